This design comes from an exercise in tuning for small area on the open sky130 flow, not from production work.
RTL that was checked went through simulation tests only; none was proved equivalent to the original.
Order is by start time. A run may have started before the one above it ended, and the first run may already hold edits.
Some runs may be left out. An edit can pass the tests and still lose a function that they never use.
The RTL of runs 2 and 3 was laid out without a check of its function.
No activity file was given, so power comes from the tool's default toggle rates.

==> design/flow/design.v <==
module fenc_crc8 (
    input  wire [7:0] x,
    output wire [7:0] y
);
    wire [7:0] s [0:8];
    assign s[0] = x;
    genvar i;
    generate
        for (i = 0; i < 8; i = i + 1) begin : g_step
            assign s[i+1] = s[i][7] ? ({s[i][6:0], 1'b0} ^ 8'hD5) : {s[i][6:0], 1'b0};
        end
    endgenerate
    assign y = s[8];
endmodule
module fenc_clamp (
    input  wire [15:0] v,
    input  wire        rng,
    input  wire        force_lo,
    input  wire        force_hi,
    output wire [10:0] c
);
    wire signed [15:0] sv = v;
    wire [10:0] lo = rng ? 11'd191  : 11'd1000;
    wire [10:0] hi = rng ? 11'd1792 : 11'd2000;
    wire below = rng ? (sv < 16'sd191)  : (sv < 16'sd1000);
    wire above = rng ? (sv > 16'sd1792) : (sv > 16'sd2000);
    wire lt = force_lo | (!force_hi & below);
    wire gt = force_hi | above;
    assign c = lt ? lo : gt ? hi : v[10:0];
endmodule
module fenc (
    input  wire        clk,
    input  wire        rst,           
    input  wire        cmd_valid,
    output wire        cmd_ready,
    input  wire [31:0] cmd,
    output wire        rsp_valid,
    output wire        rsp_ok,
    output wire [15:0] rsp_data
);
    localparam [7:0] OP_NOP    = 8'h00, OP_LDAX   = 8'h01, OP_LDCH   = 8'h02,
                     OP_SETARM = 8'h03, OP_CSRW   = 8'h04, OP_CSRR   = 8'h05,
                     OP_RDAX   = 8'h06, OP_RDCH   = 8'h07, OP_RDFB   = 8'h08,
                     OP_POP    = 8'h09, OP_REWIND = 8'h0A, OP_RST    = 8'h0F,
                     OP_XORI   = 8'h10, OP_XORB   = 8'h11, OP_CRCI   = 8'h12,
                     OP_CRCB   = 8'h13, OP_MAPM   = 8'h20, OP_MAPC   = 8'h21,
                     OP_FMTM   = 8'h30, OP_FMTC   = 8'h31, OP_ENC    = 8'h40;
    localparam [4:0] S_IDLE = 5'd0,  S_EXEC = 5'd1,  S_RESP = 5'd2,  S_CLR  = 5'd3,
                     S_AXW  = 5'd4,  S_AXS  = 5'd5,  S_CHW  = 5'd6,  S_POLW = 5'd7,
                     S_FBW  = 5'd8,  S_FBS  = 5'd9,  S_MW   = 5'd10, S_MC   = 5'd11,
                     S_MCL  = 5'd12, S_MMIN = 5'd13, S_MINS = 5'd14, S_MAUX = 5'd15,
                     S_MAUXI= 5'd16, S_MREST= 5'd17, S_FW   = 5'd18, S_FR   = 5'd19,
                     S_FEND = 5'd20;
    reg  [7:0] pos;                   
    reg  [3:0] pi;                    
    reg  [3:0] pj;                    
    wire       pos_end = (pos == 8'd175);
    wire [3:0] hch = pos[3:0] + {pos[2:0], 1'b0} + 4'd3;    
    reg [255:0] chr;
    reg [175:0] fbr;
    reg [15:0]  ax0, ax1, ax2, ax3;
    reg [43:0]  polr;
    wire [15:0] chh  = chr[15:0];
    wire        fbh  = fbr[0];
    wire [10:0] polh = polr[10:0];
    reg [4:0]  state;
    reg [4:0]  k;
    reg [15:0] T;                     
    reg [7:0]  op, idx;
    reg        ok_q;
    reg [7:0]  xsum, crc, chk;
    reg [5:0]  optr;
    reg [2:0]  ecode;
    reg        fvalid, fproto, fn16;
    reg [3:0]  cfg;                   
    reg        armed;
    reg        pp;                    
    reg        clr_rsp;
    reg        c1, c2, c3, sgn;
    assign cmd_ready = (state == S_IDLE) && !rst;
    assign rsp_valid = (state == S_RESP) && !rst;
    assign rsp_ok    = ok_q;
    assign rsp_data  = T;
    wire idx0 = (idx == 8'd0);
    wire imm0 = (T == 16'd0);
    reg legal;
    always @* begin
        case (op)
            OP_NOP, OP_POP, OP_REWIND, OP_RST, OP_XORI, OP_CRCI,
            OP_MAPM, OP_MAPC, OP_FMTM, OP_FMTC, OP_ENC:
                           legal = idx0 && imm0;
            OP_LDAX:       legal = (idx[7:2] == 6'd0);
            OP_LDCH:       legal = (idx[7:4] == 4'd0);
            OP_SETARM:     legal = idx0 && (T[15:1] == 15'd0);
            OP_CSRW:       legal = 1'b1;
            OP_CSRR:       legal = imm0;
            OP_RDAX:       legal = (idx[7:2] == 6'd0) && imm0;
            OP_RDCH:       legal = (idx[7:4] == 4'd0) && imm0;
            OP_RDFB:       legal = imm0;
            OP_XORB, OP_CRCB:
                           legal = idx0 && (T[15:8] == 8'd0);
            default:       legal = 1'b0;
        endcase
    end
    wire [5:0] flen = !fvalid ? 6'd0 : fproto ? 6'd26 : fn16 ? 6'd38 : 6'd22;
    wire       err  = (ecode != 3'd0);
    wire       csr_lo  = (idx[7:3] == 5'd0) && (idx[2:0] <= 3'd5);
    wire       csr_pol = (idx[7:2] == 6'b000010);
    reg [15:0] csr_rdata;
    always @* begin
        case (idx[2:0])
            3'd0:    csr_rdata = {12'd0, cfg};
            3'd1:    csr_rdata = {8'd0, 1'b0, ecode, 1'b0, err, fproto, fvalid};
            3'd2:    csr_rdata = {10'd0, flen};
            3'd3:    csr_rdata = {10'd0, optr};
            3'd4:    csr_rdata = {8'd0, xsum};
            default: csr_rdata = {8'd0, crc};
        endcase
    end
    wire in_fmt = (state == S_FW) || (state == S_FR);
    wire [15:0] cl_in  = in_fmt ? chh : T;
    wire        cl_rng = (state == S_CLR) ? pos[1] : (state == S_POLW) ? idx[1] : pp;
    wire        cl_flo = ((state == S_CLR) && !pos[0]) || (state == S_MAUXI);
    wire        cl_fhi = ((state == S_CLR) &&  pos[0]) || (state == S_MAUX);
    wire [10:0] cl_out;
    fenc_clamp u_clamp (.v(cl_in), .rng(cl_rng), .force_lo(cl_flo), .force_hi(cl_fhi), .c(cl_out));
    wire       in_fr  = (state == S_FR);
    wire [2:0] bi     = pp ? pos[2:0] : pj[2:0];
    wire       incl   = pp | cfg[1] | !pi[3];
    wire [7:0] e_fmt  = {7'd0, T[0] & incl} << bi;
    wire [7:0] eng_x  = in_fr ? chk : crc;
    wire [7:0] eng_e  = in_fr ? e_fmt : T[7:0];
    wire [7:0] eng_y  = eng_x ^ eng_e;
    wire [7:0] eng_f;
    fenc_crc8 u_crc (.x(eng_y), .y(eng_f));
    wire       eng_usef = in_fr ? (pp && (pos[2:0] == 3'd7)) : 1'b1;
    wire [7:0] eng_z  = eng_usef ? eng_f : eng_y;
    reg [15:0] axa;
    always @* begin
        case (idx[1:0])
            2'd0: axa = ax0;
            2'd1: axa = ax1;
            2'd2: axa = ax2;
            default: axa = ax3;
        endcase
    end
    wire axh = axa[0];
    wire thr = (idx[1:0] == 2'd3);
    function automatic xterm(input [4:0] kk, input [4:0] o, input tap, input sg);
        xterm = (kk < o) ? 1'b0 : (kk > 5'd15 + o) ? sg : tap;
    endfunction
    wire [4:0]  s_sh = pp ? (thr ? 5'd6 : 5'd7) : (thr ? 5'd9 : 5'd10);
    wire [10:0] cst  = pp ? (thr ? 11'd191 : 11'd992) : (thr ? 11'd1000 : 11'd1500);
    wire [4:0]  kr   = k - s_sh;
    wire        kge  = (k >= s_sh);
    wire        dbit = kge && (kr < 5'd11) && cst[kr[3:0]];
    wire xa  = armed & (pp ? xterm(k, 5'd4, axa[12], sgn) : xterm(k, 5'd7, axa[9], sgn));
    wire xbr = armed & (pp ? xterm(k, 5'd3, axa[13], sgn) : xterm(k, 5'd1, axa[15], sgn));
    wire xcr = armed & xterm(k, 5'd0, axa[0], sgn);
    wire xb  = pp ? xbr : ~xbr;
    wire xc  = pp ? xcr : ~xcr;
    wire s1  = xa ^ xb ^ c1;
    wire s2  = s1 ^ xc ^ c2;
    wire rb  = s2 ^ dbit ^ c3;
    wire c1n = (xa & xb) | (xa & c1) | (xb & c1);
    wire c2n = (s1 & xc) | (s1 & c2) | (xc & c2);
    wire c3n = (s2 & dbit) | (s2 & c3) | (dbit & c3);
    wire ord = pp ? cfg[3] : cfg[2];
    wire [3:0] tgt = {idx[3:1], idx[0] ^ (ord & idx[1] & (state == S_MINS))};
    wire ch_hit = (hch == tgt);
    wire       is_pop = (op == OP_POP);
    wire [5:0] K      = is_pop ? optr : idx[5:0];
    wire [5:0] Km5    = K - 6'd5;
    wire [5:0] Km3    = K - 6'd3;
    wire       fb_hdr = fproto ? (K < 6'd3) : (K < 6'd5);
    wire       fb_chk = fproto ? (K == 6'd25) : (K == (fn16 ? 6'd37 : 6'd21));
    reg  [7:0] fb_cbyte;
    always @* begin
        if (fb_chk) fb_cbyte = chk;
        else if (fproto) begin
            case (K[1:0])
                2'd0:    fb_cbyte = 8'hC8;
                2'd1:    fb_cbyte = 8'h18;
                default: fb_cbyte = 8'h16;
            endcase
        end else begin
            case (K[2:0])
                3'd0:    fb_cbyte = 8'h24;
                3'd1:    fb_cbyte = 8'h4D;
                3'd2:    fb_cbyte = 8'h3C;
                3'd3:    fb_cbyte = fn16 ? 8'h20 : 8'h10;
                default: fb_cbyte = 8'hC8;
            endcase
        end
    end
    wire fb_start = fproto ? (pos == {Km3[4:0], 3'b000})
                           : ((pi == Km5[4:1]) && (pj == {Km5[0], 3'b000}));
    wire fb_mask  = fproto | !Km5[0] | pj[3];
    wire ax_go  = (pos[3:0] == 4'd0);
    wire pol_go = (pos[1:0] == idx[1:0]);
    always @(posedge clk) begin
        chr  <= {chr[15:0], chr[255:16]};
        fbr  <= {fbr[0], fbr[175:1]};
        ax0  <= {ax0[0], ax0[15:1]};
        ax1  <= {ax1[0], ax1[15:1]};
        ax2  <= {ax2[0], ax2[15:1]};
        ax3  <= {ax3[0], ax3[15:1]};
        polr <= {polr[10:0], polr[43:11]};
        if (rst) begin
            pos <= 8'd0; pi <= 4'd0; pj <= 4'd0;
        end else begin
            pos <= pos_end ? 8'd0 : pos + 8'd1;
            if (pj == 4'd10) begin pj <= 4'd0; pi <= pi + 4'd1; end
            else pj <= pj + 4'd1;
        end
        if (rst) begin
            state   <= S_CLR;
            k       <= 5'd0;
            clr_rsp <= 1'b0;
            T       <= 16'd0;
        end else begin
            case (state)
                S_IDLE: begin
                    T   <= cmd[15:0];
                    op  <= cmd[31:24];
                    idx <= cmd[23:16];
                    if (cmd_valid) state <= S_EXEC;
                end
                S_EXEC: begin
                    ok_q  <= 1'b1;
                    state <= S_RESP;
                    if (!legal) begin
                        ok_q <= 1'b0; T <= 16'd0;
                        if (!err) ecode <= 3'd1;
                    end else begin
                        case (op)
                            OP_LDAX, OP_RDAX: state <= S_AXW;
                            OP_LDCH, OP_RDCH: state <= S_CHW;
                            OP_SETARM: begin armed <= T[0]; T <= 16'd0; end
                            OP_CSRW: begin
                                if (idx0) begin cfg <= T[3:0]; T <= 16'd0; end
                                else if (csr_pol) state <= S_POLW;
                                else begin
                                    ok_q <= 1'b0; T <= 16'd0;
                                    if (!err) ecode <= 3'd2;
                                end
                            end
                            OP_CSRR: begin
                                if (csr_lo) T <= csr_rdata;
                                else if (csr_pol) state <= S_POLW;
                                else begin
                                    ok_q <= 1'b0;
                                    if (!err) ecode <= 3'd2;
                                end
                            end
                            OP_RDFB, OP_POP: begin
                                if (!fvalid) begin
                                    ok_q <= 1'b0;
                                    if (!err) ecode <= 3'd4;
                                end else if (is_pop ? (optr == flen) : ({2'b00, flen} <= idx)) begin
                                    ok_q <= 1'b0;
                                    if (!err) ecode <= 3'd3;
                                end else state <= S_FBW;
                            end
                            OP_REWIND: optr <= 6'd0;
                            OP_RST: begin clr_rsp <= 1'b1; k <= 5'd0; state <= S_CLR; end
                            OP_XORI: xsum <= 8'd0;
                            OP_XORB: begin xsum <= xsum ^ T[7:0]; T <= 16'd0; end
                            OP_CRCI: crc <= 8'd0;
                            OP_CRCB: begin crc <= eng_z; T <= 16'd0; end
                            OP_MAPM, OP_MAPC: begin pp <= op[0]; state <= S_MW; end
                            OP_ENC: begin pp <= cfg[0]; state <= S_MW; end
                            OP_FMTM, OP_FMTC: begin pp <= op[0]; state <= S_FW; end
                            default: ;
                        endcase
                    end
                end
                S_CLR: begin
                    cfg <= 4'b1000; armed <= 1'b0; xsum <= 8'd0; crc <= 8'd0;
                    optr <= 6'd0; ecode <= 3'd0; fvalid <= 1'b0; fproto <= 1'b0; fn16 <= 1'b0;
                    ok_q <= 1'b1;
                    k <= k + 5'd1;
                    if (k == 5'd15) state <= clr_rsp ? S_RESP : S_IDLE;
                end
                S_AXW, S_AXS: begin
                    if (state == S_AXS || ax_go) begin
                        T <= {(op == OP_RDAX) & axh, T[15:1]};
                        k <= (state == S_AXW) ? 5'd1 : k + 5'd1;
                        state <= S_AXS;
                        if (state == S_AXS && k == 5'd15) state <= S_RESP;
                    end
                end
                S_CHW: begin
                    if (ch_hit) begin
                        T <= (op == OP_RDCH) ? chh : 16'd0;
                        state <= S_RESP;
                    end
                end
                S_POLW: begin
                    if (pol_go) begin
                        T <= (op == OP_CSRR) ? {5'd0, polh} : 16'd0;
                        state <= S_RESP;
                    end
                end
                S_FBW: begin
                    if (fb_hdr || fb_chk) begin
                        T <= {8'd0, fb_cbyte};
                        if (is_pop) optr <= optr + 6'd1;
                        state <= S_RESP;
                    end else if (fb_start) begin
                        T <= {fbh & fb_mask, T[15:1]};
                        k <= 5'd1;
                        state <= S_FBS;
                    end
                end
                S_FBS: begin
                    T <= {(k < 5'd8) & fbh & fb_mask, T[15:1]};
                    k <= k + 5'd1;
                    if (k == 5'd15) begin
                        if (is_pop) optr <= optr + 6'd1;
                        state <= S_RESP;
                    end
                end
                S_MW: begin
                    c1 <= !pp; c2 <= !pp; c3 <= 1'b0;
                    k <= 5'd0;
                    if (pos[3:0] == 4'd15) state <= S_MC;
                end
                S_MC: begin
                    c1 <= c1n; c2 <= c2n; c3 <= c3n;
                    if (k == 5'd15) sgn <= axh;
                    if (kge) T <= {rb, T[15:1]};
                    k <= k + 5'd1;
                    if (k == s_sh + 5'd15) state <= S_MCL;
                end
                S_MCL: begin
                    T <= {5'd0, cl_out};
                    state <= thr ? S_MMIN : S_MINS;
                end
                S_MMIN: begin
                    if (pos[1:0] == {pp, 1'b1}) begin
                        if (polh < T[10:0]) T <= {5'd0, polh};
                        state <= S_MINS;
                    end
                end
                S_MINS: begin
                    if (ch_hit) begin
                        idx <= idx + 8'd1;
                        state <= (idx[1:0] == 2'd3) ? S_MAUX : S_MW;
                    end
                end
                S_MAUX: begin
                    if (armed) begin
                        T <= {5'd0, cl_out};
                        state <= S_MAUXI;
                    end else if (pos[1:0] == {pp, 1'b0}) begin
                        T <= {5'd0, polh};
                        state <= S_MAUXI;
                    end
                end
                S_MAUXI: begin
                    if (ch_hit) begin
                        T <= {5'd0, cl_out};
                        k <= 5'd0;
                        state <= S_MREST;
                    end
                end
                S_MREST: begin
                    k <= k + 5'd1;
                    if (k == 5'd15) begin
                        T <= 16'd0;
                        state <= (op == OP_ENC) ? S_FW : S_RESP;
                    end
                end
                S_FW: begin
                    chk <= pp ? 8'hD3 : (cfg[1] ? 8'hE8 : 8'hD8);
                    if (pos_end) begin
                        T <= {5'd0, cl_out};
                        state <= S_FR;
                    end
                end
                S_FR: begin
                    chk <= eng_z;
                    if (pj == 4'd10 && !pos_end) T <= {5'd0, cl_out};
                    else T <= {1'b0, T[15:1]};
                    if (pos_end) state <= S_FEND;
                end
                S_FEND: begin
                    if (pp) crc <= chk; else xsum <= chk;
                    fvalid <= 1'b1; fproto <= pp; fn16 <= cfg[1]; optr <= 6'd0;
                    state <= S_RESP;
                end
                default: begin   
                    state <= S_IDLE;
                end
            endcase
        end
        if (!rst) begin
            if ((state == S_CLR) ||
                (state == S_CHW && ch_hit && op == OP_LDCH) ||
                ((state == S_MINS || state == S_MAUXI) && ch_hit) ||
                (state == S_MREST && hch >= 4'd5))
                chr[255:240] <= T;
            if (state == S_FR)
                fbr[175] <= T[0];
            if ((state == S_CLR) || (state == S_POLW && pol_go && op == OP_CSRW))
                polr[43:33] <= cl_out;
            if ((state == S_CLR) ||
                (((state == S_AXW && ax_go) || state == S_AXS) && op == OP_LDAX)) begin
                if (state == S_CLR || idx[1:0] == 2'd0) ax0[15] <= T[0];
                if (state == S_CLR || idx[1:0] == 2'd1) ax1[15] <= T[0];
                if (state == S_CLR || idx[1:0] == 2'd2) ax2[15] <= T[0];
                if (state == S_CLR || idx[1:0] == 2'd3) ax3[15] <= T[0];
            end
        end
    end
endmodule
==> design/flow/run.sh <==
#!/bin/bash
# synth_recipe.tcl (not shown) runs the flow's synth.tcl, then flattens the netlist and writes it again
# the make line also repeats each setting of config.mk as NAME=value (left out here)
make -C /OpenROAD-flow-scripts/flow DESIGN_CONFIG=/design/flow/config.mk WORK_HOME=/design/flow/orfs CLKGATE_MAP_FILE= SYNTH_SCRIPT=/design/flow/synth_recipe.tcl finish
==> design/flow/config.mk <==
export PLATFORM = sky130hd
export DESIGN_NAME = fenc
export DESIGN_NICKNAME = fenc
export VERILOG_FILES = /design/flow/design.v
export SDC_FILE = /design/flow/constraint.sdc
export NUM_CORES = 4
export LEC_CHECK = 0
export CAP_MARGIN = 20
export CORE_MARGIN = 2
export CORE_UTILIZATION = 40
export SLEW_MARGIN = 20
==> design/flow/constraint.sdc <==
create_clock -name core_clock -period 20.0 [get_ports {clk}]
set_input_delay 4.0000 -clock core_clock [delete_from_list [all_inputs] [get_ports {clk}]]
set_output_delay 4.0000 -clock core_clock [all_outputs]
set_load 0.01 [all_outputs]
==> flow_summary.ini, run 1 <==
[setup_path]
critPathMaxFanout = 9
worstSetupStartpointType = primary input
path_delay_family = buffers and inverters
path_buf_inv = 2
slowest_delay_ns = 0.67
arrival_ns = 5.39
rr_worst_depth = 15
worstSetupPathType = primary input to primary output
r2r_slack_ns = 14.27
r2r_start = op[0]
crit_required_ns = 16.00
cp_slowest_cell = clkdlybuf4s50_1
cp-end-kind = primary output
cp_cell_sequence = buf_2 -> nor2_1 -> clkdlybuf4s50_1
worst_r2r_endpoint = T[2]

[die]
ios = 54
rows = 85
dieArea_um2 = 55900
core-area_um2 = 53600
initial_core_util_pct = 40.3
die_y_um = 236
die_w_um = 236

[logic_synthesis]
synth-seq-area-share_pct = 62.8
syn-num-nets = 2055
synthArstFlopShare_pct = 0
syn_avg_cell_area_um2 = 11.0
synth_edf_count = 63
netlist_area_um2 = 21600
ys.warnings.count = 2
synthFlopType = dfxtp_1
synth.distinct_cells = 88
synthCells = 1966
yosys_register_bits = 646

[clock_network]
clk_pin_slew_worst_paths_ns = 0.06
cts_hold_buf = 0
cts_sinks = 646
htree_num_levels = 3
clock_latency_ns = 0.61
cts_resized = 0
post_cts_buffers = 0
cts_buffer_depth = 3
cts_buffers = 66
ctsRootBufferMaster = clkbuf_16
cts_tree = built

[grt]
overflow = 0
grt_pass1_wl_um = 88400
grtUsageTotal_pct = 20.6
antenna_found_initial = 1
grt_max_degree = 58
grt_pass1_vias = 14700

[place]
post-place-ws_ns = 10.57
io_buffers = 53
dp.cells = 2637
dp_hpwl_um = 39400
gp_congestion = 0.948
dpl-instance-area_um2 = 22800

[pwr]
power_density_nw_per_um2 = 154
total_power_mw = 3.86
p_leak_nw = 9.62
ir_drop_uv = 65.6

[timing]
min_period_ns = 9.39
setup-violations-final = 0
slew_headroom_pct = 23.7
fin_skew_ns = 0.0281
timing.hold.ws_ns = 0.305
clock.fmax_ghz = 0.106
hold_viol = 0
fin_crit_sh_pct = 47.0
setup_slack_ns = 10.61
slew_viol_final = 0
worst_pin_slew_ns = 1.14
rsz0062_at_grt = no
tns_ns = 0

[drt]
viasPerCell = 5.45
first_iter_violations = 1295
routed_wl_um = 57400
detail-route-antenna-nets = 0
route.detailed.drc = 0
post_drt_wl_per_cell_um = 20.8
dr.pass1.iters = 7
vias = 15000

[cells_and_area]
diodes = 0
nets = 2098
syn_to_final_growth_pct = 16.2
final_common_cell = dfxtp_1
final_cell_mix = dfxtp_1 (583), nand2_1 (177), nor2_1 (138), o21ai_0 (105), a21oi_1 (102)
final_area_um2 = 25100
drive_above_1_share_pct = 9.13
final_util_pct = 46.8
final_cells = 2756

[worst_hold_path]
hold_path.class = flip-flop to flip-flop
worstHoldStart = chr[16]
hold_path_depth = 0
hold_end = chr[0]

[job]
cap_viol_max_count = 0

[outcome]
status = finished clean
[synthesized netlist by cell type (10+ instances only)]
library cell  number  share of area [%]
dfxtp_1          583                 54
nand2_1          177                3.1
nor2_1           138                2.4
o21ai_0          105                2.4
a21oi_1          102                2.4
clkbuf_1          83                1.4
edfxtp_1          63                8.8
inv_1             56               0.97
xnor2_1           52                2.1
nand3_1           51                1.2
ha_1              50                2.9
nor3_1            47                1.1
xor2_1            29                1.2
mux2_2            23                1.2
a31oi_1           19               0.55
nand4_1           17               0.49
nor4_1            17               0.49
a211oi_1          15               0.52
nor2b_1           15               0.43
a21o_1            13               0.45
nand2b_1          13               0.38
mux2i_1           12               0.56
nand3b_1          12               0.42
o31ai_1           12               0.42
a221oi_1          11               0.45
and2_1            11               0.32
o211ai_1          11               0.38
o22ai_1           11               0.32
buf_1             10               0.17
[flip-flops by register name, indices dropped and copies added (netlist names), 5 cells and up]
register / flops
idx: 8
ax3: 16
polr: 44
fbr: 176
crc: 8
pos: 8
ax2: 16
ax1: 16
state: 5
chr: 256
k: 5
op: 8
xsum: 8
ax0: 16
optr: 6
T: 16
chk: 8
[power breakdown]
| part | internal, mW | total, mW | leakage, nW | switching [mW] |
|---|---|---|---|---|
| sequential | 1.58 | 1.73 | 5.32 | 0.149 |
| combinational | 0.322 | 0.874 | 3.16 | 0.551 |
| clock | 0.750 | 1.26 | 1.13 | 0.508 |
[cell families (layout without fill, tap and decap cells)]
kind of cell    count (synthesis)  after routing  synth area share, %
simple gates                  559            559                 12.5
flops                         646            646                 62.8
mux                            35             35                 1.76
xor+xnor                       85             85                 3.71
buf+inv                       163            257                 2.94
compound gates                423            423                 13.0
fa+ha+maj                      55             55                 3.31
[layout make-up]
type,count,area [µm²]
Clock buffer,89,1970
Clock inverter,30,325
Fill cell,4930,28500
Inverter,59,221
Multi-Input combinational cell,1157,7440
Sequential cell,646,13600
Tap cell,696,871
Timing Repair Buffer,79,721
[how the worst max path moves through the flow]
stage / startpoint / endpoint / slack (ns) / depth (start not counted)
global placement: rst / cmd_ready / 10.65 / 3
detailed placement: rst / cmd_ready / 10.57 / 3
CTS: rst / cmd_ready / 10.58 / 3
global route: rst / cmd_ready / 10.49 / 3
floorplan: rst / cmd_ready / 11.11 / 3
finish: rst / cmd_ready / 10.61 / 3
[metal layers]
layer / part of all wire [%] / vias to the layer above / routed length (µm) / track usage [%]
met5: 0 / - / 0 / 0
met4: 4.2 / 0 / 2380 / 10.3
met3: 7.1 / 134 / 4050 / 3.67
met2: 46 / 592 / 26100 / 32.5
met1: 43 / 7270 / 24800 / 27.2
li1: - / 7024 / - / -
==> run 2: changes to the inputs <==
--- a/design/flow/design.v
+++ b/design/flow/design.v
@@ -45,7 +45,7 @@
                      OP_XORI   = 8'h10, OP_XORB   = 8'h11, OP_CRCI   = 8'h12,
                      OP_CRCB   = 8'h13, OP_MAPM   = 8'h20, OP_MAPC   = 8'h21,
                      OP_FMTM   = 8'h30, OP_FMTC   = 8'h31, OP_ENC    = 8'h40;
-    localparam [4:0] S_IDLE = 5'd0,  S_EXEC = 5'd1,  S_RESP = 5'd2,  S_CLR  = 5'd3,
+    localparam [4:0] S_IDLE = 5'd0,  S_RESP = 5'd2,  S_CLR  = 5'd3,
                      S_AXW  = 5'd4,  S_AXS  = 5'd5,  S_CHW  = 5'd6,  S_POLW = 5'd7,
                      S_FBW  = 5'd8,  S_FBS  = 5'd9,  S_MW   = 5'd10, S_MC   = 5'd11,
                      S_MCL  = 5'd12, S_MMIN = 5'd13, S_MINS = 5'd14, S_MAUX = 5'd15,
@@ -66,7 +66,8 @@
     reg [4:0]  state;
     reg [4:0]  k;
     reg [15:0] T;                     
-    reg [7:0]  op, idx;
+    reg [5:0]  idx;                   
+    reg        f;                     
     reg        ok_q;
     reg [7:0]  xsum, crc, chk;
     reg [5:0]  optr;
@@ -75,40 +76,44 @@
     reg [3:0]  cfg;                   
     reg        armed;
     reg        pp;                    
-    reg        clr_rsp;
     reg        c1, c2, c3, sgn;
-    assign cmd_ready = (state == S_IDLE) && !rst;
+    wire idle = (state == S_IDLE);
+    wire fire = idle && cmd_valid;
+    assign cmd_ready = idle && !rst;
     assign rsp_valid = (state == S_RESP) && !rst;
     assign rsp_ok    = ok_q;
     assign rsp_data  = T;
-    wire idx0 = (idx == 8'd0);
-    wire imm0 = (T == 16'd0);
+    wire [7:0]  op   = cmd[31:24];
+    wire [7:0]  cidx = cmd[23:16];
+    wire [15:0] imm  = cmd[15:0];
+    wire idx0 = (cidx == 8'd0);
+    wire imm0 = (imm == 16'd0);
     reg legal;
     always @* begin
         case (op)
             OP_NOP, OP_POP, OP_REWIND, OP_RST, OP_XORI, OP_CRCI,
             OP_MAPM, OP_MAPC, OP_FMTM, OP_FMTC, OP_ENC:
                            legal = idx0 && imm0;
-            OP_LDAX:       legal = (idx[7:2] == 6'd0);
-            OP_LDCH:       legal = (idx[7:4] == 4'd0);
-            OP_SETARM:     legal = idx0 && (T[15:1] == 15'd0);
+            OP_LDAX:       legal = (cidx[7:2] == 6'd0);
+            OP_LDCH:       legal = (cidx[7:4] == 4'd0);
+            OP_SETARM:     legal = idx0 && (imm[15:1] == 15'd0);
             OP_CSRW:       legal = 1'b1;
             OP_CSRR:       legal = imm0;
-            OP_RDAX:       legal = (idx[7:2] == 6'd0) && imm0;
-            OP_RDCH:       legal = (idx[7:4] == 4'd0) && imm0;
+            OP_RDAX:       legal = (cidx[7:2] == 6'd0) && imm0;
+            OP_RDCH:       legal = (cidx[7:4] == 4'd0) && imm0;
             OP_RDFB:       legal = imm0;
             OP_XORB, OP_CRCB:
-                           legal = idx0 && (T[15:8] == 8'd0);
+                           legal = idx0 && (imm[15:8] == 8'd0);
             default:       legal = 1'b0;
         endcase
     end
     wire [5:0] flen = !fvalid ? 6'd0 : fproto ? 6'd26 : fn16 ? 6'd38 : 6'd22;
     wire       err  = (ecode != 3'd0);
-    wire       csr_lo  = (idx[7:3] == 5'd0) && (idx[2:0] <= 3'd5);
-    wire       csr_pol = (idx[7:2] == 6'b000010);
+    wire       csr_lo  = (cidx[7:3] == 5'd0) && (cidx[2:0] <= 3'd5);
+    wire       csr_pol = (cidx[7:2] == 6'b000010);
     reg [15:0] csr_rdata;
     always @* begin
-        case (idx[2:0])
+        case (cidx[2:0])
             3'd0:    csr_rdata = {12'd0, cfg};
             3'd1:    csr_rdata = {8'd0, 1'b0, ecode, 1'b0, err, fproto, fvalid};
             3'd2:    csr_rdata = {10'd0, flen};
@@ -129,11 +134,11 @@
     wire       incl   = pp | cfg[1] | !pi[3];
     wire [7:0] e_fmt  = {7'd0, T[0] & incl} << bi;
     wire [7:0] eng_x  = in_fr ? chk : crc;
-    wire [7:0] eng_e  = in_fr ? e_fmt : T[7:0];
+    wire [7:0] eng_e  = in_fr ? e_fmt : imm[7:0];
     wire [7:0] eng_y  = eng_x ^ eng_e;
     wire [7:0] eng_f;
     fenc_crc8 u_crc (.x(eng_y), .y(eng_f));
-    wire       eng_usef = in_fr ? (pp && (pos[2:0] == 3'd7)) : 1'b1;
+    wire       eng_usef = !in_fr || (pp && (pos[2:0] == 3'd7));
     wire [7:0] eng_z  = eng_usef ? eng_f : eng_y;
     reg [15:0] axa;
     always @* begin
@@ -168,8 +173,7 @@
     wire ord = pp ? cfg[3] : cfg[2];
     wire [3:0] tgt = {idx[3:1], idx[0] ^ (ord & idx[1] & (state == S_MINS))};
     wire ch_hit = (hch == tgt);
-    wire       is_pop = (op == OP_POP);
-    wire [5:0] K      = is_pop ? optr : idx[5:0];
+    wire [5:0] K      = f ? optr : idx;
     wire [5:0] Km5    = K - 6'd5;
     wire [5:0] Km3    = K - 6'd3;
     wire       fb_hdr = fproto ? (K < 6'd3) : (K < 6'd5);
@@ -214,65 +218,66 @@
             else pj <= pj + 4'd1;
         end
         if (rst) begin
-            state   <= S_CLR;
-            k       <= 5'd0;
-            clr_rsp <= 1'b0;
-            T       <= 16'd0;
+            state <= S_CLR;
+            k     <= 5'd0;
+            f     <= 1'b0;
+            T     <= 16'd0;
         end else begin
             case (state)
                 S_IDLE: begin
-                    T   <= cmd[15:0];
-                    op  <= cmd[31:24];
-                    idx <= cmd[23:16];
-                    if (cmd_valid) state <= S_EXEC;
-                end
-                S_EXEC: begin
-                    ok_q  <= 1'b1;
-                    state <= S_RESP;
-                    if (!legal) begin
-                        ok_q <= 1'b0; T <= 16'd0;
-                        if (!err) ecode <= 3'd1;
-                    end else begin
-                        case (op)
-                            OP_LDAX, OP_RDAX: state <= S_AXW;
-                            OP_LDCH, OP_RDCH: state <= S_CHW;
-                            OP_SETARM: begin armed <= T[0]; T <= 16'd0; end
-                            OP_CSRW: begin
-                                if (idx0) begin cfg <= T[3:0]; T <= 16'd0; end
-                                else if (csr_pol) state <= S_POLW;
-                                else begin
-                                    ok_q <= 1'b0; T <= 16'd0;
-                                    if (!err) ecode <= 3'd2;
+                    T   <= imm;
+                    idx <= cidx[5:0];
+                    if (cmd_valid) begin
+                        ok_q  <= 1'b1;
+                        state <= S_RESP;
+                        if (!legal) begin
+                            ok_q <= 1'b0; T <= 16'd0;
+                            if (!err) ecode <= 3'd1;
+                        end else begin
+                            case (op)
+                                OP_LDAX, OP_RDAX: begin f <= !op[2]; state <= S_AXW; end
+                                OP_LDCH, OP_RDCH: begin f <= !op[2]; state <= S_CHW; end
+                                OP_SETARM: begin armed <= imm[0]; T <= 16'd0; end
+                                OP_CSRW: begin
+                                    f <= 1'b1;
+                                    if (idx0) begin cfg <= imm[3:0]; T <= 16'd0; end
+                                    else if (csr_pol) state <= S_POLW;
+                                    else begin
+                                        ok_q <= 1'b0; T <= 16'd0;
+                                        if (!err) ecode <= 3'd2;
+                                    end
+                                end
+                                OP_CSRR: begin
+                                    f <= 1'b0;
+                                    if (csr_lo) T <= csr_rdata;
+                                    else if (csr_pol) state <= S_POLW;
+                                    else begin
+                                        ok_q <= 1'b0;
+                                        if (!err) ecode <= 3'd2;
+                                    end
                                 end
-                            end
-                            OP_CSRR: begin
-                                if (csr_lo) T <= csr_rdata;
-                                else if (csr_pol) state <= S_POLW;
-                                else begin
-                                    ok_q <= 1'b0;
-                                    if (!err) ecode <= 3'd2;
+                                OP_RDFB, OP_POP: begin
+                                    f <= op[0];
+                                    if (!fvalid) begin
+                                        ok_q <= 1'b0;
+                                        if (!err) ecode <= 3'd4;
+                                    end else if (op[0] ? (optr == flen) : ({2'b00, flen} <= cidx)) begin
+                                        ok_q <= 1'b0;
+                                        if (!err) ecode <= 3'd3;
+                                    end else state <= S_FBW;
                                 end
-                            end
-                            OP_RDFB, OP_POP: begin
-                                if (!fvalid) begin
-                                    ok_q <= 1'b0;
-                                    if (!err) ecode <= 3'd4;
-                                end else if (is_pop ? (optr == flen) : ({2'b00, flen} <= idx)) begin
-                                    ok_q <= 1'b0;
-                                    if (!err) ecode <= 3'd3;
-                                end else state <= S_FBW;
-                            end
-                            OP_REWIND: optr <= 6'd0;
-                            OP_RST: begin clr_rsp <= 1'b1; k <= 5'd0; state <= S_CLR; end
-                            OP_XORI: xsum <= 8'd0;
-                            OP_XORB: begin xsum <= xsum ^ T[7:0]; T <= 16'd0; end
-                            OP_CRCI: crc <= 8'd0;
-                            OP_CRCB: begin crc <= eng_z; T <= 16'd0; end
-                            OP_MAPM, OP_MAPC: begin pp <= op[0]; state <= S_MW; end
-                            OP_ENC: begin pp <= cfg[0]; state <= S_MW; end
-                            OP_FMTM, OP_FMTC: begin pp <= op[0]; state <= S_FW; end
-                            default: ;
-                        endcase
+                                OP_REWIND: optr <= 6'd0;
+                                OP_RST: begin f <= 1'b1; k <= 5'd0; state <= S_CLR; end
+                                OP_XORI: xsum <= 8'd0;
+                                OP_XORB: begin xsum <= xsum ^ imm[7:0]; T <= 16'd0; end
+                                OP_CRCI: crc <= 8'd0;
+                                OP_CRCB: begin crc <= eng_z; T <= 16'd0; end
+                                OP_MAPM, OP_MAPC: begin pp <= op[0]; f <= 1'b0; state <= S_MW; end
+                                OP_ENC: begin pp <= cfg[0]; f <= 1'b1; state <= S_MW; end
+                                OP_FMTM, OP_FMTC: begin pp <= op[0]; state <= S_FW; end
+                                default: ;
+                            endcase
+                        end
                     end
                 end
                 S_CLR: begin
@@ -280,11 +285,11 @@
                     optr <= 6'd0; ecode <= 3'd0; fvalid <= 1'b0; fproto <= 1'b0; fn16 <= 1'b0;
                     ok_q <= 1'b1;
                     k <= k + 5'd1;
-                    if (k == 5'd15) state <= clr_rsp ? S_RESP : S_IDLE;
+                    if (k == 5'd15) state <= f ? S_RESP : S_IDLE;
                 end
                 S_AXW, S_AXS: begin
                     if (state == S_AXS || ax_go) begin
-                        T <= {(op == OP_RDAX) & axh, T[15:1]};
+                        T <= {!f & axh, T[15:1]};
                         k <= (state == S_AXW) ? 5'd1 : k + 5'd1;
                         state <= S_AXS;
                         if (state == S_AXS && k == 5'd15) state <= S_RESP;
@@ -292,20 +297,20 @@
                 end
                 S_CHW: begin
                     if (ch_hit) begin
-                        T <= (op == OP_RDCH) ? chh : 16'd0;
+                        T <= f ? 16'd0 : chh;
                         state <= S_RESP;
                     end
                 end
                 S_POLW: begin
                     if (pol_go) begin
-                        T <= (op == OP_CSRR) ? {5'd0, polh} : 16'd0;
+                        T <= f ? 16'd0 : {5'd0, polh};
                         state <= S_RESP;
                     end
                 end
                 S_FBW: begin
                     if (fb_hdr || fb_chk) begin
                         T <= {8'd0, fb_cbyte};
-                        if (is_pop) optr <= optr + 6'd1;
+                        if (f) optr <= optr + 6'd1;
                         state <= S_RESP;
                     end else if (fb_start) begin
                         T <= {fbh & fb_mask, T[15:1]};
@@ -317,7 +322,7 @@
                     T <= {(k < 5'd8) & fbh & fb_mask, T[15:1]};
                     k <= k + 5'd1;
                     if (k == 5'd15) begin
-                        if (is_pop) optr <= optr + 6'd1;
+                        if (f) optr <= optr + 6'd1;
                         state <= S_RESP;
                     end
                 end
@@ -345,7 +350,7 @@
                 end
                 S_MINS: begin
                     if (ch_hit) begin
-                        idx <= idx + 8'd1;
+                        idx <= idx + 6'd1;
                         state <= (idx[1:0] == 2'd3) ? S_MAUX : S_MW;
                     end
                 end
@@ -369,7 +374,7 @@
                     k <= k + 5'd1;
                     if (k == 5'd15) begin
                         T <= 16'd0;
-                        state <= (op == OP_ENC) ? S_FW : S_RESP;
+                        state <= f ? S_FW : S_RESP;
                     end
                 end
                 S_FW: begin
@@ -397,16 +402,16 @@
         end
         if (!rst) begin
             if ((state == S_CLR) ||
-                (state == S_CHW && ch_hit && op == OP_LDCH) ||
+                (state == S_CHW && ch_hit && f) ||
                 ((state == S_MINS || state == S_MAUXI) && ch_hit) ||
                 (state == S_MREST && hch >= 4'd5))
                 chr[255:240] <= T;
             if (state == S_FR)
                 fbr[175] <= T[0];
-            if ((state == S_CLR) || (state == S_POLW && pol_go && op == OP_CSRW))
+            if ((state == S_CLR) || (state == S_POLW && pol_go && f))
                 polr[43:33] <= cl_out;
             if ((state == S_CLR) ||
-                (((state == S_AXW && ax_go) || state == S_AXS) && op == OP_LDAX)) begin
+                (((state == S_AXW && ax_go) || state == S_AXS) && f)) begin
                 if (state == S_CLR || idx[1:0] == 2'd0) ax0[15] <= T[0];
                 if (state == S_CLR || idx[1:0] == 2'd1) ax1[15] <= T[0];
                 if (state == S_CLR || idx[1:0] == 2'd2) ax2[15] <= T[0];
--- a/design/flow/config.mk
+++ b/design/flow/config.mk
@@ -7,5 +7,6 @@
 export LEC_CHECK = 0
 export CAP_MARGIN = 20
 export CORE_MARGIN = 2
-export CORE_UTILIZATION = 40
+export CORE_UTILIZATION = 65
+export CTS_BUF_LIST = sky130_fd_sc_hd__clkbuf_4 sky130_fd_sc_hd__clkbuf_8
 export SLEW_MARGIN = 20
==> flow_summary.ini, run 2 <==
[setup_path]
worstSetupStartpointType = primary input
cp-end-kind = primary output
arrival_ns = 5.71
crit_required_ns = 16.00
cp_cell_sequence = buf_2 -> buf_4 -> nor4_1 -> clkdlybuf4s50_1
path_buf_inv = 3
slowest_delay_ns = 0.66
critPathMaxFanout = 49
worstSetupPathType = primary input to primary output
cp_slowest_cell = clkdlybuf4s50_1
path_delay_family = buffers and inverters

[drt]
viasPerCell = 6.19
route.detailed.drc = 0
routed_wl_um = 57000
first_iter_violations = 1852
post_drt_wl_per_cell_um = 22.6
dr.pass1.iters = 6
detail-route-antenna-nets = 0
vias = 15600

[logic_synthesis]
synthArstFlopShare_pct = 0
synth.distinct_cells = 94
synthFlopType = dfxtp_1
syn_avg_cell_area_um2 = 11.1
syn-num-nets = 2033
netlist.area_leader.share_pct = 54.2
synth_edf_count = 53
ys.warnings.count = 2
synth-seq-area-share_pct = 61.6
synth_area_leaders = dfxtp_1 (54%), edfxtp_1 (7.4%), ha_1 (2.8%), nor2_1 (2.6%), a21oi_1 (2.3%)
yosys.area.top_type = dfxtp_1
synthMostInstantiatedCell = dfxtp_1
netlist_area_um2 = 21500
ys_top_cells_by_count = dfxtp_1 (583), nor2_1 (150), nand2_1 (121)
yosys_register_bits = 636
synthCells = 1945

[die]
core-area_um2 = 32600
ios = 54
die_w_um = 186
rows = 66
initial_core_util_pct = 66.0
die_y_um = 186
dieArea_um2 = 34600

[place]
dp_hpwl_um = 37700
io_buffers = 53
gp_congestion = 0.981

[grt]
grtUsageTotal_pct = 33.4
grt_pass1_vias = 15400
antenna_found_initial = 0
grt_pass1_wl_um = 87400
overflow = 0
grt_max_degree = 50

[timing]
setup-violations-final = 0
fin_skew_ns = 0.0337
slew_viol_final = 0
hold_viol = 0
clock.fmax_ghz = 0.103
slew_headroom_pct = 26.9
tns_ns = 0
rsz0062_at_grt = no
fin_crit_sh_pct = 48.5
worst_pin_slew_ns = 1.09
min_period_ns = 9.71

[outcome]
status = finished clean

[pwr]
p_leak_nw = 9.40
ir_drop_uv = 106
power_density_nw_per_um2 = 146

[cells_and_area]
nets = 2099
fill_cells = 2047
multiInputGateArea_um2 = 7660
regArea_um2 = 13300
final_cell_mix = dfxtp_1 (583), nor2_1 (150), nand2_1 (121), clkbuf_8 (109), a21oi_1 (98)
largestRegisters = chr x256, fbr x176, polr x44
drive_above_1_share_pct = 12.3
syn_to_final_growth_pct = 13.1
final_util_pct = 74.7
top_register = chr
final_common_cell = dfxtp_1
diodes = 0
largest_reg_flops = 256

[clock_network]
post_cts_buffers = 0
cts_resized = 0
cts_hold_buf = 0
ctsRootBufferMaster = clkbuf_8
clk_pin_slew_worst_paths_ns = 0.06
cts_buffers = 90
cts_tree = built
htree_num_levels = 3
cts_buffer_depth = 3
cts_sinks = 636
clock_latency_ns = 0.68

[worst_hold_path]
hold_path.class = flip-flop to flip-flop

[job]
cap_viol_max_count = 0
## run 2: final timing paths
kind	start	to	slack [ns]	cells past startpoint
setup reg to reg	idx[1]	T[15]	14.33	14
setup / recovery	rst	cmd_ready	10.29	4
hold / removal	chr[89]	chr[73]	0.31	0
hold reg to reg	chr[89]	chr[73]	0.31	0
## run 2: per-layer routing
layer | vias up | part of all wire, % | GRT usage, %
li1 | 7108 | - | -
met1 | 7420 | 41 | 44.9
met2 | 890 | 46 | 51.8
met3 | 184 | 8.5 | 6.14
met4 | 0 | 4.3 | 16.9
met5 | - | 0 | 0
## run 2: through the flow
stage	instances	total power [mW]	hold WS [ns]	area, µm²	setup slack (ns)
2_1_floorplan	1945	2.17	0.310	21500	11.29
3_3_place_gp	2360	2.41	0.309	22400	10.43
3_5_place_dp	2360	2.44	0.312	22400	10.34
4_1_cts	2521	3.54	0.311	24300	10.33
5_1_grt	2522	3.69	0.321	24400	10.17
6_report	2522	3.55	0.313	24400	10.29
## run 2: where the power goes
part           total (mW)  internal (mW)  leakage, nW  switching [mW]
logic               0.752          0.291         3.12           0.461
clock network        1.09          0.601         1.05           0.486
registers            1.71           1.55         5.23           0.164
## run 2: kinds of logic after synthesis
family | after synthesis | share of synthesized area (%)
DFF | 636 | 61.6
muxes | 53 | 2.68
AOI/OAI and AO/OA | 446 | 14.2
buffers and inverters | 161 | 3.05
xor gates and xnor gates | 74 | 3.20
and+or+nand+nor | 522 | 12.0
adders and majority gates | 53 | 3.22
## run 2: worst register-to-register path: cells and delay by family (launching register included)
kind                       cells  cell delay, ns
buffers and inverters          2            0.44
DFF                            1            0.60
AOI/OAI and AO/OA              7            2.21
and+or+nand+nor                1            0.15
adders and majority gates      4            2.10
## run 2: layout make-up
cell class	instances	share of cell area (%)
clock inverter	26	1.13
timing repair buffer	73	2.76
clock buffer	135	6.96
multi-input combinational	1148	31.5
tap	442	2.27
sequential	636	54.5
inverter	62	0.956
==> run 3: changes to the inputs <==
--- a/design/flow/design.v
+++ b/design/flow/design.v
@@ -50,7 +50,7 @@
                      S_FBW  = 5'd8,  S_FBS  = 5'd9,  S_MW   = 5'd10, S_MC   = 5'd11,
                      S_MCL  = 5'd12, S_MMIN = 5'd13, S_MINS = 5'd14, S_MAUX = 5'd15,
                      S_MAUXI= 5'd16, S_MREST= 5'd17, S_FW   = 5'd18, S_FR   = 5'd19,
-                     S_FEND = 5'd20;
+                     S_FC   = 5'd20;
     reg  [7:0] pos;                   
     reg  [3:0] pi;                    
     reg  [3:0] pj;                    
@@ -69,7 +69,7 @@
     reg [5:0]  idx;                   
     reg        f;                     
     reg        ok_q;
-    reg [7:0]  xsum, crc, chk;
+    reg [7:0]  xsum, crc;
     reg [5:0]  optr;
     reg [2:0]  ecode;
     reg        fvalid, fproto, fn16;
@@ -130,16 +130,21 @@
     wire [10:0] cl_out;
     fenc_clamp u_clamp (.v(cl_in), .rng(cl_rng), .force_lo(cl_flo), .force_hi(cl_fhi), .c(cl_out));
     wire       in_fr  = (state == S_FR);
-    wire [2:0] bi     = pp ? pos[2:0] : pj[2:0];
-    wire       incl   = pp | cfg[1] | !pi[3];
-    wire [7:0] e_fmt  = {7'd0, T[0] & incl} << bi;
-    wire [7:0] eng_x  = in_fr ? chk : crc;
-    wire [7:0] eng_e  = in_fr ? e_fmt : imm[7:0];
+    wire       in_fc  = (state == S_FC);
+    wire       pass   = in_fr | in_fc;
+    wire       ebit   = in_fr ? T[0] : fbh;
+    wire [2:0] bi     = fproto ? pos[2:0] : pj[2:0];
+    wire       incl   = fproto | fn16 | !pi[3];
+    wire [7:0] e_fmt  = {7'd0, ebit & incl} << bi;
+    wire       sel_crc = in_fr ? fproto : op[1];
+    wire [7:0] eng_x  = in_fc ? T[7:0] : sel_crc ? crc : xsum;
+    wire [7:0] eng_e  = pass ? e_fmt : imm[7:0];
     wire [7:0] eng_y  = eng_x ^ eng_e;
     wire [7:0] eng_f;
     fenc_crc8 u_crc (.x(eng_y), .y(eng_f));
-    wire       eng_usef = !in_fr || (pp && (pos[2:0] == 3'd7));
+    wire       eng_usef = pass ? (fproto && (pos[2:0] == 3'd7)) : op[1];
     wire [7:0] eng_z  = eng_usef ? eng_f : eng_y;
+    wire [7:0] chk_init = fproto ? 8'hD3 : (fn16 ? 8'hE8 : 8'hD8);
     reg [15:0] axa;
     always @* begin
         case (idx[1:0])
@@ -154,11 +159,9 @@
     function automatic xterm(input [4:0] kk, input [4:0] o, input tap, input sg);
         xterm = (kk < o) ? 1'b0 : (kk > 5'd15 + o) ? sg : tap;
     endfunction
-    wire [4:0]  s_sh = pp ? (thr ? 5'd6 : 5'd7) : (thr ? 5'd9 : 5'd10);
-    wire [10:0] cst  = pp ? (thr ? 11'd191 : 11'd992) : (thr ? 11'd1000 : 11'd1500);
-    wire [4:0]  kr   = k - s_sh;
-    wire        kge  = (k >= s_sh);
-    wire        dbit = kge && (kr < 5'd11) && cst[kr[3:0]];
+    wire [25:0] csh  = pp ? (thr ? 26'h0002FC0 : 26'h001F000) : (thr ? 26'h007D000 : 26'h0177000);
+    wire        dbit = csh[k];
+    wire        mc_end = (k == (pp ? (thr ? 5'd21 : 5'd22) : (thr ? 5'd24 : 5'd25)));
     wire xa  = armed & (pp ? xterm(k, 5'd4, axa[12], sgn) : xterm(k, 5'd7, axa[9], sgn));
     wire xbr = armed & (pp ? xterm(k, 5'd3, axa[13], sgn) : xterm(k, 5'd1, axa[15], sgn));
     wire xcr = armed & xterm(k, 5'd0, axa[0], sgn);
@@ -180,8 +183,7 @@
     wire       fb_chk = fproto ? (K == 6'd25) : (K == (fn16 ? 6'd37 : 6'd21));
     reg  [7:0] fb_cbyte;
     always @* begin
-        if (fb_chk) fb_cbyte = chk;
-        else if (fproto) begin
+        if (fproto) begin
             case (K[1:0])
                 2'd0:    fb_cbyte = 8'hC8;
                 2'd1:    fb_cbyte = 8'h18;
@@ -269,7 +271,7 @@
                                 OP_REWIND: optr <= 6'd0;
                                 OP_RST: begin f <= 1'b1; k <= 5'd0; state <= S_CLR; end
                                 OP_XORI: xsum <= 8'd0;
-                                OP_XORB: begin xsum <= xsum ^ imm[7:0]; T <= 16'd0; end
+                                OP_XORB: begin xsum <= eng_z; T <= 16'd0; end
                                 OP_CRCI: crc <= 8'd0;
                                 OP_CRCB: begin crc <= eng_z; T <= 16'd0; end
                                 OP_MAPM, OP_MAPC: begin pp <= op[0]; f <= 1'b0; state <= S_MW; end
@@ -308,7 +310,12 @@
                     end
                 end
                 S_FBW: begin
-                    if (fb_hdr || fb_chk) begin
+                    if (fb_chk) begin
+                        if (pos_end) begin
+                            T <= {8'd0, chk_init};
+                            state <= S_FC;
+                        end
+                    end else if (fb_hdr) begin
                         T <= {8'd0, fb_cbyte};
                         if (f) optr <= optr + 6'd1;
                         state <= S_RESP;
@@ -334,9 +341,9 @@
                 S_MC: begin
                     c1 <= c1n; c2 <= c2n; c3 <= c3n;
                     if (k == 5'd15) sgn <= axh;
-                    if (kge) T <= {rb, T[15:1]};
+                    T <= {rb, T[15:1]};
                     k <= k + 5'd1;
-                    if (k == s_sh + 5'd15) state <= S_MCL;
+                    if (mc_end) state <= S_MCL;
                 end
                 S_MCL: begin
                     T <= {5'd0, cl_out};
@@ -350,7 +357,7 @@
                 end
                 S_MINS: begin
                     if (ch_hit) begin
-                        idx <= idx + 6'd1;
+                        idx[2:0] <= idx[2:0] + 3'd1;
                         state <= (idx[1:0] == 2'd3) ? S_MAUX : S_MW;
                     end
                 end
@@ -378,22 +385,28 @@
                     end
                 end
                 S_FW: begin
-                    chk <= pp ? 8'hD3 : (cfg[1] ? 8'hE8 : 8'hD8);
+                    fproto <= pp; fn16 <= cfg[1];
+                    if (pp) crc <= 8'hD3; else xsum <= cfg[1] ? 8'hE8 : 8'hD8;
                     if (pos_end) begin
                         T <= {5'd0, cl_out};
                         state <= S_FR;
                     end
                 end
                 S_FR: begin
-                    chk <= eng_z;
+                    if (fproto) crc <= eng_z; else xsum <= eng_z;
                     if (pj == 4'd10 && !pos_end) T <= {5'd0, cl_out};
                     else T <= {1'b0, T[15:1]};
-                    if (pos_end) state <= S_FEND;
+                    if (pos_end) begin
+                        fvalid <= 1'b1; optr <= 6'd0;
+                        state <= S_RESP;
+                    end
                 end
-                S_FEND: begin
-                    if (pp) crc <= chk; else xsum <= chk;
-                    fvalid <= 1'b1; fproto <= pp; fn16 <= cfg[1]; optr <= 6'd0;
-                    state <= S_RESP;
+                S_FC: begin
+                    T <= {8'd0, eng_z};
+                    if (pos_end) begin
+                        if (f) optr <= optr + 6'd1;
+                        state <= S_RESP;
+                    end
                 end
                 default: begin   
                     state <= S_IDLE;
==> design/flow/flow/run.sh (new file) <==
#!/bin/bash
# Standard ORFS layout with two changes:
#  - synthesis maps the logic with flow/abc_map.script (area only: no ABC buffering or
#    gate sizing); everything else in synthesis, registers included, is unchanged;
#  - CTS uses larger sink clusters and no dummy loads.
set -euo pipefail
here=$(pwd)
rm -rf scripts_map
cp -r "$FLOW_HOME/scripts" scripts_map
cp flow/abc_map.script scripts_map/abc_speed.script
bash standard.sh SCRIPTS_DIR="$here/scripts_map" synth > synth.log 2>&1
export CTS_ARGS="-sink_clustering_enable -repair_clock_nets -dont_use_dummy_load -buf_list {sky130_fd_sc_hd__clkbuf_8 sky130_fd_sc_hd__clkbuf_16} -sink_clustering_size 30 -sink_clustering_max_diameter 60"
bash standard.sh > layout.log 2>&1
==> design/flow/flow/abc_map.script (new file) <==
&get -n
&st
&dch
&nf -R 1000
&st
&syn2
&dch -f
&nf -R 1000
&st
&syn2
&dch -f
&nf -R 1000
&put
topo
==> design/flow/standard.sh (new file) <==
#!/bin/bash
# synth_recipe.tcl (not shown) runs the flow's synth.tcl, then flattens the netlist and writes it again
# the make line also repeats each setting of config.mk as NAME=value (left out here)
make -C /OpenROAD-flow-scripts/flow DESIGN_CONFIG=/design/flow/config.mk WORK_HOME=/design/flow/orfs CLKGATE_MAP_FILE= SYNTH_SCRIPT=/design/flow/synth_recipe.tcl "${@:-finish}"
--- a/design/flow/config.mk
+++ b/design/flow/config.mk
@@ -8,5 +8,4 @@
 export CAP_MARGIN = 20
 export CORE_MARGIN = 2
 export CORE_UTILIZATION = 65
-export CTS_BUF_LIST = sky130_fd_sc_hd__clkbuf_4 sky130_fd_sc_hd__clkbuf_8
 export SLEW_MARGIN = 20
removed: design/flow/run.sh
==> flow_summary.ini, run 3 <==
[clock_network]
cts_hold_buf = 0
clock_latency_ns = 0.62
clk_pin_slew_worst_paths_ns = 0.09
htree_num_levels = 1
cts_resized = 0
cts_buffer_depth = 3
post_cts_buffers = 0
cts_buffers = 30
cts_tree = built
cts_sinks = 628
ctsRootBufferMaster = clkbuf_16

[die]
initial_core_util_pct = 65.7
core-area_um2 = 29600
die_y_um = 177
ios = 54
die_w_um = 177
rows = 63
dieArea_um2 = 31300

[pwr]
power_density_nw_per_um2 = 113
ir_drop_uv = 100
p_leak_nw = 8.14
combinationalPowerShare_pct = 10.9
seqPwrFrac_pct = 63.0
netSwitchingPower_uw = 614
power.share.switching_pct = 25.5
internal-power_mw = 1.79
p_clk_share_pct = 26.1

[place]
dp_hpwl_um = 36300
gp_congestion = 0.998
io_buffers = 53
dpl-instance-area_um2 = 20600

[setup_path]
worstSetupStartpointType = primary input
arrival_ns = 5.43
rr_worst_depth = 19
worstSetupPathType = primary input to primary output
critPathMaxFanout = 48
cp-end-kind = primary output
crit_required_ns = 16.00

[drt]
dr.pass1.iters = 9
viasPerCell = 6.30
first_iter_violations = 1954
route.detailed.drc = 0
detail-route-antenna-nets = 0
routed_wl_um = 51800
post_drt_wl_per_cell_um = 23.9
vias = 13700

[grt]
overflow = 0
grt_pass1_wl_um = 78100
antenna_found_initial = 2
grtUsageTotal_pct = 33.0
grt_pass1_vias = 13300
grt_max_degree = 49

[timing]
slew_viol_final = 0
setup-violations-final = 0
tns_ns = 0
slew_headroom_pct = 27.8
fin_skew_ns = 0.0935
rsz0062_at_grt = no
hold_viol = 0
min_period_ns = 9.43
worst_pin_slew_ns = 1.08
clock.fmax_ghz = 0.106
fin_crit_sh_pct = 47.1

[logic_synthesis]
synthArstFlopShare_pct = 0
ys_top_cells_by_count = dfxtp_1 (583), nor2_1 (172), nand2_1 (117)
syn-num-nets = 1758
synth.distinct_cells = 57
yosys.area.top_type = dfxtp_1
synth_area_leaders = dfxtp_1 (60%), edfxtp_1 (7.0%), nor2_1 (3.3%), ha_1 (2.9%), a21oi_1 (2.9%)
ys.warnings.count = 2
yosys_register_bits = 628
netlist.area_leader.share_pct = 60.1
synth-seq-area-share_pct = 67.0
synthMostInstantiatedCell = dfxtp_1
netlist_area_um2 = 19400
synthFlopType = dfxtp_1
synth_edf_count = 45
syn_avg_cell_area_um2 = 11.6
synthCells = 1675

[cells_and_area]
drive_above_1_share_pct = 3.10
syn_to_final_growth_pct = 9.93
largestRegisters = chr x256, fbr x176, polr x44
final_cell_mix = dfxtp_1 (583), nor2_1 (171), nand2_1 (117), a21oi_1 (111), o21ai_0 (77)
fill_cells = 2003
largest_reg_flops = 256
multiInputGateArea_um2 = 6250
regArea_um2 = 13000
nets = 1861
final_area_um2 = 21400
top_register = chr
diodes = 0
final_common_cell = dfxtp_1

[outcome]
status = finished clean

[worst_hold_path]
hold_path_depth = 0
hold_path.class = flip-flop to flip-flop

[job]
cap_viol_max_count = 0
[run 3: cell types whose count changed after synthesis, moves of 17 or more]
cell / before / now
o21ai_0: 95 / 77
clkbuf_1: 63 / 0
mux2_1: 0 / 18
mux2_2: 35 / 0
clkinv_1: 0 / 50
nor2_1: 150 / 172
inv_1: 61 / 0
buf_2: 17 / 0
[run 3: worst paths after layout]
check                              start         to  slack [ns]
worst min register to register   fbr[14]    fbr[13]        0.28
worst max-delay path                 rst  cmd_ready       10.57
worst min-delay path             fbr[14]    fbr[13]        0.28
worst max register to register  state[1]       T[7]       14.14
[run 3: logic make-up (layout without fill, tap and decap cells)]
family          after synthesis  count (layout)  synth area share, %
flops                       628             628                 67.0
compound gates              362             362                 12.1
fa+ha+maj                    48              48                 3.21
simple gates                477             477                 11.4
xor+xnor                     64              64                 2.88
buf+inv                      50             151                0.966
mux                          46              46                 2.49
[run 3: worst max-delay path, cell delays in order]
cell	delay, ns
buf_2	0.10
buf_4	0.31
nor2_1	0.39
clkdlybuf4s50_1	0.61
[run 3: power groups by stage]
stage                     Sequential (mW)  Clock [mW]  Combinational, mW
after floorplan                      1.50           0              0.160
after global placement               1.52           0              0.242
after detailed placement             1.54           0              0.250
after CTS                            1.51       0.632              0.256
after global routing                 1.53       0.672              0.283
final                                1.52       0.627              0.263
[run 3: layer usage]
layer	vias to the layer above	global-route usage (%)	routed length (µm)
li1	6141	-	-
met3	205	6.08	5370
met1	6389	44.4	20400
met4	4	13.5	2440
met5	-	0	21
met2	911	53.0	23500
[run 3: area by class of cell]
type	instances	share of cell area (%)
Clock buffer	30	3.51
Inverter	50	0.878
Multi-Input combinational cell	997	29.3
Sequential cell	628	61.0
Tap cell	390	2.28
Timing Repair Buffer	71	3.09
[run 3: through the flow]
step / cells / power [mW] / utilization (%) / setup slack [ns] / hold slack, ns
final: 2166 / 2.41 / 72.3 / 10.57 / 0.283
after global routing: 2166 / 2.48 / 72.3 / 10.52 / 0.271
after CTS: 2166 / 2.40 / 72.2 / 10.60 / 0.267
after detailed placement: 2136 / 1.79 / 69.7 / 10.59 / 0.312
after global placement: 2136 / 1.76 / 69.7 / 10.64 / 0.310
after floorplan: 1675 / 1.66 / - / 11.59 / 0.310
==> run 4: changes to the inputs <==
--- a/design/flow/design.v
+++ b/design/flow/design.v
@@ -52,7 +52,6 @@
                      S_MAUXI= 5'd16, S_MREST= 5'd17, S_FW   = 5'd18, S_FR   = 5'd19,
                      S_FC   = 5'd20;
     reg  [7:0] pos;                   
-    reg  [3:0] pi;                    
     reg  [3:0] pj;                    
     wire       pos_end = (pos == 8'd175);
     wire [3:0] hch = pos[3:0] + {pos[2:0], 1'b0} + 4'd3;    
@@ -122,8 +121,7 @@
             default: csr_rdata = {8'd0, crc};
         endcase
     end
-    wire in_fmt = (state == S_FW) || (state == S_FR);
-    wire [15:0] cl_in  = in_fmt ? chh : T;
+    wire [15:0] cl_in  = T;
     wire        cl_rng = (state == S_CLR) ? pos[1] : (state == S_POLW) ? idx[1] : pp;
     wire        cl_flo = ((state == S_CLR) && !pos[0]) || (state == S_MAUXI);
     wire        cl_fhi = ((state == S_CLR) &&  pos[0]) || (state == S_MAUX);
@@ -132,9 +130,10 @@
     wire       in_fr  = (state == S_FR);
     wire       in_fc  = (state == S_FC);
     wire       pass   = in_fr | in_fc;
-    wire       ebit   = in_fr ? T[0] : fbh;
+    wire       fb_din = (pj == 4'd0) ? cl_out[0] : T[1];    
+    wire       ebit   = in_fr ? fb_din : fbh;
     wire [2:0] bi     = fproto ? pos[2:0] : pj[2:0];
-    wire       incl   = fproto | fn16 | !pi[3];
+    wire       incl   = fproto | fn16 | !k[3];           
     wire [7:0] e_fmt  = {7'd0, ebit & incl} << bi;
     wire       sel_crc = in_fr ? fproto : op[1];
     wire [7:0] eng_x  = in_fc ? T[7:0] : sel_crc ? crc : xsum;
@@ -159,12 +158,12 @@
     function automatic xterm(input [4:0] kk, input [4:0] o, input tap, input sg);
         xterm = (kk < o) ? 1'b0 : (kk > 5'd15 + o) ? sg : tap;
     endfunction
-    wire [25:0] csh  = pp ? (thr ? 26'h0002FC0 : 26'h001F000) : (thr ? 26'h007D000 : 26'h0177000);
+    wire [25:0] csh  = pp ? (thr ? 26'h0017E00 : 26'h00F8000) : (thr ? 26'h007D000 : 26'h0177000);
     wire        dbit = csh[k];
-    wire        mc_end = (k == (pp ? (thr ? 5'd21 : 5'd22) : (thr ? 5'd24 : 5'd25)));
-    wire xa  = armed & (pp ? xterm(k, 5'd4, axa[12], sgn) : xterm(k, 5'd7, axa[9], sgn));
-    wire xbr = armed & (pp ? xterm(k, 5'd3, axa[13], sgn) : xterm(k, 5'd1, axa[15], sgn));
-    wire xcr = armed & xterm(k, 5'd0, axa[0], sgn);
+    wire        mc_end = (k == (thr ? 5'd24 : 5'd25));
+    wire xa  = armed & xterm(k, 5'd7, axa[9], sgn);
+    wire xbr = armed & (pp ? xterm(k, 5'd6, axa[10], sgn) : xterm(k, 5'd1, axa[15], sgn));
+    wire xcr = armed & (pp ? xterm(k, 5'd3, axa[13], sgn) : xterm(k, 5'd0, axa[0], sgn));
     wire xb  = pp ? xbr : ~xbr;
     wire xc  = pp ? xcr : ~xcr;
     wire s1  = xa ^ xb ^ c1;
@@ -173,6 +172,19 @@
     wire c1n = (xa & xb) | (xa & c1) | (xb & c1);
     wire c2n = (s1 & xc) | (s1 & c2) | (xc & c2);
     wire c3n = (s2 & dbit) | (s2 & c3) | (dbit & c3);
+    function automatic lt11(input [10:0] a, input [10:0] b);
+        integer n;
+        reg l, e;
+        begin
+            l = 1'b0; e = 1'b1;
+            for (n = 10; n >= 0; n = n - 1) begin
+                l = l | (e & ~a[n] & b[n]);
+                e = e & ~(a[n] ^ b[n]);
+            end
+            lt11 = l;
+        end
+    endfunction
+    wire pol_lt = lt11(polh, T[10:0]);
     wire ord = pp ? cfg[3] : cfg[2];
     wire [3:0] tgt = {idx[3:1], idx[0] ^ (ord & idx[1] & (state == S_MINS))};
     wire ch_hit = (hch == tgt);
@@ -200,7 +212,7 @@
         end
     end
     wire fb_start = fproto ? (pos == {Km3[4:0], 3'b000})
-                           : ((pi == Km5[4:1]) && (pj == {Km5[0], 3'b000}));
+                           : (!k[4] && (k[3:0] == Km5[4:1]) && (pj == {Km5[0], 3'b000}));
     wire fb_mask  = fproto | !Km5[0] | pj[3];
     wire ax_go  = (pos[3:0] == 4'd0);
     wire pol_go = (pos[1:0] == idx[1:0]);
@@ -213,10 +225,10 @@
         ax3  <= {ax3[0], ax3[15:1]};
         polr <= {polr[10:0], polr[43:11]};
         if (rst) begin
-            pos <= 8'd0; pi <= 4'd0; pj <= 4'd0;
+            pos <= 8'd0; pj <= 4'd0;
         end else begin
             pos <= pos_end ? 8'd0 : pos + 8'd1;
-            if (pj == 4'd10) begin pj <= 4'd0; pi <= pi + 4'd1; end
+            if (pj == 4'd10) pj <= 4'd0;
             else pj <= pj + 4'd1;
         end
         if (rst) begin
@@ -259,11 +271,12 @@
                                     end
                                 end
                                 OP_RDFB, OP_POP: begin
-                                    f <= op[0];
+                                    f <= op[0]; k <= 5'd16;
                                     if (!fvalid) begin
                                         ok_q <= 1'b0;
                                         if (!err) ecode <= 3'd4;
-                                    end else if (op[0] ? (optr == flen) : ({2'b00, flen} <= cidx)) begin
+                                    end else if (op[0] ? (fproto ? (optr == 6'd26) : fn16 ? (optr == 6'd38) : (optr == 6'd22))
+                                                          : (fproto ? (cidx >= 8'd26) : fn16 ? (cidx >= 8'd38) : (cidx >= 8'd22))) begin
                                         ok_q <= 1'b0;
                                         if (!err) ecode <= 3'd3;
                                     end else state <= S_FBW;
@@ -310,6 +323,8 @@
                     end
                 end
                 S_FBW: begin
+                    if (pos_end) k <= 5'd0;
+                    else if (pj == 4'd10 && !k[4]) k <= k + 5'd1;
                     if (fb_chk) begin
                         if (pos_end) begin
                             T <= {8'd0, chk_init};
@@ -351,7 +366,7 @@
                 end
                 S_MMIN: begin
                     if (pos[1:0] == {pp, 1'b1}) begin
-                        if (polh < T[10:0]) T <= {5'd0, polh};
+                        if (pol_lt) T <= {5'd0, polh};
                         state <= S_MINS;
                     end
                 end
@@ -387,14 +402,18 @@
                 S_FW: begin
                     fproto <= pp; fn16 <= cfg[1];
                     if (pp) crc <= 8'hD3; else xsum <= cfg[1] ? 8'hE8 : 8'hD8;
+                    k <= 5'd0;
                     if (pos_end) begin
-                        T <= {5'd0, cl_out};
+                        T <= chh;
                         state <= S_FR;
                     end
                 end
                 S_FR: begin
                     if (fproto) crc <= eng_z; else xsum <= eng_z;
-                    if (pj == 4'd10 && !pos_end) T <= {5'd0, cl_out};
+                    if (pj == 4'd10) k <= k + 5'd1;
+                    if (pos_end) T <= 16'd0;
+                    else if (pj == 4'd10) T <= chh;
+                    else if (pj == 4'd0) T <= {5'd0, cl_out};
                     else T <= {1'b0, T[15:1]};
                     if (pos_end) begin
                         fvalid <= 1'b1; optr <= 6'd0;
@@ -403,6 +422,7 @@
                 end
                 S_FC: begin
                     T <= {8'd0, eng_z};
+                    if (pj == 4'd10) k <= k + 5'd1;
                     if (pos_end) begin
                         if (f) optr <= optr + 6'd1;
                         state <= S_RESP;
@@ -420,7 +440,7 @@
                 (state == S_MREST && hch >= 4'd5))
                 chr[255:240] <= T;
             if (state == S_FR)
-                fbr[175] <= T[0];
+                fbr[175] <= fb_din;
             if ((state == S_CLR) || (state == S_POLW && pol_go && f))
                 polr[43:33] <= cl_out;
             if ((state == S_CLR) ||
==> design/flow/flow/run.sh (replaced) <==
#!/bin/bash
# Standard ORFS layout with these changes:
#  - synthesis maps the logic with flow/abc_map.script (area only: no ABC buffering or
#    gate sizing); everything else in synthesis, registers included, is unchanged;
#  - the port buffers are the smallest buffer cell;
#  - CTS uses larger sink clusters and no dummy loads.
set -euo pipefail
here=$(pwd)
rm -rf scripts_map
cp -r "$FLOW_HOME/scripts" scripts_map
cp flow/abc_map.script scripts_map/abc_speed.script
bash standard.sh SCRIPTS_DIR="$here/scripts_map" synth > synth.log 2>&1
export BUFFER_PORTS_ARGS="-buffer_cell sky130_fd_sc_hd__buf_1"
export CTS_ARGS="-sink_clustering_enable -repair_clock_nets -dont_use_dummy_load -buf_list {sky130_fd_sc_hd__clkbuf_8} -sink_clustering_size 16 -sink_clustering_max_diameter 50"
bash standard.sh > layout.log 2>&1
--- a/design/flow/config.mk
+++ b/design/flow/config.mk
@@ -8,4 +8,5 @@
 export CAP_MARGIN = 20
 export CORE_MARGIN = 2
 export CORE_UTILIZATION = 65
+export GPL_TIMING_DRIVEN = 0
 export SLEW_MARGIN = 20
==> flow_summary.ini, run 4 <==
[logic_synthesis]
synth_edf_count = 45
ys_top_cells_by_count = dfxtp_1 (579), nor2_1 (148), nand2_1 (135)
syn_avg_cell_area_um2 = 11.5
ys.warnings.count = 2
yosys.area.top_type = dfxtp_1
netlist.area_leader.share_pct = 60.9
netlist_area_um2 = 19000
synth_area_leaders = dfxtp_1 (61%), edfxtp_1 (7.1%), o21ai_0 (3.1%), nor2_1 (2.9%), a21oi_1 (2.8%)
synthMostInstantiatedCell = dfxtp_1
synth-seq-area-share_pct = 68.0
synthArstFlopShare_pct = 0
syn-num-nets = 1717
synth.distinct_cells = 58
synthCells = 1649
yosys_register_bits = 624
synthFlopType = dfxtp_1

[cells_and_area]
final_util_pct = 71.3
multiInputGateArea_um2 = 5970
top_register = chr
regArea_um2 = 12900
largestRegisters = chr x256, fbr x176, polr x44
nets = 1826
drive_above_1_share_pct = 3.64
largest_reg_flops = 256
final_common_cell = dfxtp_1
fill_cells = 2004
syn_to_final_growth_pct = 7.74
final_cells = 2141
final_cell_mix = dfxtp_1 (579), nor2_1 (147), nand2_1 (135), o21ai_0 (116), a21oi_1 (108)

[clock_network]
clk_pin_slew_worst_paths_ns = 0.08
clock_latency_ns = 0.62
cts_resized = 0
cts_sinks = 624
cts_hold_buf = 0
cts_buffer_depth = 3
cts_buffers = 49
htree_num_levels = 2
ctsRootBufferMaster = clkbuf_8
post_cts_buffers = 0
cts_tree = built

[setup_path]
critPathMaxFanout = 29
worstSetupPathType = primary input to primary output
slowest_delay_ns = 0.62
path_buf_inv = 3
cp_cell_sequence = buf_2 -> buf_12 -> nor4_1 -> buf_1
cp_slowest_cell = nor4_1
arrival_ns = 5.26
worstSetupStartpointType = primary input
rr_worst_depth = 22
path_delay_family = buffers and inverters
crit_required_ns = 16.00
r2r_slack_ns = 12.14
cp-end-kind = primary output
path_depth = 4

[drt]
detail-route-antenna-nets = 0
post_drt_wl_per_cell_um = 21.6
top_layer_used = met4
wl_met3_um = 4680
dr.pass1.iters = 8
route.detailed.drc = 0
wirelength_met1_um = 19700
routed_wl_um = 46300
wl_met2_um = 20300
viasPerCell = 6.08
first_iter_violations = 1696
vias = 13000

[die]
dieArea_um2 = 30700
rows = 62
die_w_um = 175
initial_core_util_pct = 66.2
core-area_um2 = 28800
die_y_um = 175
ios = 54

[timing]
tns_ns = 0
fin_crit_sh_pct = 46.3
rsz0062_at_grt = no
min_period_ns = 9.26
clock.fmax_ghz = 0.108
setup-violations-final = 0
slew_headroom_pct = 24.5
fin_skew_ns = 0.112
worst_pin_slew_ns = 1.13
slew_viol_final = 0
hold_viol = 0

[grt]
overflow = 0
grt_pass1_wl_um = 70900
antenna_found_initial = 1
grt_pass1_vias = 12500
grt_max_degree = 30
grtUsageTotal_pct = 30.1

[pwr]
power_density_nw_per_um2 = 114
netSwitchingPower_uw = 604
combinationalPowerShare_pct = 10.9
seqPwrFrac_pct = 64.7
ir_drop_uv = 110
p_clk_share_pct = 24.4
internal-power_mw = 1.74
power.share.switching_pct = 25.8
p_leak_nw = 7.75

[worst_hold_path]
hold_path.class = flip-flop to flip-flop
hold_path_depth = 0

[outcome]
status = finished clean

[place]
dp.cells = 2091
io_buffers = 53
dp_hpwl_um = 32900
gp_congestion = 0.992

[job]
cap_viol_max_count = 0
run 4: cell types whose count changed after synthesis, moves of 8 or more:
cell,previous run,this run
a22oi_1,21,4
ha_1,45,30
maj3_1,0,8
nand2_1,117,135
nand2b_1,22,13
nor2_1,172,148
o21ai_0,77,117
o32ai_1,9,1
run 4: through the flow:
| stage | instance area (µm²) | setup WS (ns) | total power [mW] | hold WS (ns) |
|---|---|---|---|---|
| 2_1_floorplan | 19000 | 11.57 | 1.68 | 0.310 |
| 3_3_place_gp | 19700 | 9.92 | 1.77 | 0.310 |
| 3_5_place_dp | 19800 | 10.82 | 1.79 | 0.312 |
| 4_1_cts | 20500 | 10.81 | 2.35 | 0.300 |
| 5_1_grt | 20500 | 10.72 | 2.44 | 0.303 |
| 6_report | 20500 | 10.74 | 2.35 | 0.303 |
run 4: power groups by stage:
stage	clock (mW)	sequential (mW)	combinational, mW
after floorplan	0	1.51	0.169
after global routing	0.624	1.53	0.279
after CTS	0.583	1.52	0.249
after global placement	0	1.53	0.239
after detailed placement	0	1.55	0.247
final	0.572	1.52	0.256
run 4: cell type report:
class / count / share of cell area, %
diodes: 1 / 0.0122
well taps: 384 / 2.34
multi-input cells: 973 / 29.1
inverters: 52 / 0.951
repair buffers: 58 / 1.26
flip-flops and latches: 624 / 63.1
clock buffers: 49 / 3.29
run 4: cells by family (layout without fill, tap and decap cells):
logic type                 Yosys count  in the layout  share of synthesized area [%]
DFF                                624            624                           68.0
adders and majority gates           41             41                           2.71
muxes                               37             37                           2.04
AOI/OAI and AO/OA                  377            377                           12.3
xor gates and xnor gates            70             70                           3.22
and+or+nand+nor                    448            448                           10.7
buffers and inverters               52            159                           1.02
other                                0              1                              0
run 4: worst paths after layout:
path	from	end
setup / recovery	rst	rsp_valid
hold / removal	fbr[129]	fbr[128]
setup reg to reg	state[0]	crc[4]
hold reg to reg	fbr[129]	fbr[128]
run 4: metal layers:
layer  track usage, %  vias up
met2             45.8      716
met3             6.40      141
met4             11.7        0
met1             42.4     6139
li1                 -     6024
met5                0        -
==> run 5: changes to the inputs <==
--- a/design/flow/flow/run.sh
+++ b/design/flow/flow/run.sh
@@ -11,5 +11,5 @@
 cp flow/abc_map.script scripts_map/abc_speed.script
 bash standard.sh SCRIPTS_DIR="$here/scripts_map" synth > synth.log 2>&1
 export BUFFER_PORTS_ARGS="-buffer_cell sky130_fd_sc_hd__buf_1"
-export CTS_ARGS="-sink_clustering_enable -repair_clock_nets -dont_use_dummy_load -buf_list {sky130_fd_sc_hd__clkbuf_8} -sink_clustering_size 16 -sink_clustering_max_diameter 50"
+export CTS_ARGS="-sink_clustering_enable -repair_clock_nets -dont_use_dummy_load -buf_list {sky130_fd_sc_hd__clkbuf_4} -sink_clustering_size 10 -sink_clustering_max_diameter 40"
 bash standard.sh > layout.log 2>&1
==> flow_summary.ini, run 5 <==
[timing]
setup-violations-final = 0
clock.fmax_ghz = 0.109
tns_ns = 0
slew_viol_final = 0
min_period_ns = 9.21
hold_viol = 0
slew_headroom_pct = 22.4
fin_skew_ns = 0.105
fin_crit_sh_pct = 46.0
rsz0062_at_grt = no
worst_pin_slew_ns = 1.15

[clock_network]
cts_sinks = 624
htree_num_levels = 3
cts_buffer_depth = 3
clk_pin_slew_worst_paths_ns = 0.10
post_cts_buffers = 0
cts_buffers = 77
cts_tree = built
ctsRootBufferMaster = clkbuf_4
cts_hold_buf = 0
clock_latency_ns = 0.74
cts_resized = 0

[grt]
grt_pass1_wl_um = 71900
overflow = 0
grtUsageTotal_pct = 30.6
grt_max_degree = 30
grt_pass1_vias = 12800
antenna_found_initial = 2

[setup_path]
worstSetupStartpointType = primary input
cp_cell_sequence = buf_2 -> buf_12 -> nor4_1 -> buf_1
crit_required_ns = 16.00
arrival_ns = 5.21
slowest_delay_ns = 0.57
worstSetupPathType = primary input to primary output
cp_slowest_cell = nor4_1
critPathMaxFanout = 29
cp-end-kind = primary output

[logic_synthesis]
synth_edf_count = 45
ys.warnings.count = 2
synth-seq-area-share_pct = 68.0
ys_top_cells_by_count = dfxtp_1 (579), nor2_1 (148), nand2_1 (135)
netlist.area_leader.share_pct = 60.9
synth_area_leaders = dfxtp_1 (61%), edfxtp_1 (7.1%), o21ai_0 (3.1%), nor2_1 (2.9%), a21oi_1 (2.8%)
synthArstFlopShare_pct = 0
syn_avg_cell_area_um2 = 11.5
yosys.area.top_type = dfxtp_1
syn-num-nets = 1717
yosys_register_bits = 624
netlist_area_um2 = 19000
synthMostInstantiatedCell = dfxtp_1
synth.distinct_cells = 58
synthFlopType = dfxtp_1
synthCells = 1649

[pwr]
ir_drop_uv = 95.8
p_leak_nw = 7.75
power_density_nw_per_um2 = 113

[die]
core-area_um2 = 28800
die_y_um = 175
ios = 54
dieArea_um2 = 30700
rows = 62
die_w_um = 175
initial_core_util_pct = 66.2

[cells_and_area]
final_common_cell = dfxtp_1
syn_to_final_growth_pct = 7.26
nets = 1854
largest_reg_flops = 256
drive_above_1_share_pct = 5.21
final_cells = 2169
largestRegisters = chr x256, fbr x176, polr x44
final_cell_mix = dfxtp_1 (579), nor2_1 (147), nand2_1 (135), o21ai_0 (116), a21oi_1 (108)
top_register = chr

[outcome]
status = finished clean

[job]
cap_viol_max_count = 0

[place]
io_buffers = 53
dp_hpwl_um = 32900
dp.cells = 2091
gp_congestion = 0.992

[drt]
post_drt_wl_per_cell_um = 21.5
routed_wl_um = 46600
first_iter_violations = 1637
dr.pass1.iters = 6
detail-route-antenna-nets = 0
vias = 13200
route.detailed.drc = 0
viasPerCell = 6.09

[worst_hold_path]
hold_path.class = flip-flop to flip-flop
-- run 5: final cells by class --
class                           count  area [µm²]
Antenna cell                        1        2.50
Fill cell                        2006        8350
Timing Repair Buffer               58         259
Clock buffer                       77         578
Multi-Input combinational cell    973        5970
Sequential cell                   624       12900
Inverter                           52         195
Tap cell                          384         480
-- run 5: logic make-up (layout without fill, tap and decap cells) --
group	Yosys count	in the layout	synth area share [%]
compound gates	377	377	12.3
xor+xnor	70	70	3.22
fa+ha+maj	41	41	2.71
buf+inv	52	187	1.02
flops	624	624	68.0
mux	37	37	2.04
other cells	0	1	0
simple gates	448	448	10.7
-- run 5: path summary, 6_finish.rpt --
kind,endpoint,cells after the start,from,slack [ns]
setup / recovery,rsp_valid,4,rst,10.79
hold / removal,fbr[169],0,fbr[170],0.26
setup reg to reg,xsum[6],22,state[2],12.17
hold reg to reg,fbr[169],0,fbr[170],0.26
-- run 5: power breakdown --
part | switching [mW] | internal [mW]
registers | 0.0820 | 1.44
logic | 0.169 | 0.0870
clock network | 0.355 | 0.178
-- run 5: stage by stage --
| stage | setup slack [ns] | utilization [%] | total power, mW | area (µm²) | hold slack [ns] |
|---|---|---|---|---|---|
| 4_1_cts | 10.80 | 70.9 | 2.32 | 20400 | 0.266 |
| 6_report | 10.79 | 71.0 | 2.31 | 20400 | 0.260 |
| 2_1_floorplan | 11.57 | - | 1.68 | 19000 | 0.310 |
| 3_5_place_dp | 10.82 | 68.9 | 1.79 | 19800 | 0.312 |
| 5_1_grt | 10.76 | 71.0 | 2.41 | 20400 | 0.243 |
| 3_3_place_gp | 9.92 | 68.5 | 1.77 | 19700 | 0.310 |
-- run 5: worst max-delay path, delay by kind of cell --
kind,cells,cell delay [ns]
and+or+nand+nor,1,0.57
buffers and inverters,3,0.62
-- run 5: routing by layer --
metal	vias up	track usage [%]	share of wire (%)
met3	143	7.16	10
met4	2	13.6	3.9
met2	721	45.6	44
met5	-	1.76	0.15
li1	6116	-	-
met1	6224	42.7	42
==> run 6: changes to the inputs <==
--- a/design/flow/flow/run.sh
+++ b/design/flow/flow/run.sh
@@ -1,6 +1,6 @@
 #!/bin/bash
 # Standard ORFS layout with these changes:
-#  - synthesis maps the logic with flow/abc_map.script (area only: no ABC buffering or
+#  - synthesis maps the logic with flow/abc_map.script (area only: deepsyn, then mapping; no ABC buffering or
 #    gate sizing); everything else in synthesis, registers included, is unchanged;
 #  - the port buffers are the smallest buffer cell;
 #  - CTS uses larger sink clusters and no dummy loads.
==> design/flow/flow/abc_map.script (replaced) <==
&get -n
&st
&deepsyn -T 60
&dch -f
&nf -R 1000
&put
topo
==> flow_summary.ini, run 6 <==
[setup_path]
crit_required_ns = 16.00
critPathMaxFanout = 27
worstSetupPathType = primary input to primary output
arrival_ns = 5.29
r2r_start = state[0]
worstSetupStartpointType = primary input
r2r_slack_ns = 12.92
worst_r2r_endpoint = T[2]
cp-end-kind = primary output
rr_worst_depth = 27

[clock_network]
clk_pin_slew_worst_paths_ns = 0.10
cts_sinks = 624
htree_num_levels = 3
clock_latency_ns = 0.74
post_cts_buffers = 0
cts_buffers = 76
cts_buffer_depth = 3
cts_tree = built
cts_resized = 0
cts_hold_buf = 0
ctsRootBufferMaster = clkbuf_4

[die]
ios = 54
die_w_um = 173
rows = 61
dieArea_um2 = 29800
initial_core_util_pct = 66.3
die_y_um = 173
core-area_um2 = 27900

[worst_hold_path]
hold_path_depth = 0
hold_path.class = flip-flop to flip-flop
worstHoldStart = fbr[96]
hold_end = fbr[95]

[pwr]
combinationalPowerShare_pct = 16.1
netSwitchingPower_uw = 705
power.share.switching_pct = 29.3
power_density_nw_per_um2 = 122
p_leak_nw = 7.57
internal-power_mw = 1.70
seqPwrFrac_pct = 61.9
ir_drop_uv = 88.4
p_clk_share_pct = 22.0

[grt]
grtUsageTotal_pct = 29.8
busiest_layer = met2
grt_pass1_vias = 12500
grtUsageMet1_pct = 40.6
grt_use_met3_pct = 5.50
grt_use_met2_pct = 45.7
antenna_found_initial = 3
grt_max_degree = 28
grt_pass1_wl_um = 69200
overflow = 0

[cells_and_area]
final_cell_mix = dfxtp_1 (579), nor2_1 (137), nand2_1 (115), a21oi_1 (104), clkbuf_4 (76)
final_area_um2 = 19800
final_common_cell = dfxtp_1
top_register = chr
largestRegisters = chr x256, fbr x176, polr x44
syn_to_final_growth_pct = 7.20
nets = 1753
largest_reg_flops = 256
drive_above_1_share_pct = 5.17

[logic_synthesis]
syn-num-nets = 1618
synthMuxAreaShare_pct = 1.75
yosys.area.top_type = dfxtp_1
yosys_register_bits = 624
ys.warnings.count = 2
synth.distinct_cells = 59
netlist_area_um2 = 18500
synth_comb_area_leader = compound AO/OA/AOI/OAI gates
synth_edf_count = 45
synth_compound_area_share_pct = 11.9
synthAdderAreaFrac_pct = 2.52
synthCells = 1550
synth-seq-area-share_pct = 70.0
synth_xor_area_share_pct = 2.18
syn_avg_cell_area_um2 = 11.9
synthArstFlopShare_pct = 0
synthSimpleGateAreaFrac_pct = 10.5
synthFlopType = dfxtp_1
synthMostInstantiatedCell = dfxtp_1
ys_top_cells_by_count = dfxtp_1 (579), nor2_1 (138), nand2_1 (115)
synth_area_leaders = dfxtp_1 (63%), edfxtp_1 (7.3%), a21oi_1 (2.8%), nor2_1 (2.8%), nand2_1 (2.3%)
netlist.area_leader.share_pct = 62.7

[timing]
fin_skew_ns = 0.0908
fin_crit_sh_pct = 46.5
timing.hold.ws_ns = 0.271
worst_pin_slew_ns = 1.10
slew_viol_final = 0
clock.fmax_ghz = 0.108
hold_viol = 0
min_period_ns = 9.29
tns_ns = 0
rsz0062_at_grt = no
setup-violations-final = 0
setup_slack_ns = 10.71
slew_headroom_pct = 26.7

[drt]
route.detailed.drc = 0
routed_wl_um = 44300
dr.pass1.iters = 8
detail-route-antenna-nets = 0
vias = 12400
post_drt_wl_per_cell_um = 21.5
viasPerCell = 6.03
first_iter_violations = 1515

[place]
dp_hpwl_um = 31400
dpl-instance-area_um2 = 19200
io_buffers = 53
gp_congestion = 1.06
post-place-ws_ns = 10.77

[job]
cap_viol_max_count = 0

[outcome]
status = finished clean
-- run 6: cell types whose count changed after synthesis, moves of 7 or more --
cell | before | now
nand2_1 | 135 | 115
xor2_1 | 24 | 13
xnor2_1 | 46 | 33
nand3_1 | 34 | 25
o21ai_0 | 117 | 72
nor3_1 | 30 | 40
a211oi_1 | 21 | 12
o31ai_1 | 3 | 10
a22oi_1 | 4 | 24
nor2_1 | 148 | 138
mux2i_1 | 22 | 11
nor4_1 | 18 | 10
-- run 6: worst max-delay path, stage by stage --
cell    delay [ns]
buf_2         0.31
or3_1         0.42
nor3_1        0.33
buf_1         0.21
-- run 6: power by group through the flow --
stage	sequential, mW	combinational [mW]	clock (mW)
6_report	1.49	0.388	0.531
5_1_grt	1.50	0.421	0.596
4_1_cts	1.49	0.379	0.548
3_5_place_dp	1.52	0.376	0
3_3_place_gp	1.51	0.360	0
2_1_floorplan	1.48	0.252	0
-- run 6: worst max-delay path by stage --
| stage | start | endpoint |
|---|---|---|
| 6_report | rst | rsp_valid |
| 5_1_grt | rst | rsp_valid |
| 4_1_cts | rst | rsp_valid |
| 3_5_place_dp | rst | rsp_valid |
| 3_3_place_gp | rst | cmd_ready |
| 2_1_floorplan | rst | rsp_valid |
-- run 6: logic make-up after synthesis --
group,Yosys count
fa+ha+maj,36
compound gates,343
xor+xnor,46
buf+inv,51
mux,30
simple gates,420
flops,624
-- run 6: cell type report --
class,count,area [µm²]
clock buffers,76,571
flip-flops and latches,624,12900
diodes,2,5.00
inverters,51,191
fillers,1994,8050
repair buffers,57,249
well taps,378,473
multi-input cells,875,5380
-- run 6: layer usage --
layer  wire length [µm]  share of wire, %
met4               2460               5.6
met2              19500                44
met1              18800                42
met3               3570               8.1
met5                  0                 0
-- run 6: metrics by stage --
step	instances	total power, mW	utilization (%)
global placement	1981	1.87	68.7
detailed placement	1985	1.89	69.1
global route	2062	2.52	71.1
floorplan	1550	1.73	-
CTS	2061	2.42	71.1
finish	2063	2.41	71.1
==> run 7: changes to the inputs <==
==> design/flow/flow/run.sh (replaced) <==
#!/bin/bash
# Standard ORFS layout with these changes:
#  - synthesis maps the logic with flow/abc_map.script (area only: deepsyn, then mapping; no ABC
#    buffering or gate sizing) and leaves adders to ABC too (no separate half/full-adder
#    mapping); everything else in synthesis, registers included, is unchanged;
#  - the port buffers are the smallest buffer cell;
#  - CTS uses larger sink clusters and no dummy loads.
set -euo pipefail
here=$(pwd)
rm -rf scripts_map
cp -r "$FLOW_HOME/scripts" scripts_map
cp flow/abc_map.script scripts_map/abc_speed.script
bash standard.sh SCRIPTS_DIR="$here/scripts_map" ADDER_MAP_FILE= synth > synth.log 2>&1
export BUFFER_PORTS_ARGS="-buffer_cell sky130_fd_sc_hd__buf_1"
export CTS_ARGS="-sink_clustering_enable -repair_clock_nets -dont_use_dummy_load -buf_list {sky130_fd_sc_hd__clkbuf_4} -sink_clustering_size 10 -sink_clustering_max_diameter 40"
bash standard.sh > layout.log 2>&1
==> flow_summary.ini, run 7 <==
[timing]
setup_slack_ns = 10.02
slew_viol_final = 0
rsz0062_at_grt = no
tns_ns = 0
worst_pin_slew_ns = 1.17
clock.fmax_ghz = 0.100
fin_skew_ns = 0.0975
min_period_ns = 9.98
setup-violations-final = 0
hold_viol = 0
fin_crit_sh_pct = 49.9
slew_headroom_pct = 21.6

[setup_path]
cp-end-kind = primary output
worstSetupPathType = primary input to primary output
slowest_delay_ns = 0.63
cp_slowest_cell = clkinv_1
r2r_start = state[0]
rr_worst_depth = 24
worstSetupStartpointType = primary input
path_delay_family = buffers and inverters
path_common_cell = clkinv_1
arrival_ns = 5.98
critPathMaxFanout = 24
cp_cell_sequence = buf_2 -> clkinv_1 -> nand2_1 -> clkinv_1 -> buf_1
worst_r2r_endpoint = T[3]
crit_required_ns = 16.00
path_buf_inv = 4
path_depth = 5
r2r_slack_ns = 12.41

[drt]
route.detailed.drc = 0
first_iter_violations = 1532
post_drt_wl_per_cell_um = 22.2
detail-route-antenna-nets = 0
vias = 12300
viasPerCell = 6.12
dr.pass1.iters = 7
routed_wl_um = 44700

[logic_synthesis]
ys_top_cells_by_count = dfxtp_1 (579), nand2_1 (130), nor2_1 (115)
synth_edf_count = 45
syn_avg_cell_area_um2 = 12.1
yosys.area.top_type = dfxtp_1
synth-seq-area-share_pct = 71.7
netlist.area_leader.share_pct = 64.2
netlist_area_um2 = 18100
yosys_register_bits = 624
synthFlopType = dfxtp_1
ys.warnings.count = 2
synthArstFlopShare_pct = 0
synthCells = 1493
syn-num-nets = 1528
synth_area_leaders = dfxtp_1 (64%), edfxtp_1 (7.5%), nand2_1 (2.7%), o21ai_0 (2.7%), nor2_1 (2.4%)
synthMostInstantiatedCell = dfxtp_1
synth.distinct_cells = 61

[place]
io_buffers = 53
gp_congestion = 0.985
dp.cells = 1929
post-place-ws_ns = 10.15
dp_hpwl_um = 32000

[cells_and_area]
final_common_cell = dfxtp_1
largestRegisters = chr x256, fbr x176, polr x44
syn_to_final_growth_pct = 7.63
nets = 1666
final_cell_mix = dfxtp_1 (579), nand2_1 (130), nor2_1 (113), o21ai_0 (96), clkbuf_4 (78)
final_cells = 2009
drive_above_1_share_pct = 5.77
largest_reg_flops = 256
top_register = chr

[clock_network]
cts_resized = 0
htree_num_levels = 3
clk_pin_slew_worst_paths_ns = 0.09
cts_hold_buf = 0
clock_latency_ns = 0.73
cts_buffer_depth = 3
cts_sinks = 624
cts_tree = built
ctsRootBufferMaster = clkbuf_4
cts_buffers = 78
post_cts_buffers = 0

[grt]
grtUsageTotal_pct = 30.9
grt_pass1_vias = 12000
overflow = 0
grt_max_degree = 25
grt_pass1_wl_um = 67800
antenna_found_initial = 2

[worst_hold_path]
worstHoldStart = chr[245]
hold_end = chr[229]
hold_path.class = flip-flop to flip-flop
hold_path_depth = 0

[job]
cap_viol_max_count = 0

[pwr]
power.share.switching_pct = 28.9
power_density_nw_per_um2 = 120
ir_drop_uv = 89.3
internal-power_mw = 1.65
combinationalPowerShare_pct = 14.6
seqPwrFrac_pct = 62.3
p_leak_nw = 7.30
p_clk_share_pct = 23.1
netSwitchingPower_uw = 672

[die]
initial_core_util_pct = 65.5
dieArea_um2 = 29100
die_y_um = 171
core-area_um2 = 27600
die_w_um = 171
rows = 61
ios = 54

[outcome]
status = finished clean
==> run 7: cell count changes after synthesis, sizes merged, moves of 10 or more <==
cell	delta
nand2	+15
ha	-30
a22oi	-11
o21ai	+25
nor3	-10
o221ai	-10
a21oi	-26
clkinv	-20
nor2	-23
==> run 7: layout make-up <==
| class | count | area (µm²) |
|---|---|---|
| tap | 378 | 473 |
| sequential | 624 | 12900 |
| antenna | 2 | 5.00 |
| fill | 1944 | 8110 |
| inverter | 31 | 116 |
| clock buffer | 78 | 586 |
| multi-input combinational | 838 | 5060 |
| timing repair buffer | 58 | 260 |
==> run 7: kinds of logic after synthesis <==
| family | count (synthesis) | synth area share (%) |
|---|---|---|
| AOI/OAI and AO/OA | 339 | 12.3 |
| xor gates and xnor gates | 48 | 2.33 |
| adders and majority gates | 5 | 0.277 |
| buffers and inverters | 31 | 0.644 |
| DFF | 624 | 71.7 |
| muxes | 33 | 2.04 |
| and+or+nand+nor | 413 | 10.7 |
==> run 7: worst max path at each step <==
| stage | startpoint | to | slack (ns) |
|---|---|---|---|
| 2_1_floorplan | rst | cmd_ready | 11.54 |
| 3_3_place_gp | rst | cmd_ready | 9.30 |
| 3_5_place_dp | rst | cmd_ready | 10.15 |
| 4_1_cts | rst | cmd_ready | 10.14 |
| 5_1_grt | rst | cmd_ready | 10.0 |
| 6_report | rst | cmd_ready | 10.02 |
==> run 7: layer usage <==
metal	GRT usage, %	up-vias	part of all wire (%)
li1	-	5623	-
met1	41.8	5853	41
met2	48.6	698	46
met5	0	-	0
met4	14.9	0	3.9
met3	5.20	129	8.8
==> run 7: power groups by stage <==
stage / logic (mW) / clock network [mW] / registers (mW)
2_1_floorplan: 0.213 / 0 / 1.44
4_1_cts: 0.328 / 0.550 / 1.44
3_3_place_gp: 0.312 / 0 / 1.47
6_report: 0.339 / 0.537 / 1.45
5_1_grt: 0.364 / 0.595 / 1.46
3_5_place_dp: 0.325 / 0 / 1.47
==> run 7: stage by stage <==
| stage | area, µm² | hold WS [ns] | util (%) | power [mW] |
|---|---|---|---|---|
| after global routing | 19400 | 0.271 | 70.6 | 2.42 |
| after floorplan | 18100 | 0.310 | - | 1.65 |
| after detailed placement | 18800 | 0.312 | 68.4 | 1.80 |
| after CTS | 19400 | 0.275 | 70.5 | 2.32 |
| after global placement | 18700 | 0.310 | 68.0 | 1.78 |
| final | 19400 | 0.277 | 70.6 | 2.32 |
==> run 8: changes to the inputs <==
==> design/flow/config.mk (replaced) <==
export PLATFORM = sky130hd
export DESIGN_NAME = fenc
export DESIGN_NICKNAME = fenc
export VERILOG_FILES = /design/flow/design.v
export SDC_FILE = /design/flow/constraint.sdc
export NUM_CORES = 4
export LEC_CHECK = 0
export CAP_MARGIN = 10
export CORE_MARGIN = 2
export CORE_UTILIZATION = 65
export GPL_TIMING_DRIVEN = 0
export SLEW_MARGIN = 10
==> flow_summary.ini, run 8 <==
[cells_and_area]
syn_to_final_growth_pct = 7.37
fill_cells = 1939
largest_reg_flops = 256
regArea_um2 = 12900
multiInputGateArea_um2 = 5050
final_cell_mix = dfxtp_1 (579), nand2_1 (130), nor2_1 (114), o21ai_0 (96)
drive_above_1_share_pct = 5.53
largestRegisters = chr x256, fbr x176, polr x44
final_common_cell = dfxtp_1
final_util_pct = 70.4
top_register = chr
nets = 1664

[outcome]
status = finished clean

[setup_path]
cp_slowest_cell = clkinv_1
arrival_ns = 5.95
slowest_delay_ns = 0.59
cp_cell_sequence = buf_2 -> clkinv_1 -> nand2_1 -> clkinv_1 -> buf_1
crit_required_ns = 16.00
path_common_cell = clkinv_1
critPathMaxFanout = 24
rr_worst_depth = 24
worstSetupPathType = primary input to primary output
worstSetupStartpointType = primary input
cp-end-kind = primary output

[die]
die_w_um = 171
rows = 61
die_y_um = 171
dieArea_um2 = 29100
core-area_um2 = 27600
initial_core_util_pct = 65.5
ios = 54

[drt]
dr.pass1.iters = 10
viasPerCell = 6.11
first_iter_violations = 1615
vias = 12300
route.detailed.drc = 0
routed_wl_um = 44300
post_drt_wl_per_cell_um = 22.1
detail-route-antenna-nets = 0

[logic_synthesis]
synthMostInstantiatedCell = dfxtp_1
netlist_area_um2 = 18100
synthFlopType = dfxtp_1
synth.distinct_cells = 61
synthSimpleGateAreaFrac_pct = 10.7
synth_compound_area_share_pct = 12.3
synth_area_leaders = dfxtp_1 (64%), edfxtp_1 (7.5%), nand2_1 (2.7%), o21ai_0 (2.7%), nor2_1 (2.4%)
synth_comb_area_leader = compound AO/OA/AOI/OAI gates
ys_top_cells_by_count = dfxtp_1 (579), nand2_1 (130), nor2_1 (115)
synthArstFlopShare_pct = 0
synthMuxAreaShare_pct = 2.04
synth_edf_count = 45
synthAdderAreaFrac_pct = 0.277
synth-seq-area-share_pct = 71.7
yosys_register_bits = 624
synth_xor_area_share_pct = 2.33
synthCells = 1493
syn-num-nets = 1528
yosys.area.top_type = dfxtp_1
netlist.area_leader.share_pct = 64.2
syn_avg_cell_area_um2 = 12.1
ys.warnings.count = 2

[grt]
grt_max_degree = 25
antenna_found_initial = 2
grt_pass1_vias = 12000
grtUsageTotal_pct = 30.9
grt_pass1_wl_um = 68000
overflow = 0

[place]
gp_congestion = 0.985
io_buffers = 53
dp_hpwl_um = 31700

[job]
cap_viol_max_count = 0

[worst_hold_path]
hold_path_depth = 0
hold_path.class = flip-flop to flip-flop

[clock_network]
cts_sinks = 624
ctsRootBufferMaster = clkbuf_4
cts_hold_buf = 0
cts_tree = built
clk_pin_slew_worst_paths_ns = 0.09
clock_latency_ns = 0.72
htree_num_levels = 3
cts_buffer_depth = 3
post_cts_buffers = 0
cts_buffers = 77
cts_resized = 0

[pwr]
ir_drop_uv = 76.1
combinationalPowerShare_pct = 14.5
total_power_mw = 2.31
power.share.switching_pct = 28.8
internal-power_mw = 1.65
seqPwrFrac_pct = 62.5
netSwitchingPower_uw = 666
p_leak_nw = 7.28
power_density_nw_per_um2 = 119
p_clk_share_pct = 22.9

[timing]
tns_ns = 0
clock.fmax_ghz = 0.101
hold_viol = 0
rsz0062_at_grt = no
slew_viol_final = 0
setup-violations-final = 0
worst_pin_slew_ns = 1.32
fin_crit_sh_pct = 49.7
fin_skew_ns = 0.0698
slew_headroom_pct = 11.8
min_period_ns = 9.95
run 8: cell families after synthesis:
family	Yosys count
flops	624
buf+inv	31
mux	33
simple gates	413
compound gates	339
fa+ha+maj	5
xor+xnor	48
run 8: per-stage QoR:
step / hold WS (ns) / setup slack [ns] / std cells / area, µm²
after floorplan: 0.310 / 11.54 / 1493 / 18100
after global placement: 0.310 / 9.30 / 1924 / 18700
after detailed placement: 0.312 / 10.18 / 1927 / 18800
after CTS: 0.285 / 10.16 / 2004 / 19400
after global routing: 0.273 / 10.02 / 2007 / 19400
final: 0.277 / 10.05 / 2007 / 19400
run 8: cell type report:
| type | instances | area share (%) |
|---|---|---|
| Antenna cell | 2 | 0.0258 |
| Clock buffer | 77 | 2.98 |
| Inverter | 31 | 0.600 |
| Multi-Input combinational cell | 838 | 26.0 |
| Sequential cell | 624 | 66.7 |
| Tap cell | 378 | 2.44 |
| Timing Repair Buffer | 57 | 1.18 |
run 8: worst paths after layout:
path	startpoint	to	slack, ns
hold reg to reg	fbr[72]	fbr[71]	0.28
setup reg to reg	state[0]	T[3]	12.37
hold / removal	fbr[72]	fbr[71]	0.28
setup / recovery	rst	cmd_ready	10.05
run 8: worst max-delay path, delay by kind of cell:
family        cells  cell delay, ns
buf+inv           4            1.61
simple gates      1            0.32
run 8: power groups by stage:
stage	logic, mW	registers [mW]	clock network, mW
2_1_floorplan	0.213	1.44	0
3_3_place_gp	0.312	1.47	0
3_5_place_dp	0.322	1.47	0
4_1_cts	0.324	1.44	0.547
5_1_grt	0.358	1.46	0.595
6_report	0.336	1.45	0.530
run 8: routing by layer:
metal / GRT usage [%] / share of wire [%]
met1: 41.6 / 41
met2: 48.7 / 46
met3: 5.88 / 8.5
met4: 14.5 / 4.5
met5: 0 / 0
==> run 9: changes to the inputs <==
--- a/design/flow/flow/run.sh
+++ b/design/flow/flow/run.sh
@@ -12,5 +12,5 @@
 cp flow/abc_map.script scripts_map/abc_speed.script
 bash standard.sh SCRIPTS_DIR="$here/scripts_map" ADDER_MAP_FILE= synth > synth.log 2>&1
 export BUFFER_PORTS_ARGS="-buffer_cell sky130_fd_sc_hd__buf_1"
-export CTS_ARGS="-sink_clustering_enable -repair_clock_nets -dont_use_dummy_load -buf_list {sky130_fd_sc_hd__clkbuf_4} -sink_clustering_size 10 -sink_clustering_max_diameter 40"
+export CTS_ARGS="-sink_clustering_enable -repair_clock_nets -dont_use_dummy_load -buf_list {sky130_fd_sc_hd__clkbuf_4} -sink_clustering_size 11 -sink_clustering_max_diameter 40"
 bash standard.sh > layout.log 2>&1
==> design/flow/config.mk (replaced) <==
export PLATFORM = sky130hd
export DESIGN_NAME = fenc
export DESIGN_NICKNAME = fenc
export VERILOG_FILES = /design/flow/design.v
export SDC_FILE = /design/flow/constraint.sdc
export NUM_CORES = 4
export LEC_CHECK = 0
export CAP_MARGIN = 20
export CORE_MARGIN = 2
export CORE_UTILIZATION = 65
export GPL_TIMING_DRIVEN = 0
export SLEW_MARGIN = 20
==> flow_summary.ini, run 9 <==
[cells_and_area]
fill_cells = 1939
nets = 1676
largest_reg_flops = 256
multiInputGateArea_um2 = 5210
drive_above_1_share_pct = 5.25
syn_to_final_growth_pct = 7.16
top_register = chr
regArea_um2 = 12900
largestRegisters = chr x256, fbr x176, polr x44
final_common_cell = dfxtp_1
final_cell_mix = dfxtp_1 (579), nand2_1 (131), nor2_1 (113), o21ai_0 (94), a21oi_1 (78)

[grt]
grt_pass1_wl_um = 68300
grtUsageTotal_pct = 31.1
grt_pass1_vias = 12100
overflow = 0
grt_max_degree = 26
antenna_found_initial = 2

[timing]
setup_slack_ns = 11.00
slew_headroom_pct = 28.5
worst_pin_slew_ns = 1.07
setup-violations-final = 0
fin_crit_sh_pct = 45.0
slew_viol_final = 0
fin_skew_ns = 0.0835
timing.hold.ws_ns = 0.283
hold_viol = 0
min_period_ns = 9.00
clock.fmax_ghz = 0.111
tns_ns = 0
rsz0062_at_grt = no

[logic_synthesis]
synth_area_leaders = dfxtp_1 (64%), edfxtp_1 (7.4%), nand2_1 (2.7%), o21ai_0 (2.6%), nor2_1 (2.4%)
synthCells = 1511
ys.warnings.count = 2
synth_comb_area_leader = compound AO/OA/AOI/OAI gates
synthSimpleGateAreaFrac_pct = 11.0
yosys_register_bits = 624
yosys.area.top_type = dfxtp_1
synthArstFlopShare_pct = 0
synthMuxAreaShare_pct = 2.32
synth_edf_count = 45
ys_top_cells_by_count = dfxtp_1 (579), nand2_1 (131), nor2_1 (115)
netlist.area_leader.share_pct = 63.7
synthMostInstantiatedCell = dfxtp_1
syn_avg_cell_area_um2 = 12.0
synthAdderAreaFrac_pct = 0.220
synth-seq-area-share_pct = 71.1
netlist_area_um2 = 18200
synth_xor_area_share_pct = 2.39
synth_compound_area_share_pct = 12.3
synth.distinct_cells = 64
synthFlopType = dfxtp_1
syn-num-nets = 1546

[drt]
route.detailed.drc = 0
routed_wl_um = 45000
first_iter_violations = 1470
viasPerCell = 6.07
detail-route-antenna-nets = 0
vias = 12300
post_drt_wl_per_cell_um = 22.3
dr.pass1.iters = 7

[setup_path]
critPathMaxFanout = 25
cp_slowest_cell = nor2_1
path_delay_family = buffers and inverters
worstSetupPathType = primary input to primary output
worstSetupStartpointType = primary input
cp_cell_sequence = buf_2 -> nor2_1 -> buf_1
cp-end-kind = primary output
path_buf_inv = 2
crit_required_ns = 16.00
slowest_delay_ns = 0.48
arrival_ns = 5.00
r2r_slack_ns = 12.62

[pwr]
ir_drop_uv = 73.4
total_power_mw = 2.32
power_density_nw_per_um2 = 119
p_leak_nw = 7.25

[clock_network]
cts_buffer_depth = 3
clk_pin_slew_worst_paths_ns = 0.11
cts_hold_buf = 0
post_cts_buffers = 0
cts_resized = 0
cts_tree = built
cts_sinks = 624
ctsRootBufferMaster = clkbuf_4
htree_num_levels = 3
cts_buffers = 71
clock_latency_ns = 0.71

[die]
die_y_um = 171
rows = 61
die_w_um = 171
core-area_um2 = 27700
dieArea_um2 = 29300
initial_core_util_pct = 65.7
ios = 54

[job]
cap_viol_max_count = 0

[place]
dp_hpwl_um = 32000
gp_congestion = 1.00
io_buffers = 53
post-place-ws_ns = 11.01

[outcome]
status = finished clean

[worst_hold_path]
hold_path.class = flip-flop to flip-flop
run 9: cell count changes in the layout (fill, tap and decap cells not counted), moves of 5 or more:
cell      before  now
nand3_1       28   23
nand2b_1      11   18
mux2_1        21   26
clkbuf_4      77   71
nor3_1        29   40
o221ai_1       4    9
a222oi_1      17   11
a221oi_1      14    8
nor4_1        16   10
run 9: area by class of cell:
| class | count | share of cell area (%) |
|---|---|---|
| clock buffer | 71 | 2.73 |
| antenna | 2 | 0.0257 |
| timing repair buffer | 57 | 1.19 |
| multi-input combinational | 859 | 26.7 |
| sequential | 624 | 66.4 |
| tap | 378 | 2.43 |
| inverter | 28 | 0.539 |
run 9: kinds of logic after synthesis:
kind of cell / after synthesis
AO/OA/AOI/OAI: 343
XOR/XNOR: 48
adder cells (fa/ha/maj): 4
buffers and inverters: 28
flip-flops: 624
multiplexers: 39
AND/OR/NAND/NOR: 425
run 9: metal layers:
metal / GRT usage, % / wire (µm)
met3: 6.30 / 3820
met1: 43.0 / 19400
met4: 14.4 / 1900
met2: 47.3 / 20000
met5: 0 / 0
run 9: final timing paths:
path / from / end / depth (start not counted)
worst min register to register: chr[159] / chr[143] / 0
worst max-delay path: rst / cmd_ready / 3
worst min-delay path: chr[159] / chr[143] / 0
worst max register to register: state[0] / T[7] / 23
run 9: power breakdown:
| part | total, mW | leakage [nW] | switching [mW] | internal, mW |
|---|---|---|---|---|
| clock | 0.518 | 0.327 | 0.354 | 0.164 |
| sequential | 1.44 | 5.11 | 0.0834 | 1.36 |
| combinational | 0.361 | 1.81 | 0.243 | 0.118 |
| total | 2.32 | 7.25 | 0.680 | 1.64 |
run 9: per-stage QoR:
stage | std cells | instance area [µm²] | util, %
after floorplan | 1511 | 18200 | -
after global placement | 1942 | 18900 | 68.1
after detailed placement | 1946 | 18900 | 68.4
after CTS | 2017 | 19500 | 70.3
after global routing | 2018 | 19500 | 70.4
final | 2019 | 19500 | 70.4
==> run 10: changes to the inputs <==
--- a/design/flow/design.v
+++ b/design/flow/design.v
@@ -45,7 +45,7 @@
                      OP_XORI   = 8'h10, OP_XORB   = 8'h11, OP_CRCI   = 8'h12,
                      OP_CRCB   = 8'h13, OP_MAPM   = 8'h20, OP_MAPC   = 8'h21,
                      OP_FMTM   = 8'h30, OP_FMTC   = 8'h31, OP_ENC    = 8'h40;
-    localparam [4:0] S_IDLE = 5'd0,  S_RESP = 5'd2,  S_CLR  = 5'd3,
+    localparam [4:0] S_IDLE = 5'd0,  S_RESP = 5'd2,  S_RERR = 5'd3,  S_CLR  = 5'd21,
                      S_AXW  = 5'd4,  S_AXS  = 5'd5,  S_CHW  = 5'd6,  S_POLW = 5'd7,
                      S_FBW  = 5'd8,  S_FBS  = 5'd9,  S_MW   = 5'd10, S_MC   = 5'd11,
                      S_MCL  = 5'd12, S_MMIN = 5'd13, S_MINS = 5'd14, S_MAUX = 5'd15,
@@ -67,7 +67,6 @@
     reg [15:0] T;                     
     reg [5:0]  idx;                   
     reg        f;                     
-    reg        ok_q;
     reg [7:0]  xsum, crc;
     reg [5:0]  optr;
     reg [2:0]  ecode;
@@ -79,8 +78,8 @@
     wire idle = (state == S_IDLE);
     wire fire = idle && cmd_valid;
     assign cmd_ready = idle && !rst;
-    assign rsp_valid = (state == S_RESP) && !rst;
-    assign rsp_ok    = ok_q;
+    assign rsp_valid = (state[4:1] == 4'b0001) && !rst;
+    assign rsp_ok    = !state[0];
     assign rsp_data  = T;
     wire [7:0]  op   = cmd[31:24];
     wire [7:0]  cidx = cmd[23:16];
@@ -217,6 +216,10 @@
     wire ax_go  = (pos[3:0] == 4'd0);
     wire pol_go = (pos[1:0] == idx[1:0]);
     always @(posedge clk) begin
+        if (state == S_MW) begin c1 <= !pp; c2 <= !pp; c3 <= 1'b0; end
+        else begin c1 <= c1n; c2 <= c2n; c3 <= c3n; end
+    end
+    always @(posedge clk) begin
         chr  <= {chr[15:0], chr[255:16]};
         fbr  <= {fbr[0], fbr[175:1]};
         ax0  <= {ax0[0], ax0[15:1]};
@@ -242,10 +245,9 @@
                     T   <= imm;
                     idx <= cidx[5:0];
                     if (cmd_valid) begin
-                        ok_q  <= 1'b1;
                         state <= S_RESP;
                         if (!legal) begin
-                            ok_q <= 1'b0; T <= 16'd0;
+                            state <= S_RERR; T <= 16'd0;
                             if (!err) ecode <= 3'd1;
                         end else begin
                             case (op)
@@ -257,7 +259,7 @@
                                     if (idx0) begin cfg <= imm[3:0]; T <= 16'd0; end
                                     else if (csr_pol) state <= S_POLW;
                                     else begin
-                                        ok_q <= 1'b0; T <= 16'd0;
+                                        state <= S_RERR; T <= 16'd0;
                                         if (!err) ecode <= 3'd2;
                                     end
                                 end
@@ -266,18 +268,18 @@
                                     if (csr_lo) T <= csr_rdata;
                                     else if (csr_pol) state <= S_POLW;
                                     else begin
-                                        ok_q <= 1'b0;
+                                        state <= S_RERR;
                                         if (!err) ecode <= 3'd2;
                                     end
                                 end
                                 OP_RDFB, OP_POP: begin
                                     f <= op[0]; k <= 5'd16;
                                     if (!fvalid) begin
-                                        ok_q <= 1'b0;
+                                        state <= S_RERR;
                                         if (!err) ecode <= 3'd4;
                                     end else if (op[0] ? (fproto ? (optr == 6'd26) : fn16 ? (optr == 6'd38) : (optr == 6'd22))
                                                           : (fproto ? (cidx >= 8'd26) : fn16 ? (cidx >= 8'd38) : (cidx >= 8'd22))) begin
-                                        ok_q <= 1'b0;
+                                        state <= S_RERR;
                                         if (!err) ecode <= 3'd3;
                                     end else state <= S_FBW;
                                 end
@@ -298,7 +300,6 @@
                 S_CLR: begin
                     cfg <= 4'b1000; armed <= 1'b0; xsum <= 8'd0; crc <= 8'd0;
                     optr <= 6'd0; ecode <= 3'd0; fvalid <= 1'b0; fproto <= 1'b0; fn16 <= 1'b0;
-                    ok_q <= 1'b1;
                     k <= k + 5'd1;
                     if (k == 5'd15) state <= f ? S_RESP : S_IDLE;
                 end
@@ -349,12 +350,10 @@
                     end
                 end
                 S_MW: begin
-                    c1 <= !pp; c2 <= !pp; c3 <= 1'b0;
                     k <= 5'd0;
                     if (pos[3:0] == 4'd15) state <= S_MC;
                 end
                 S_MC: begin
-                    c1 <= c1n; c2 <= c2n; c3 <= c3n;
                     if (k == 5'd15) sgn <= axh;
                     T <= {rb, T[15:1]};
                     k <= k + 5'd1;
--- a/design/flow/flow/run.sh
+++ b/design/flow/flow/run.sh
@@ -12,5 +12,5 @@
 cp flow/abc_map.script scripts_map/abc_speed.script
 bash standard.sh SCRIPTS_DIR="$here/scripts_map" ADDER_MAP_FILE= synth > synth.log 2>&1
 export BUFFER_PORTS_ARGS="-buffer_cell sky130_fd_sc_hd__buf_1"
-export CTS_ARGS="-sink_clustering_enable -repair_clock_nets -dont_use_dummy_load -buf_list {sky130_fd_sc_hd__clkbuf_4} -sink_clustering_size 11 -sink_clustering_max_diameter 40"
+export CTS_ARGS="-sink_clustering_enable -repair_clock_nets -dont_use_dummy_load -buf_list {sky130_fd_sc_hd__clkbuf_4} -sink_clustering_size 10 -sink_clustering_max_diameter 40"
 bash standard.sh > layout.log 2>&1
==> design/flow/config.mk (replaced) <==
export PLATFORM = sky130hd
export DESIGN_NAME = fenc
export DESIGN_NICKNAME = fenc
export VERILOG_FILES = /design/flow/design.v
export SDC_FILE = /design/flow/constraint.sdc
export NUM_CORES = 4
export LEC_CHECK = 0
export CAP_MARGIN = 10
export CORE_MARGIN = 2
export CORE_UTILIZATION = 65
export GPL_TIMING_DRIVEN = 0
export SLEW_MARGIN = 10
==> flow_summary.ini, run 10 <==
[outcome]
status = finished clean

[timing]
setup_slack_ns = 10.87
setup-violations-final = 0
worst_pin_slew_ns = 1.16
slew_viol_final = 0
hold_viol = 0
slew_headroom_pct = 22.3
min_period_ns = 9.13
rsz0062_at_grt = no
fin_crit_sh_pct = 45.6
tns_ns = 0
clock.fmax_ghz = 0.110
fin_skew_ns = 0.0785

[cells_and_area]
final_util_pct = 71.3
syn_to_final_growth_pct = 7.30
final_common_cell = dfxtp_1
nets = 1692
drive_above_1_share_pct = 5.38
largest_reg_flops = 256
final_cell_mix = dfxtp_1 (582), nand2_1 (146), nor2_1 (135), o21ai_0 (89), a21oi_1 (83)
top_register = chr
largestRegisters = chr x256, fbr x176, polr x44

[grt]
grt_pass1_wl_um = 65800
antenna_found_initial = 2
grt_pass1_vias = 11900
grt_max_degree = 30
grtUsageTotal_pct = 29.7
overflow = 0

[pwr]
ir_drop_uv = 102
p_leak_nw = 7.37
netSwitchingPower_uw = 983
power_density_nw_per_um2 = 154
internal-power_mw = 2.00
seqPwrFrac_pct = 59.1
power.share.switching_pct = 32.9
p_clk_share_pct = 17.7
combinationalPowerShare_pct = 23.3

[place]
dp_hpwl_um = 29800
io_buffers = 53
post-place-ws_ns = 10.90
gp_congestion = 0.924

[setup_path]
critPathMaxFanout = 29
r2r_start = state[4]
crit_path_start = rst
crit_required_ns = 16.00
cp_cell_sequence = buf_2 -> nor2_1 -> buf_1
arrival_ns = 5.13
path_delay_family = simple AND/OR/NAND/NOR gates
slowest_delay_ns = 0.60
cp_slowest_cell = nor2_1
path_buf_inv = 2
cp-end-kind = primary output
worstSetupPathType = primary input to primary output
worstSetupStartpointType = primary input

[clock_network]
clk_pin_slew_worst_paths_ns = 0.10
ctsRootBufferMaster = clkbuf_4
cts_sinks = 623
cts_tree = built
cts_resized = 0
cts_hold_buf = 0
clock_latency_ns = 0.73
htree_num_levels = 3
cts_buffer_depth = 3
post_cts_buffers = 0
cts_buffers = 76

[die]
core-area_um2 = 27100
die_y_um = 170
rows = 60
dieArea_um2 = 29100
ios = 54
initial_core_util_pct = 66.5
die_w_um = 170

[logic_synthesis]
syn_avg_cell_area_um2 = 11.8
synthArstFlopShare_pct = 0
yosys.area.top_type = dfxtp_1
synthCells = 1523
synth.distinct_cells = 58
synth_edf_count = 41
synthFlopType = dfxtp_1
synth_area_leaders = dfxtp_1 (65%), edfxtp_1 (6.8%), nand2_1 (3.0%), nor2_1 (2.9%), o21ai_0 (2.5%)
ys.warnings.count = 2
netlist.area_leader.share_pct = 64.7
synthMostInstantiatedCell = dfxtp_1
synth-seq-area-share_pct = 71.5
syn-num-nets = 1558
ys_top_cells_by_count = dfxtp_1 (582), nand2_1 (146), nor2_1 (137)
yosys_register_bits = 623
netlist_area_um2 = 18000

[job]
cap_viol_max_count = 0

[drt]
vias = 12200
dr.pass1.iters = 6
detail-route-antenna-nets = 0
first_iter_violations = 1238
post_drt_wl_per_cell_um = 21.0
route.detailed.drc = 0
viasPerCell = 6.04
routed_wl_um = 42700

[worst_hold_path]
hold_path.class = flip-flop to flip-flop
worstHoldStart = chr[146]
run 10: changes by cell type in the layout (fill, tap and decap cells not counted), sizes merged, moves of 6 or more:
cell / delta
a221o: -7
o22ai: +9
nand2: +15
a31oi: -8
nand3b: -7
nor3: -7
mux2: -10
a221oi: +6
nor2: +22
nand3: +6
run 10: per-layer routing:
layer / up-vias / global-route usage (%) / routed length [µm]
li1: 5682 / - / -
met1: 5750 / 40.7 / 18100
met2: 654 / 45.2 / 18700
met3: 159 / 6.09 / 3690
met4: 4 / 14.8 / 2010
met5: - / 1.39 / 66
run 10: area by class of cell:
class,instances,area [µm²]
flip-flops and latches,623,12900
fillers,1860,7770
multi-input cells,872,5070
clock buffers,76,571
well taps,372,465
repair buffers,56,230
inverters,28,105
diodes,2,5.00
run 10: power by group through the flow:
stage               logic (mW)  clock network [mW]  registers [mW]
CTS                      0.674               0.543            1.76
finish                   0.694               0.527            1.76
global placement         0.657                   0            1.76
global route             0.753               0.585            1.79
detailed placement       0.669                   0            1.78
floorplan                0.471                   0            1.71
run 10: logic make-up (layout without fill, tap and decap cells):
| family | after synthesis | count (layout) | share of synthesized area (%) |
|---|---|---|---|
| multiplexers | 29 | 29 | 1.72 |
| buffers and inverters | 28 | 160 | 0.583 |
| other | 0 | 2 | 0 |
| AO/OA/AOI/OAI | 343 | 343 | 12.4 |
| flip-flops | 623 | 623 | 71.5 |
| AND/OR/NAND/NOR | 451 | 451 | 11.4 |
| XOR/XNOR | 47 | 47 | 2.28 |
| adder cells (fa/ha/maj) | 2 | 2 | 0.111 |
run 10: path summary, 6_finish.rpt:
kind                                  end  slack [ns]  depth (start not counted)
worst min-delay path             chr[130]        0.28                          0
worst min register to register   chr[130]        0.28                          0
worst max-delay path            cmd_ready       10.87                          3
worst max register to register       T[6]       12.67                         24
run 10: metrics by stage:
stage                     power (mW)  area [µm²]  std cells  hold slack, ns
after floorplan                 2.18       18000       1523           0.310
after global placement          2.42       18700       1948           0.309
after detailed placement        2.45       18700       1951           0.312
after CTS                       2.98       19300       2027           0.264
after global routing            3.13       19300       2029           0.275
final                           2.98       19300       2029           0.275
==> run 11: changes to the inputs <==
--- a/design/flow/flow/run.sh
+++ b/design/flow/flow/run.sh
@@ -4,7 +4,8 @@
 #    buffering or gate sizing) and leaves adders to ABC too (no separate half/full-adder
 #    mapping); everything else in synthesis, registers included, is unchanged;
 #  - the port buffers are the smallest buffer cell;
-#  - CTS uses larger sink clusters and no dummy loads.
+#  - CTS builds the clock tree from clkbuf_4 cells on clusters of at most 10 sinks, with no
+#    dummy loads.
 set -euo pipefail
 here=$(pwd)
 rm -rf scripts_map
==> design/flow/flow/abc_map.script (replaced) <==
&get -n
&st
&deepsyn -T 120
&dch -f
&nf -R 1000
&put
topo
==> flow_summary.ini, run 11 <==
[grt]
grt_pass1_vias = 12000
overflow = 0
antenna_found_initial = 2
grt_max_degree = 30
grt_pass1_wl_um = 69600
grtUsageTotal_pct = 31.9

[clock_network]
cts_sinks = 623
clock_latency_ns = 0.76
cts_buffer_depth = 3
htree_num_levels = 3
cts_tree = built
ctsRootBufferMaster = clkbuf_4
post_cts_buffers = 0
cts_resized = 0
cts_hold_buf = 0
cts_buffers = 76
clk_pin_slew_worst_paths_ns = 0.10

[setup_path]
crit_path_start = rst
r2r_slack_ns = 13.39
path_buf_inv = 2
r2r_start = state[4]
crit_required_ns = 16.00
slowest_delay_ns = 0.30
path_depth = 4
cp-end-kind = primary output
cp_cell_sequence = buf_2 -> nand2b_1 -> nor2_1 -> buf_1
critPathMaxFanout = 29
rr_worst_depth = 23
worstSetupStartpointType = primary input
arrival_ns = 5.05
worstSetupPathType = primary input to primary output
path_delay_family = simple AND/OR/NAND/NOR gates
cp_slowest_cell = buf_2

[pwr]
p_leak_nw = 7.37
power_density_nw_per_um2 = 146
ir_drop_uv = 99.5

[drt]
routed_wl_um = 45700
route.detailed.drc = 0
vias = 12500
viasPerCell = 6.18
first_iter_violations = 1632
dr.pass1.iters = 6
detail-route-antenna-nets = 0
post_drt_wl_per_cell_um = 22.6

[cells_and_area]
nets = 1687
largest_reg_flops = 256
largestRegisters = chr x256, fbr x176, polr x44
final_area_um2 = 19300
syn_to_final_growth_pct = 7.30
top_register = chr
final_cell_mix = dfxtp_1 (582), nand2_1 (156), nor2_1 (123), a21oi_1 (93), clkbuf_4 (76)
final_common_cell = dfxtp_1
final_cells = 2023
drive_above_1_share_pct = 5.39
fill_cells = 1794

[place]
dpl-instance-area_um2 = 18700
gp_congestion = 0.974
io_buffers = 53
dp_hpwl_um = 32200
post-place-ws_ns = 10.99
dp.cells = 1946

[logic_synthesis]
synthArstFlopShare_pct = 0
ys.warnings.count = 2
netlist_area_um2 = 18000
synth_xor_area_share_pct = 2.29
synth_compound_area_share_pct = 12.3
synthAdderAreaFrac_pct = 0.167
syn-num-nets = 1552
synth_edf_count = 41
synthFlopType = dfxtp_1
ys_top_cells_by_count = dfxtp_1 (582), nand2_1 (156), nor2_1 (124)
synth-seq-area-share_pct = 71.5
yosys_register_bits = 623
synth_comb_area_leader = compound AO/OA/AOI/OAI gates
yosys.area.top_type = dfxtp_1
synthMuxAreaShare_pct = 1.74
synthSimpleGateAreaFrac_pct = 11.5
synth.distinct_cells = 55
netlist.area_leader.share_pct = 64.7
synthCells = 1517
synth_area_leaders = dfxtp_1 (65%), edfxtp_1 (6.8%), nand2_1 (3.3%), a21oi_1 (2.6%), nor2_1 (2.6%)
syn_avg_cell_area_um2 = 11.9
synthMostInstantiatedCell = dfxtp_1

[die]
initial_core_util_pct = 66.4
die_w_um = 170
core-area_um2 = 27100
ios = 54
rows = 60
die_y_um = 170
dieArea_um2 = 29100

[timing]
slew_headroom_pct = 7.32
fin_skew_ns = 0.164
setup-violations-final = 0
setup_slack_ns = 10.95
fin_crit_sh_pct = 45.3
min_period_ns = 9.05
tns_ns = 0
slew_viol_final = 0
hold_viol = 0
worst_pin_slew_ns = 1.38
clock.fmax_ghz = 0.110
rsz0062_at_grt = no

[outcome]
status = finished clean

[worst_hold_path]
hold_path_depth = 0
worstHoldStart = chr[178]
hold_path.class = flip-flop to flip-flop

[job]
cap_viol_max_count = 0
## run 11: cell count changes after synthesis, sizes merged, moves of 8 or more
cell	before	now
a21oi	83	93
a22o	8	16
a31oi	7	17
nand2	146	156
nand2b	14	25
nor2	137	124
o21ai	90	64
o22ai	26	18
## run 11: final cells by class
| class | instances | area (µm²) | share of cell area, % |
|---|---|---|---|
| repair buffers | 57 | 235 | 1.22 |
| clock buffers | 76 | 571 | 2.95 |
| well taps | 372 | 465 | 2.41 |
| inverters | 26 | 97.6 | 0.505 |
| flip-flops and latches | 623 | 12900 | 66.7 |
| multi-input cells | 868 | 5070 | 26.2 |
| diodes | 1 | 2.50 | 0.0130 |
## run 11: cells by family after synthesis
logic type | Yosys count
compound gates | 336
xor+xnor | 47
simple gates | 453
mux | 29
fa+ha+maj | 3
flops | 623
buf+inv | 26
## run 11: metal layers
metal	up-vias	wire [µm]	track usage [%]
li1	5649	-	-
met1	5915	19000	44.2
met2	788	20500	50.3
met3	144	4490	5.95
met4	0	1700	12.0
met5	-	0	0
## run 11: report_power, final
group          switching, mW  total [mW]  leakage, nW  internal (mW)
Sequential             0.163        1.68         5.11           1.52
Combinational          0.400       0.611         1.91          0.211
Clock                  0.358       0.534        0.350          0.176
Total                  0.921        2.83         7.37           1.90
## run 11: path summary, 6_finish.rpt
kind,end
setup / recovery,rsp_valid
hold / removal,chr[162]
setup reg to reg,T[5]
hold reg to reg,chr[162]
## run 11: stage by stage
step	utilization, %	total power [mW]	hold slack, ns
3_3_place_gp	68.9	2.25	0.310
2_1_floorplan	-	2.04	0.310
4_1_cts	71.3	2.81	0.251
6_report	71.3	2.83	0.260
3_5_place_dp	69.2	2.29	0.312
5_1_grt	71.3	2.94	0.255

what the ideal ports hide:
Ports are ideal in the flow. The routed layouts listed here were re-timed in OpenROAD. Step 1 assumes that a clkbuf_16 drives the clock port and a buf_2 every other input. Step 2 moves the port delays by t, midway between the first and last clock arrival at a register: inputs arrive t later, outputs are due t later. That takes back most of the time a late clock gives input paths. Three values: no drivers, after step 1, after step 2; two values: the first two.
run | t (ns) | setup WS [ns] | worst setup path after step 2
run 1 | 0.655 | 10.609 / 10.588 / 10.588 | input to output
run 2 | 0.709 | 10.294 / 10.272 / 10.272 | input to output
run 3 | 0.631 | 10.575 / 10.556 / 10.556 | input to output
run 4 | 0.612 | 10.743 / 10.709 / 10.709 | input to output
run 5 | 0.731 | 10.793 / 10.759 / 10.759 | input to output
run 6 | 0.745 | 10.705 / 10.687 / 10.687 | input to output
run 7 | 0.732 | 10.022 / 9.993 / 9.993 | input to output
run 8 | 0.734 | 10.051 / 10.023 / 10.023 | input to output
run 9 | 0.724 | 10.996 / 10.966 / 10.966 | input to output
run 10 | 0.738 | 10.873 / 10.844 / 10.844 | input to output
run 11 | 0.718 | 10.949 / 10.914 / 10.914 | input to output
After both steps setup and hold are still met in every run listed. The setup slack of run 11, which loses most, moves by -0.035 ns with the drivers and by -0.035 ns with both steps.
